Background: an optimization exercise with open tools, aiming at small area. Do not read the settings as production practice.
In this exercise RTL edits were held to simulation tests only and were not proved equivalent to the original.
The runs stand in the order in which they began. Some may have run side by side, so a run need not build on the results above it, and the first need not be the original design.
The series may have gaps, and a smaller design here may also do less where the tests do not look.
Power and IR drop assume default switching activity.

--- design.v ---
module pm_frame_sync (
    input  wire        clk,
    input  wire        rst,
    input  wire        start,
    input  wire [15:0] magic,
    output wire        busy,
    output wire        rd_valid,
    output wire [2:0]  err,
    output wire [15:0] rd0,
    output wire [15:0] rd1,
    output wire [15:0] rd2,
    output wire [15:0] rd3,
    output wire [15:0] rd4,
    output wire [15:0] rd5,
    output wire [7:0]  nf,
    input  wire [6:0]  f_idx,
    output wire [15:0] f_data,
    output wire        bs_req,
    input  wire        bs_valid,
    input  wire [7:0]  bs_data,
    input  wire        bs_timeout,
    input  wire        bs_closed
);
    localparam integer N          = 2;       
    localparam integer MAX_LENGTH = 256;     
    localparam integer FMAX       = MAX_LENGTH / 2;
    localparam [2:0] P_IDLE    = 3'd0,
                     P_SYNC    = 3'd1,
                     P_LEN     = 3'd2,
                     P_PAYLOAD = 3'd3,
                     P_READING = 3'd4;
    localparam [2:0] E_NONE      = 3'd0,
                     E_TIMEOUT   = 3'd1,
                     E_MALFORMED = 3'd2,
                     E_SHORT     = 3'd3,
                     E_TOOLARGE  = 3'd4,
                     E_TRANSPORT = 3'd5;
    reg [2:0]     phase;
    reg [2:0]     err_r;
    reg           rd_valid_r;
    reg [8*N-1:0] magic_r;    
    reg [8*N-1:0] win;        
    reg [1:0]     wfill;
    reg [15:0]    len;
    reg [15:0]    cnt;
    reg [7:0]     hold;
    reg [7:0]     nf_r;
    reg [15:0]    f  [0:FMAX-1];
    reg [15:0]    rd [0:5];
    assign bs_req = (phase == P_SYNC) || (phase == P_LEN) || (phase == P_PAYLOAD);
    wire got_byte    = bs_req && bs_valid;
    wire got_timeout = bs_req && !bs_valid && bs_timeout;
    wire got_closed  = bs_req && !bs_valid && !bs_timeout && bs_closed;
    wire [8*N-1:0] win_next  = {win[8*N-9:0], bs_data};
    wire [15:0]    len_next  = {len[15:8], bs_data};
    wire [15:0]    cnt_next  = cnt + 16'd1;
    wire f_we = (phase == P_PAYLOAD) && got_byte && cnt[0];
    always @(posedge clk) begin
        if (f_we)
            f[cnt[7:1]] <= {hold, bs_data};
    end
    always @(posedge clk) begin
        if (rst) begin
            phase      <= P_IDLE;
            err_r      <= E_NONE;
            rd_valid_r <= 1'b0;
            wfill      <= 2'd0;
            nf_r       <= 8'd0;
            cnt        <= 16'd0;
        end else begin
            case (phase)
            P_IDLE: begin
                if (start) begin
                    magic_r    <= magic;
                    wfill      <= 2'd0;
                    nf_r       <= 8'd0;
                    err_r      <= E_NONE;
                    rd_valid_r <= 1'b0;
                    phase      <= P_SYNC;
                end
            end
            P_SYNC: begin
                if (got_byte) begin
                    win <= win_next;
                    if (wfill != N)
                        wfill <= wfill + 2'd1;
                    if ((wfill >= N - 1) && (win_next == magic_r)) begin
                        phase <= P_LEN;
                        cnt   <= 16'd0;
                    end
                end
            end
            P_LEN: begin
                if (got_byte) begin
                    if (cnt == 16'd0) begin
                        len[15:8] <= bs_data;
                        cnt       <= 16'd1;
                    end else begin
                        len[7:0] <= bs_data;
                        if (len_next > MAX_LENGTH) begin
                            err_r <= E_TOOLARGE;
                            cnt   <= 16'd2;
                            phase <= P_IDLE;
                        end else if (len_next == 16'd0) begin
                            cnt   <= 16'd0;
                            nf_r  <= 8'd0;
                            phase <= P_READING;
                        end else begin
                            cnt   <= 16'd0;
                            phase <= P_PAYLOAD;
                        end
                    end
                end
            end
            P_PAYLOAD: begin
                if (got_byte) begin
                    if (!cnt[0])
                        hold <= bs_data;
                    cnt <= cnt_next;
                    if (cnt_next == len) begin
                        if (len[0]) begin
                            err_r <= E_MALFORMED;
                            phase <= P_IDLE;
                        end else begin
                            nf_r  <= len[8:1];
                            phase <= P_READING;
                        end
                    end
                end
            end
            P_READING: begin
                if (nf_r < 8'd6) begin
                    err_r <= E_SHORT;
                end else begin
                    rd[0]      <= f[0];
                    rd[1]      <= f[1];
                    rd[2]      <= f[2];
                    rd[3]      <= f[3];
                    rd[4]      <= f[4];
                    rd[5]      <= f[5];
                    rd_valid_r <= 1'b1;
                end
                phase <= P_IDLE;
            end
            default: phase <= P_IDLE;
            endcase
            if (got_timeout) begin
                err_r <= E_TIMEOUT;
                phase <= P_IDLE;
            end else if (got_closed) begin
                err_r <= E_TRANSPORT;
                phase <= P_IDLE;
            end
        end
    end
    assign busy     = (phase != P_IDLE);
    assign rd_valid = rd_valid_r;
    assign err      = err_r;
    assign rd0      = rd[0];
    assign rd1      = rd[1];
    assign rd2      = rd[2];
    assign rd3      = rd[3];
    assign rd4      = rd[4];
    assign rd5      = rd[5];
    assign nf       = nf_r;
    assign f_data   = f[f_idx];
endmodule
--- run.sh ---
#!/bin/bash
# synth_recipe.tcl (not shown) runs the flow's synth.tcl, then flattens the netlist and writes it again
# the make line also repeats each setting of config.mk as NAME=value (left out here)
make -C /OpenROAD-flow-scripts/flow DESIGN_CONFIG=/design/flow/config.mk WORK_HOME=/design/flow/orfs CLKGATE_MAP_FILE= SYNTH_SCRIPT=/design/flow/synth_recipe.tcl finish
--- config.mk ---
export PLATFORM = sky130hd
export DESIGN_NAME = pm_frame_sync
export DESIGN_NICKNAME = pm_frame_sync
export VERILOG_FILES = /design/flow/design.v
export SDC_FILE = /design/flow/constraint.sdc
export NUM_CORES = 4
export LEC_CHECK = 0
export CAP_MARGIN = 20
export CORE_MARGIN = 2
export CORE_UTILIZATION = 40
export SLEW_MARGIN = 20
--- constraint.sdc ---
create_clock -name core_clock -period 6.5 [get_ports {clk}]
set_input_delay 1.3000 -clock core_clock [delete_from_list [all_inputs] [get_ports {clk}]]
set_output_delay 1.3000 -clock core_clock [all_outputs]
set_load 0.01 [all_outputs]
==> results of run 1 <==
[worst min path at each step]
stage | endpoint | cells after the start
after floorplan | rd2[0] | 0
after global placement | rd1[1] | 0
after detailed placement | rd0[2] | 0
after CTS | rd2[0] | 0
after global routing | rd2[11] | 0
final | rd0[4] | 0
[registers in the layout (all words and copies together), names as in the netlist, 8 cells and up]
name / cells
nf_r: 8
rd0: 16
rd4: 16
rd3: 16
rd1: 16
rd2: 16
len: 16
f: 2048
magic_r: 16
cnt: 16
rd5: 16
hold: 8
win: 8
[through the flow]
| stage | hold slack [ns] | instance area, um^2 | util (%) | power (uW) | setup slack (ns) |
|---|---|---|---|---|---|
| after floorplan | 0.4207 | 85140 | - | 16880 | 0.2532 |
| after detailed placement | 0.4308 | 91810 | 43.33 | 17590 | 0.2731 |
| after CTS | 0.4444 | 98790 | 46.63 | 29850 | 0.2566 |
| final | 0.4436 | 98820 | 46.64 | 29590 | 0.3074 |
| after global routing | 0.4541 | 98810 | 46.64 | 30450 | 0.2480 |
| after global placement | 0.4283 | 91800 | 43.33 | 17570 | 0.2568 |
[where the power goes]
part	leakage, uW	internal (uW)	total (uW)	switching (uW)
clock network	0.00339	6940	12300	5390
registers	0.0200	15700	15700	34.3
logic	0.00722	649	1540	894
total	0.0306	23300	29600	6320
[worst reg2reg max path: cells and delay by family, from the launching register on]
family        cells  cell delay, ns
buf+inv           1            0.38
flops             1            0.53
simple gates      6            2.97
[kinds of logic (layout without fill, tap and decap cells)]
group	Yosys count	in the layout	share of synthesized area, %
AOI/OAI and AO/OA	121	121	0.9552
other	0	3	0
adders and majority gates	4	4	0.05878
DFF	2225	2225	78.09
and+or+nand+nor	312	312	1.705
muxes	690	690	17.75
buffers and inverters	204	829	1.092
xor gates and xnor gates	34	34	0.3498
[placed cells by master, fill, tap and decap left out, types with 25 or more instances in the layout]
master	count
mux4_2	656
nor2_1	141
buf_12	32
xnor2_1	25
nand2_1	44
dfxtp_1	33
clkbuf_1	50
mux2i_1	33
a21oi_1	29
clkdlybuf4s50_1	149
clkbuf_16	216
clkinv_2	44
buf_4	233
clkinv_1	41
edfxtp_1	2192
[cell type report]
class | count | area (um^2)
antenna | 3 | 7.507
timing repair buffer | 420 | 3960
inverter | 13 | 48.80
sequential | 2225 | 66480
multi-input combinational | 1161 | 17810
clock inverter | 129 | 1375
fill | 17330 | 113100
tap | 2821 | 3530
clock buffer | 267 | 5607
[layer usage]
layer	wire length, um	vias to the layer above	GRT usage [%]
met3	14620	261	3.078
met2	104800	1601	31.98
met1	88640	21760	27.83
met5	0	-	0
li1	-	16290	-
met4	4950	0	5.121
==> key figures, run 1 <==
Run status
  • Run status: no timing/DRC/antenna violations

Critical path
  • Cell family with most CP delay: buffers and inverters
  • Crit path capture: f_data[7]
  • Critical path type: in -> out
  • Data required, critical path: 5.20 ns
  • Buf/Inv on CP: 5
  • Crit path arrival time: 4.89 ns
  • Reg-to-Reg Start: phase[1]
  • Crit Path Max Fanout: 38
  • FF-to-FF path depth: 7
  • Slowest CP cell: mux4_2
  • Worst Setup End Kind: output pin
  • Reg2reg setup slack: 2.25 ns
  • Critical Path Stages: 10
  • Crit-path cells: buf_8 > buf_12 > buf_12 > buf_4 > mux4_2 > mux4_2 > mux2i_1 > a22oi_1 > o21a_1 > clkdlybuf4s50_1
  • Worst Setup Start Kind: input pin
  • CP Launch Point: f_idx[1]
  • Slowest stage delay, CP: 0.57 ns
  • R2r endpoint: f[119][0]

Detailed routing
  • Drt total wl: 213,000 um
  • Post-route DRC: 0
  • Post-route ant nets: 0
  • Detailed Routing Iterations Pass 1: 5
  • Via Count: 39,910
  • Drt wl/cell: 30.26 um
  • Detailed Route Iter0 Violations: 4,460
  • DR vias/cell: 5.670

Timing
  • Final Hold Viols: 0
  • # setup viols final: 0
  • Actual slew at the worst max-slew pin: 1.100 ns
  • Final Cycle Share: 95.27%
  • Layout Skew: 0.07073 ns
  • Setup total negative slack: 0 ns
  • Tmin final: 6.193 ns
  • RSZ-0062 raised after global routing: false
  • FMAX: 0.1615 GHz
  • Max_slew headroom: 26.66%
  • Slew Viols, Final: 0

CTS
  • Root Buffer: clkbuf_16
  • Post-CTS Resized: 0
  • Max clock buf depth: 3
  • # clock sinks: 2,225
  • Setup Fix Bufs, Post-CTS: 0
  • CTS Hold Bufs: 0
  • CTS tree: done
  • Clock Pin Slew Worst Setup and Hold Paths: 0.06 ns
  • Number of CTS-inserted buffers: 215
  • H-tree depth: 4
  • Clock latency (worst-skew pair): 0.86 ns

Yosys
  • Mean Syn Cell Area: 23.72 um^2
  • Top-count cell post-synth: edfxtp_1
  • Post-synth net total: 3,631
  • Yosys warnings: 2
  • Synth Instances: 3,590
  • Commonest cells in the netlist: edfxtp_1, mux4_2, nor2_1
  • Yosys cell types: 56
  • Synth Register Bits: 2,225
  • Area leader, netlist: edfxtp_1
  • Top cells by area, synth: edfxtp_1, mux4_2, dfxtp_1
  • Sequential share of the synthesized area: 78.09%
  • Mapped Area: 0.08514 mm^2
  • Synth async-reset ratio: 0%
  • Yosys top cell area share: 77.31%
  • Ys flop type: edfxtp_1
  • EDFF count, synth: 2,192

Die
  • Die Wd: 465.4 um
  • Core box area: 0.2119 mm^2
  • DIE AREA: 0.2166 mm^2
  • Initial Util: 40.18%
  • Die height: 465.4 um
  • IO Count: 163
  • Std-Cell Rows: 169

Placement
  • Port bufs: 162
  • Number of placed instances, taps included: 6,638
  • Placer congestion estimate: 0.7771
  • DP HPWL: 124,400 um

Pwr
  • Power Dens Cells: 299.4 mW/mm^2
  • Max VDD drop: 0.2806 mV
  • Lkg Pwr: 0.03057 uW

GRT
  • Initial antenna violation count: 11
  • Gr usage total: 19.66%
  • Largest net degree at the start of global routing: 100
  • Global-route wire length before repair: 303,700 um
  • Vias in the first global route: 40,330
  • Grt ovf: 0

Hold path
  • Worst Hold Class: reg -> reg
  • HP Start: f[0][4]

Finish
  • Share of cells above drive strength 1: 30.04%
  • Final net count: 4,077
  • Layout Cells excl Fill: 7,039
  • Area Growth Syn to Fin: 16.07%

Job
  • Max cap viols: 0
==> run 2, diff against run 1 <==
==> design.v (replaced) <==
module pm_frame_sync (
    input  wire        clk,
    input  wire        rst,
    input  wire        start,
    input  wire [15:0] magic,
    output wire        busy,
    output wire        rd_valid,
    output wire [2:0]  err,
    output wire [15:0] rd0,
    output wire [15:0] rd1,
    output wire [15:0] rd2,
    output wire [15:0] rd3,
    output wire [15:0] rd4,
    output wire [15:0] rd5,
    output wire [7:0]  nf,
    input  wire [6:0]  f_idx,
    output wire [15:0] f_data,
    output wire        bs_req,
    input  wire        bs_valid,
    input  wire [7:0]  bs_data,
    input  wire        bs_timeout,
    input  wire        bs_closed
);
    localparam integer FMAX = 128;
    localparam [1:0] P_IDLE    = 2'd0,
                     P_SYNC    = 2'd1,
                     P_LEN     = 2'd2,
                     P_PAYLOAD = 2'd3;
    localparam [2:0] E_NONE      = 3'd0,
                     E_TIMEOUT   = 3'd1,
                     E_MALFORMED = 3'd2,
                     E_SHORT     = 3'd3,
                     E_TOOLARGE  = 3'd4,
                     E_TRANSPORT = 3'd5;
    reg [1:0]  phase;
    reg [2:0]  err_r;
    reg        rd_valid_r;
    reg [15:0] mreg;
    reg        m1;         
    reg        big;        
    reg        len8;       
    reg [8:0]  cnt;        
    wire [8:0] len  = {len8, mreg[7:0]};
    wire [7:0] hold = mreg[15:8];
    reg [15:0] f [0:FMAX-1];
    assign bs_req = (phase != P_IDLE);
    wire got_byte    = bs_req && bs_valid;
    wire got_timeout = bs_req && !bs_valid && bs_timeout;
    wire got_closed  = bs_req && !bs_valid && !bs_timeout && bs_closed;
    wire [8:0] cnt_next = cnt + 9'd1;
    wire [8:0] len_next = {len8, bs_data};
    wire       f_we     = (phase == P_PAYLOAD) && got_byte && cnt[0];
    wire [15:0] f_wdata = {hold, bs_data};
    genvar w, b;
    generate
        for (w = 0; w < FMAX; w = w + 1) begin : g_f
            wire        we   = f_we && (cnt[7:1] == w);
            wire        keep = ~we;
            wire [15:0] nxt;
            for (b = 0; b < 16; b = b + 1) begin : g_b
                pm_hold u_h (.we(we), .d(f_wdata[b]), .keep(keep), .q(f[w][b]), .y(nxt[b]));
            end
            always @(posedge clk)
                f[w] <= nxt;
        end
    endgenerate
    always @(posedge clk) begin
        if (rst) begin
            phase      <= P_IDLE;
            err_r      <= E_NONE;
            rd_valid_r <= 1'b0;
        end else begin
            case (phase)
            P_IDLE: begin
                if (start) begin
                    mreg       <= magic;
                    m1         <= 1'b0;
                    err_r      <= E_NONE;
                    rd_valid_r <= 1'b0;
                    phase      <= P_SYNC;
                end
            end
            P_SYNC: begin
                if (got_byte) begin
                    m1 <= (bs_data == mreg[15:8]);
                    if (m1 && bs_data == mreg[7:0]) begin
                        m1    <= 1'b0;
                        phase <= P_LEN;
                    end
                end
            end
            P_LEN: begin
                if (got_byte) begin
                    cnt <= 9'd0;
                    if (!m1) begin
                        len8 <= bs_data[0];
                        big  <= |bs_data[7:1];
                        m1   <= 1'b1;
                    end else begin
                        mreg[7:0] <= bs_data;
                        if (big || (len8 && |bs_data)) begin
                            err_r <= E_TOOLARGE;
                            phase <= P_IDLE;
                        end else if (len_next == 9'd0) begin
                            err_r <= E_SHORT;
                            phase <= P_IDLE;
                        end else begin
                            phase <= P_PAYLOAD;
                        end
                    end
                end
            end
            P_PAYLOAD: begin
                if (got_byte) begin
                    if (!cnt[0])
                        mreg[15:8] <= bs_data;
                    cnt <= cnt_next;
                    if (cnt_next == len) begin
                        phase <= P_IDLE;
                        if (len[0])
                            err_r <= E_MALFORMED;
                        else if (len[8:1] < 8'd6)
                            err_r <= E_SHORT;
                        else
                            rd_valid_r <= 1'b1;
                    end
                end
            end
            endcase
            if (got_timeout) begin
                err_r <= E_TIMEOUT;
                phase <= P_IDLE;
            end else if (got_closed) begin
                err_r <= E_TRANSPORT;
                phase <= P_IDLE;
            end
        end
    end
    wire [FMAX-1:0] sel;
    wire [15:0]     f_sel;
    genvar g;
    generate
        for (w = 0; w < FMAX; w = w + 1) begin : g_sel
            assign sel[w] = (f_idx == w);
        end
        for (b = 0; b < 16; b = b + 1) begin : g_rb
            wire [42:0] n;
            for (g = 0; g < 42; g = g + 1) begin : g_g
                pm_aoi222 u_a (.a0(sel[3*g]),   .b0(f[3*g][b]),
                               .a1(sel[3*g+1]), .b1(f[3*g+1][b]),
                               .a2(sel[3*g+2]), .b2(f[3*g+2][b]),
                               .y(n[g]));
            end
            pm_aoi22 u_a (.a0(sel[126]), .b0(f[126][b]),
                          .a1(sel[127]), .b1(f[127][b]), .y(n[42]));
            assign f_sel[b] = ~&n;
        end
    endgenerate
    assign busy     = (phase != P_IDLE);
    assign rd_valid = rd_valid_r;
    assign err      = err_r;
    assign rd0      = f[0];
    assign rd1      = f[1];
    assign rd2      = f[2];
    assign rd3      = f[3];
    assign rd4      = f[4];
    assign rd5      = f[5];
    assign nf       = cnt[8:1];
    assign f_data   = f_sel;
endmodule
module pm_hold (
    input  wire we,
    input  wire d,
    input  wire keep,
    input  wire q,
    output wire y
);
    assign y = (we & d) | (keep & q);
endmodule
module pm_aoi222 (
    input  wire a0, b0, a1, b1, a2, b2,
    output wire y
);
    assign y = ~((a0 & b0) | (a1 & b1) | (a2 & b2));
endmodule
module pm_aoi22 (
    input  wire a0, b0, a1, b1,
    output wire y
);
    assign y = ~((a0 & b0) | (a1 & b1));
endmodule
--- a/config.mk
+++ b/config.mk
@@ -9,3 +9,8 @@
 export CORE_MARGIN = 2
-export CORE_UTILIZATION = 40
+export CORE_UTILIZATION = 60
+export CTS_BUF_LIST = sky130_fd_sc_hd__clkbuf_8 sky130_fd_sc_hd__clkbuf_16
+export CTS_CLUSTER_DIAMETER = 60
+export CTS_CLUSTER_SIZE = 20
 export SLEW_MARGIN = 20
+export SYNTH_HIERARCHICAL = 1
+export SYNTH_MINIMUM_KEEP_SIZE = 0
==> key figures, run 2 <==
Yosys
  • Synth Instances: 5,743
  • Top cells by area, synth: dfxtp_1, a22o_1, a222oi_1
  • Sequential share of the synthesized area: 58.56%
  • Synth Register Bits: 2,082
  • Yosys top cell area share: 57.39%
  • Mapped Area: 0.07165 mm^2
  • Mean Syn Cell Area: 12.48 um^2
  • Commonest cells in the netlist: dfxtp_1, a22o_1, a222oi_1
  • Yosys cell types: 61
  • Area leader, netlist: dfxtp_1
  • Yosys warnings: 9
  • Synth async-reset ratio: 0%
  • EDFF count, synth: 28
  • Ys flop type: dfxtp_1
  • Top-count cell post-synth: dfxtp_1
  • Post-synth net total: 5,786

Detailed routing
  • Drt total wl: 259,900 um
  • Met2 WL: 107,800 um
  • Post-route DRC: 0
  • Metal3 WL: 32,590 um
  • Drt wl/cell: 32.49 um
  • DR vias/cell: 7.652
  • Detailed Routing Iterations Pass 1: 11
  • Via Count: 61,200
  • Detailed Route Iter0 Violations: 11,380
  • Post-route ant nets: 0
  • Top Layer Used: met5
  • Met1 WL: 101,700 um

Critical path
  • R2r endpoint: f[42][9]
  • Crit-path cells: clkdlybuf4s50_1 > or3_4 > buf_6 > nor2_1 > buf_4 > a222oi_1 > nand4_1 > nor4_4 > buf_4 > nand3_1 > buf_4 > clkdlybuf4s50_1
  • Data required, critical path: 5.20 ns
  • Crit Path Max Fanout: 16
  • Reg-to-Reg Start: phase[0]
  • Slowest CP cell: nand4_1
  • Worst Setup Start Kind: input pin
  • FF-to-FF path depth: 11
  • Critical path type: in -> out
  • Worst Setup End Kind: output pin
  • Crit path arrival time: 5.44 ns
  • Slowest stage delay, CP: 0.72 ns
  • Crit-path most repeated cell: buf_4
  • Cell family with most CP delay: buffers and inverters
  • Reg2reg setup slack: 2.31 ns
  • Buf/Inv on CP: 6

Run status
  • Layout check fault list: setup timing
  • Run status: complete, but fails checks

Finish
  • Finished Cell Area: 0.08303 mm^2
  • Final Core Density: 70.22%
  • Max reg flops: 2,048
  • Commonest non-fill, non-tap cell in the layout: dfxtp_1
  • Top flop regs: f: 2048 flops, mreg: 16 flops, cnt: 9 flops
  • Fillcell total: 8,520
  • Multi-input gate area: 0.02933 mm^2
  • Area Growth Syn to Fin: 15.89%
  • Final net count: 6,404
  • Sequential Area: 0.04196 mm^2
  • Share of cells above drive strength 1: 10.95%
  • Most frequent cells in the layout: dfxtp_1, a22o_1, a222oi_1

Placement
  • Post-DP Area: 0.07781 mm^2
  • DP HPWL: 162,900 um
  • Port bufs: 162
  • Placer congestion estimate: 0.9858

Timing
  • Slew Viols, Final: 0
  • Final worst slack: -0.2400 ns
  • Layout Skew: 0.02443 ns
  • Actual slew at the worst max-slew pin: 1.273 ns
  • RSZ-0062 raised after global routing: true
  • Max_slew headroom: 14.83%
  • Final Hold Viols: 0
  • # setup viols final: 10
  • Setup total negative slack: -0.7685 ns
  • Final Cycle Share: 103.7%
  • Tmin final: 6.740 ns
  • FMAX: 0.1484 GHz

GRT
  • Vias in the first global route: 56,640
  • Grt ovf: 0
  • Global-route wire length before repair: 381,200 um
  • Largest net degree at the start of global routing: 130
  • Gr usage total: 40.89%
  • Initial antenna violation count: 12

Die
  • IO Count: 163
  • Std-Cell Rows: 126
  • Core box area: 0.1182 mm^2
  • Initial Util: 60.60%
  • DIE AREA: 0.1222 mm^2
  • Die height: 349.6 um
  • Die Wd: 349.6 um

Hold path
  • HP Start: f[55][15]
  • Hold endpoint: f[55][15]
  • Worst Hold Class: reg -> reg
  • Hold path cells: 1

Pwr
  • Max VDD drop: 0.3026 mV
  • Power Dens Cells: 282.2 mW/mm^2
  • Total chip power: 23,430 uW
  • Lkg Pwr: 0.03217 uW

Job
  • Max cap viols: 0

CTS
  • CTS Hold Bufs: 0
  • H-tree depth: 4
  • Clock Pin Slew Worst Setup and Hold Paths: 0.08 ns
  • Number of CTS-inserted buffers: 143
  • CTS tree: done
  • Clock latency (worst-skew pair): 0.80 ns
  • # clock sinks: 2,082
  • Root Buffer: clkbuf_16
  • Max clock buf depth: 3
-- run 2: cell type report --
type                            instances  share of cell area (%)
Tap cell                             1536                   2.315
Multi-Input combinational cell       3477                   35.32
Antenna cell                            6                 0.01808
Sequential cell                      2082                   50.53
Timing Repair Buffer                  521                   5.461
Inverter                              136                  0.6148
Clock buffer                          158                   4.585
Clock inverter                         82                   1.153
-- run 2: routing by layer --
metal / global-route usage, % / vias to the layer above
met2: 58.00 / 4294
met3: 9.844 / 710
met4: 24.81 / 14
met5: 0 / -
met1: 56.35 / 30130
li1: - / 26050
-- run 2: worst max-delay path by stage --
| stage | from | cells past startpoint | slack [ns] | endpoint |
|---|---|---|---|---|
| floorplan | f_idx[6] | 9 | 1.88 | f_data[0] |
| global placement | f_idx[5] | 13 | -0.77 | f_data[4] |
| detailed placement | f_idx[0] | 11 | -0.61 | f_data[3] |
| CTS | f_idx[0] | 13 | -0.02 | f_data[13] |
| global route | f_idx[4] | 12 | -0.14 | f_data[4] |
| finish | f_idx[4] | 12 | -0.24 | f_data[13] |
-- run 2: cells by family (layout without fill, tap and decap cells) --
kind of cell / count (synthesis) / after routing / share of synthesized area (%)
xor gates and xnor gates: 30 / 30 / 0.3772
adders and majority gates: 6 / 6 / 0.1048
other: 0 / 6 / 0
muxes: 17 / 17 / 0.2654
AOI/OAI and AO/OA: 2781 / 2781 / 35.15
DFF: 2082 / 2082 / 58.56
and+or+nand+nor: 643 / 643 / 4.483
buffers and inverters: 184 / 897 / 1.055
-- run 2: stage by stage --
| stage | hold slack [ns] | instances | setup slack, ns |
|---|---|---|---|
| 2_1_floorplan | 0.4383 | 5743 | 1.882 |
| 3_3_place_gp | 0.4505 | 7746 | -0.7687 |
| 3_5_place_dp | 0.4515 | 7747 | -0.6091 |
| 4_1_cts | 0.4741 | 7987 | -0.01997 |
| 5_1_grt | 0.4825 | 7992 | -0.1379 |
| 6_report | 0.4724 | 7998 | -0.2400 |
-- run 2: per-module statistics from Yosys (local to each module, per instance) --
module / cell area (um^2) / copies in the design
pm_hold: 8.758 / 2048
pm_frame_sync: 46790 / 1
pm_aoi222: 10.01 / 672
pm_aoi22: 12.51 / 16
-- run 2: repair_timing --
item	in CTS	in global routing
resized for setup	54	28
setup buffers	0	3
pin swaps	36	24
setup endpoints to repair	16	16
-- run 2: report_power, final --
part | switching, uW | internal [uW] | total, uW
Clock | 4630 | 4950 | 9580
Combinational | 742 | 243 | 985
Sequential | 45.0 | 12800 | 12900
==> run 3, diff against run 2 <==
==> flow/run.sh (new file) <==
#!/bin/bash
set -e
cp standard.sh out/standard.sh.copy 2>/dev/null || true
export CTS_ARGS="-sink_clustering_enable -repair_clock_nets -buf_list sky130_fd_sc_hd__clkbuf_8 -sink_clustering_size 15 -sink_clustering_max_diameter 50 -dont_use_dummy_load"
export BUFFER_PORTS_ARGS="-buffer_cell sky130_fd_sc_hd__buf_1"
bash standard.sh > standard.log 2>&1
==> standard.sh (new file) <==
#!/bin/bash
# synth_recipe.tcl (not shown) runs the flow's synth.tcl, then flattens the netlist and writes it again
# the make line also repeats each setting of config.mk as NAME=value (left out here)
make -C /OpenROAD-flow-scripts/flow DESIGN_CONFIG=/design/flow/config.mk WORK_HOME=/design/flow/orfs CLKGATE_MAP_FILE= SYNTH_SCRIPT=/design/flow/synth_recipe.tcl "${@:-finish}"
--- a/config.mk
+++ b/config.mk
@@ -9,6 +9,6 @@
 export CORE_MARGIN = 2
-export CORE_UTILIZATION = 60
-export CTS_BUF_LIST = sky130_fd_sc_hd__clkbuf_8 sky130_fd_sc_hd__clkbuf_16
-export CTS_CLUSTER_DIAMETER = 60
-export CTS_CLUSTER_SIZE = 20
+export CORE_UTILIZATION = 75
+export CTS_BUF_LIST = sky130_fd_sc_hd__clkbuf_8
+export CTS_CLUSTER_DIAMETER = 50
+export CTS_CLUSTER_SIZE = 15
 export SLEW_MARGIN = 20
removed: run.sh
==> key figures, run 3 <==
Run status
  • Run status: complete, but fails checks
  • Layout check fault list: setup timing

Yosys
  • Sequential share of the synthesized area: 58.56%
  • Mapped Area: 0.07165 mm^2
  • Synth Instances: 5,743
  • Top-count cell post-synth: dfxtp_1
  • Yosys cell types: 61
  • Area leader, netlist: dfxtp_1
  • Post-synth net total: 5,786
  • Ys flop type: dfxtp_1
  • Mean Syn Cell Area: 12.48 um^2
  • EDFF count, synth: 28
  • Top cells by area, synth: dfxtp_1, a22o_1, a222oi_1
  • Synth Register Bits: 2,082
  • Commonest cells in the netlist: dfxtp_1, a22o_1, a222oi_1
  • Synth async-reset ratio: 0%
  • Yosys warnings: 9
  • Yosys top cell area share: 57.39%

CTS
  • CTS Hold Bufs: 0
  • H-tree depth: 4
  • Root Buffer: clkbuf_8
  • # clock sinks: 2,082
  • Max clock buf depth: 3
  • Number of CTS-inserted buffers: 165
  • Clock Pin Slew Worst Setup and Hold Paths: 0.07 ns
  • Clock latency (worst-skew pair): 0.94 ns
  • CTS tree: done

Finish
  • Max reg flops: 2,048
  • Share of cells above drive strength 1: 8.312%
  • Final net count: 6,313
  • Commonest non-fill, non-tap cell in the layout: dfxtp_1
  • Top flop regs: f: 2048 flops, mreg: 16 flops, cnt: 9 flops
  • Most frequent cells in the layout: dfxtp_1, a22o_1, a222oi_1
  • Finished Cell Area: 0.07814 mm^2
  • Area Growth Syn to Fin: 9.061%
  • Fillcell total: 5,501

Detailed routing
  • DR vias/cell: 8.389
  • Drt total wl: 256,400 um
  • Drt wl/cell: 33.99 um
  • Post-route DRC: 0
  • Detailed Routing Iterations Pass 1: 14
  • Via Count: 63,280
  • Post-route ant nets: 0
  • Detailed Route Iter0 Violations: 15,540

Timing
  • Worst hold margin: 0.4756 ns
  • Final worst slack: -0.4238 ns
  • Slew Viols, Final: 0
  • Actual slew at the worst max-slew pin: 1.249 ns
  • Final Hold Viols: 0
  • Max_slew headroom: 16.71%
  • Final Cycle Share: 106.5%
  • # setup viols final: 15
  • Layout Skew: 0.05389 ns
  • Tmin final: 6.924 ns
  • FMAX: 0.1444 GHz

Die
  • Std-Cell Rows: 113
  • Core box area: 0.09487 mm^2
  • Die Wd: 313.1 um
  • Die height: 313.1 um
  • Initial Util: 75.52%
  • DIE AREA: 0.09802 mm^2
  • IO Count: 163

Job
  • Max cap viols: 0

Pwr
  • Total chip power: 20,080 uW
  • Lkg Pwr: 0.02992 uW
  • Power Dens Cells: 256.9 mW/mm^2
  • Max VDD drop: 0.2706 mV

Critical path
  • Buf/Inv on CP: 4
  • Crit Path Max Fanout: 16
  • Slowest stage delay, CP: 0.76 ns
  • Crit path arrival time: 5.62 ns
  • Data required, critical path: 5.20 ns
  • Cell family with most CP delay: simple AND/OR/NAND/NOR gates
  • Critical path type: in -> out
  • CP Launch Point: f_idx[3]
  • Reg-to-Reg Start: phase[0]
  • Crit-path cells: buf_1 > nor2_1 > nand2_1 > buf_4 > nor2_2 > a222oi_1 > nand4_1 > nor4_2 > buf_4 > nand3_1 > buf_1
  • Slowest CP cell: a222oi_1
  • Worst Setup Start Kind: input pin
  • Worst Setup End Kind: output pin

GRT
  • Global-route wire length before repair: 378,400 um
  • Largest net degree at the start of global routing: 130
  • Vias in the first global route: 58,040
  • Grt ovf: 0
  • GR Util met3: 14.73%
  • Initial antenna violation count: 10
  • GR peak layer: met2
  • Gr usage total: 50.06%
  • GR Util met2: 68.89%
  • GR Util met1: 68.15%

Placement
  • Placer congestion estimate: 1.042
  • DP HPWL: 159,100 um
  • Port bufs: 162
  • Post-DP Area: 0.07558 mm^2

Hold path
  • Worst Hold Class: reg -> reg
  • HP Start: f[72][10]
## run 3: worst paths after layout
path                endpoint  slack (ns)  depth (start not counted)
setup / recovery  f_data[11]       -0.42                         11
hold / removal     f[72][10]        0.48                          1
setup reg to reg     f[5][9]        2.34                         11
hold reg to reg    f[72][10]        0.48                          1
## run 3: stage by stage
step	util [%]	instances	setup WS (ns)	setup TNS (ns)
2_1_floorplan	-	5743	1.882	0
3_3_place_gp	79.59	7359	-0.6406	-3.869
3_5_place_dp	79.67	7362	-0.3375	-2.003
4_1_cts	82.13	7527	0.01622	0
5_1_grt	82.35	7535	-0.05196	-0.05632
6_report	82.37	7543	-0.4238	-3.108
## run 3: layout make-up
type / instances / area, um^2 / share of cell area [%]
antenna: 10 / 25.02 / 0.03202
timing repair buffer: 408 / 2590 / 3.314
clock buffer: 165 / 2271 / 2.906
sequential: 2082 / 41960 / 53.70
tap: 1265 / 1583 / 2.025
multi-input combinational: 3477 / 29200 / 37.37
inverter: 136 / 510.5 / 0.6533
## run 3: worst register-to-register path: cells and delay by family (launching register included)
family	cells	cell delay, ns
simple gates	5	1.73
buf+inv	4	1.38
flops	1	0.43
fa+ha+maj	1	0.31
compound gates	1	0.27
## run 3: per-layer routing
metal	share of wire, %	vias to the layer above
li1	-	25720
met4	8.1	10
met5	0.025	-
met3	16	1150
met2	40	6117
met1	35	30290
## run 3: logic make-up after synthesis
kind of cell | count (synthesis) | share of synthesized area, %
xor+xnor | 30 | 0.3772
fa+ha+maj | 6 | 0.1048
mux | 17 | 0.2654
buf+inv | 184 | 1.055
flops | 2082 | 58.56
compound gates | 2781 | 35.15
simple gates | 643 | 4.483
## run 3: repair_timing
item	4_1_cts	5_1_grt
pin swaps	0	3
setup buffers	0	2
gates resized for setup	12	11
endpoints found under the setup margin	13	14
## run 3: report_power, final
| part | total [uW] | switching, uW | internal, uW |
|---|---|---|---|
| Sequential | 12900 | 44.2 | 12800 |
| Clock | 6240 | 3970 | 2270 |
| Combinational | 967 | 761 | 207 |
## run 3: per-module statistics from Yosys (local to each module, per instance)
module | flip-flops and latches | cells | area [um^2] | times used
pm_frame_sync | 2082 | 3007 | 46790 | 1
pm_aoi22 | 0 | 1 | 12.51 | 16
pm_aoi222 | 0 | 1 | 10.01 | 672
pm_hold | 0 | 1 | 8.758 | 2048
==> run 4, diff against run 3 <==
==> run.sh (new file) <==
#!/bin/bash
# synth_recipe.tcl (not shown) runs the flow's synth.tcl, then flattens the netlist and writes it again
# the make line also repeats each setting of config.mk as NAME=value (left out here)
make -C /OpenROAD-flow-scripts/flow DESIGN_CONFIG=/design/flow/config.mk WORK_HOME=/design/flow/orfs CLKGATE_MAP_FILE= SYNTH_SCRIPT=/design/flow/synth_recipe.tcl finish
--- a/config.mk
+++ b/config.mk
@@ -13,2 +13,3 @@
 export CTS_CLUSTER_SIZE = 15
+export SETUP_SLACK_MARGIN = 0.4
 export SLEW_MARGIN = 20
removed: flow/run.sh
removed: standard.sh
==> key figures, run 4 <==
Critical path
  • FF-to-FF path depth: 11
  • Crit Path Max Fanout: 16
  • Worst Setup End Kind: output pin
  • Crit path arrival time: 4.97 ns
  • Critical path type: in -> out
  • Reg2reg setup slack: 2.47 ns
  • R2r endpoint: f[69][0]
  • Data required, critical path: 5.20 ns
  • Worst Setup Start Kind: input pin
  • Reg-to-Reg Start: phase[0]

Yosys
  • Top cells by area, synth: dfxtp_1, a22o_1, a222oi_1
  • Mean Syn Cell Area: 12.48 um^2
  • Synth Instances: 5,743
  • Mapped Area: 0.07165 mm^2
  • Post-synth net total: 5,786
  • Commonest cells in the netlist: dfxtp_1, a22o_1, a222oi_1
  • Sequential share of the synthesized area: 58.56%
  • Synth async-reset ratio: 0%
  • Synth Register Bits: 2,082
  • Top-count cell post-synth: dfxtp_1
  • Yosys cell types: 61
  • EDFF count, synth: 28
  • Area leader, netlist: dfxtp_1
  • Ys flop type: dfxtp_1
  • Yosys warnings: 9
  • Yosys top cell area share: 57.39%

Finish
  • Top flop regs: f: 2048 flops, mreg: 16 flops, cnt: 9 flops
  • Area Growth Syn to Fin: 13.11%
  • Commonest non-fill, non-tap cell in the layout: dfxtp_1
  • Fillcell total: 5,031
  • Share of cells above drive strength 1: 11.24%
  • Sequential Area: 0.04196 mm^2
  • Finished Cell Area: 0.08104 mm^2
  • Final net count: 6,411
  • Multi-input gate area: 0.02955 mm^2
  • Max reg flops: 2,048
  • Final Core Density: 85.43%
  • Most frequent cells in the layout: dfxtp_1, a22o_1, a222oi_1

Die
  • Core box area: 0.09487 mm^2
  • Die Wd: 313.1 um
  • Initial Util: 75.52%
  • Std-Cell Rows: 113
  • DIE AREA: 0.09802 mm^2
  • IO Count: 163
  • Die height: 313.1 um

CTS
  • # clock sinks: 2,082
  • Max clock buf depth: 3
  • H-tree depth: 4
  • Root Buffer: clkbuf_8
  • CTS Hold Bufs: 0
  • CTS tree: done
  • Clock Pin Slew Worst Setup and Hold Paths: 0.09 ns
  • Number of CTS-inserted buffers: 165
  • Clock latency (worst-skew pair): 0.95 ns

Pwr
  • Switch Pwr: 5012 uW
  • Switching Fraction: 24.01%
  • Clock power frac: 33.5%
  • Comb pwr share: 4.9%
  • Sequential power share: 61.6%
  • Max VDD drop: 0.2769 mV
  • Power Dens Cells: 257.6 mW/mm^2
  • Lkg Pwr: 0.03142 uW
  • Total chip power: 20,870 uW
  • P_int: 15,860 uW

GRT
  • Gr usage total: 50.57%
  • Global-route wire length before repair: 381,900 um
  • Grt ovf: 0
  • Initial antenna violation count: 5
  • Vias in the first global route: 59,510
  • Largest net degree at the start of global routing: 83

Timing
  • Final Cycle Share: 96.48%
  • Actual slew at the worst max-slew pin: 1.333 ns
  • # setup viols final: 0
  • Worst hold margin: 0.4765 ns
  • Final worst slack: 0.2290 ns
  • Tmin final: 6.271 ns
  • Final Hold Viols: 0
  • Slew Viols, Final: 0
  • Max_slew headroom: 10.82%
  • RSZ-0062 raised after global routing: false
  • Layout Skew: 0.03786 ns
  • FMAX: 0.1595 GHz

Detailed routing
  • Via Count: 64,380
  • Drt total wl: 260,100 um
  • DR vias/cell: 8.355
  • Detailed Route Iter0 Violations: 14,410
  • Post-route DRC: 0
  • Drt wl/cell: 33.75 um
  • Detailed Routing Iterations Pass 1: 13
  • Post-route ant nets: 0

Placement
  • DP HPWL: 158,200 um
  • Port bufs: 162
  • Pre-CTS setup slack: -0.9238 ns
  • Placer congestion estimate: 1.044
  • Post-DP Area: 0.07741 mm^2

Hold path
  • HP Start: f[42][14]
  • Worst Hold Class: reg -> reg
  • Hold endpoint: f[42][14]
  • Hold path cells: 1

Run status
  • Run status: no timing/DRC/antenna violations

Job
  • Max cap viols: 0
==> run 4: cell counts after synthesis <==
Identical to the previous run, type by type.
==> run 4: layer usage <==
metal	vias to the layer above	global-route usage (%)	wire length (um)
met5	-	0	26
met2	6170	70.91	105900
met1	30870	67.04	89260
met3	1333	15.59	41690
li1	26000	-	-
met4	4	34.66	23240
==> run 4: layout make-up <==
class | count | share of cell area [%]
repair buffers | 506 | 5.558
inverters | 136 | 0.6299
flip-flops and latches | 2082 | 51.77
multi-input cells | 3477 | 36.46
clock inverters | 52 | 0.5743
diodes | 9 | 0.02779
well taps | 1265 | 1.953
clock buffers | 178 | 3.023
==> run 4: logic make-up (layout without fill, tap and decap cells) <==
group           Yosys count  after routing  share of synthesized area, %
compound gates         2781           2781                         35.15
xor+xnor                 30             30                        0.3772
fa+ha+maj                 6              6                        0.1048
buf+inv                 184            872                         1.055
flops                  2082           2082                         58.56
mux                      17             17                        0.2654
other cells               0              9                             0
simple gates            643            643                         4.483
==> run 4: Yosys stat by module (local to each module, per instance) <==
| module | cells | cell area, um^2 | flops+latches |
|---|---|---|---|
| pm_aoi222 | 1 | 10.01 | 0 |
| pm_aoi22 | 1 | 12.51 | 0 |
| pm_frame_sync | 3007 | 46790 | 2082 |
| pm_hold | 1 | 8.758 | 0 |
==> run 4: worst max-delay path, stage by stage <==
cell and delay, ns:
clkbuf_2 0.16, nor2b_2 0.21, nand2_2 0.10, buf_12 0.16, nor2_1 0.09, buf_6 0.16, a222oi_1 0.62, nand4_1 0.55
nor4_4 0.59, buf_4 0.22, nand3_2 0.12, buf_4 0.18, clkdlybuf4s50_1 0.47
==> run 4: how the worst max path moves through the flow <==
stage	startpoint	end	slack, ns	cells past startpoint
6_report	f_idx[3]	f_data[2]	0.23	13
3_3_place_gp	f_idx[0]	f_data[2]	-0.88	12
5_1_grt	f_idx[2]	f_data[14]	0.39	12
3_5_place_dp	f_idx[0]	f_data[2]	-0.92	12
2_1_floorplan	f_idx[6]	f_data[0]	1.88	9
4_1_cts	f_idx[0]	f_data[2]	0.36	12
==> run 4: repair_timing <==
item | 4_1_cts | 5_1_grt
endpoints found under the setup margin | 16 | 16
setup buffers | 6 | 0
gates resized for setup | 102 | 44
pin swaps | 32 | 31
==> run 4: power by group through the flow <==
stage | registers, uW | logic (uW) | clock network [uW]
final | 12900 | 1020 | 6990
after floorplan | 13300 | 297 | 0
after global placement | 13200 | 905 | 0
after global routing | 12900 | 1010 | 7390
after detailed placement | 13200 | 927 | 0
after CTS | 12900 | 941 | 6900
==> run 4: metrics by stage <==
step | setup TNS (ns) | instances
floorplan | 0 | 5743
global placement | -8.790 | 7452
detailed placement | -8.095 | 7456
CTS | 0 | 7692
global route | 0 | 7697
finish | 0 | 7705
==> run 5, diff against run 4 <==
==> flow/run.sh (new file) <==
#!/bin/bash
set -e
export CTS_ARGS="-sink_clustering_enable -repair_clock_nets -buf_list sky130_fd_sc_hd__clkbuf_8 -sink_clustering_size 15 -sink_clustering_max_diameter 50 -dont_use_dummy_load"
export BUFFER_PORTS_ARGS="-buffer_cell sky130_fd_sc_hd__buf_1"
bash standard.sh > standard.log 2>&1
==> standard.sh (new file) <==
#!/bin/bash
# synth_recipe.tcl (not shown) runs the flow's synth.tcl, then flattens the netlist and writes it again
# the make line also repeats each setting of config.mk as NAME=value (left out here)
make -C /OpenROAD-flow-scripts/flow DESIGN_CONFIG=/design/flow/config.mk WORK_HOME=/design/flow/orfs CLKGATE_MAP_FILE= SYNTH_SCRIPT=/design/flow/synth_recipe.tcl "${@:-finish}"
--- a/config.mk
+++ b/config.mk
@@ -9,3 +9,3 @@
 export CORE_MARGIN = 2
-export CORE_UTILIZATION = 75
+export CORE_UTILIZATION = 70
 export CTS_BUF_LIST = sky130_fd_sc_hd__clkbuf_8
@@ -13,3 +13,3 @@
 export CTS_CLUSTER_SIZE = 15
-export SETUP_SLACK_MARGIN = 0.4
+export SETUP_SLACK_MARGIN = 0.8
 export SLEW_MARGIN = 20
removed: run.sh
==> key figures, run 5 <==
Placement
  • Number of placed instances, taps included: 7,503
  • Placer congestion estimate: 1.030
  • Post-DP Area: 0.07612 mm^2
  • DP HPWL: 158,900 um
  • Port bufs: 162

Yosys
  • Area leader, netlist: dfxtp_1
  • Post-synth net total: 5,786
  • Commonest cells in the netlist: dfxtp_1, a22o_1, a222oi_1
  • Ys flop type: dfxtp_1
  • Top cells by area, synth: dfxtp_1, a22o_1, a222oi_1
  • EDFF count, synth: 28
  • Adder-cell share of the synthesized area: 0.1048%
  • Top-count cell post-synth: dfxtp_1
  • Yosys cell types: 61
  • Synth async-reset ratio: 0%
  • Yosys top cell area share: 57.39%
  • Synth Register Bits: 2,082
  • Mux contribution to synthesized area: 0.2654%
  • Simple-gate share of the synthesized area: 4.483%
  • Complex-gate fraction of the synthesized area: 35.15%
  • Synth Instances: 5,743
  • Yosys warnings: 9
  • Largest family of logic cells by synthesized area: compound AO/OA/AOI/OAI gates
  • Post-synthesis xor/xnor area fraction: 0.3772%
  • Sequential share of the synthesized area: 58.56%
  • Mapped Area: 0.07165 mm^2
  • Mean Syn Cell Area: 12.48 um^2

Die
  • Die height: 323.9 um
  • Initial Util: 70.53%
  • IO Count: 163
  • Core box area: 0.1016 mm^2
  • Die Wd: 323.9 um
  • Std-Cell Rows: 117
  • DIE AREA: 0.1049 mm^2

Finish
  • Fillcell total: 6,676
  • Most frequent cells in the layout: dfxtp_1, a22o_1, a222oi_1
  • Final Core Density: 77.97%
  • Commonest non-fill, non-tap cell in the layout: dfxtp_1
  • Area Growth Syn to Fin: 10.56%
  • Final net count: 6,371
  • Share of cells above drive strength 1: 9.690%
  • Layout Cells excl Fill: 7,704
  • Max reg flops: 2,048
  • Top flop regs: f: 2048 flops, mreg: 16 flops, cnt: 9 flops
  • Finished Cell Area: 0.07921 mm^2

Timing
  • # setup viols final: 0
  • Layout Skew: 0.06971 ns
  • Tmin final: 5.944 ns
  • Slew Viols, Final: 0
  • Actual slew at the worst max-slew pin: 1.268 ns
  • RSZ-0062 raised after global routing: true
  • FMAX: 0.1682 GHz
  • Final Hold Viols: 0
  • Max_slew headroom: 15.13%
  • Final Cycle Share: 91.44%

GRT
  • Largest net degree at the start of global routing: 130
  • Grt ovf: 0
  • Initial antenna violation count: 10
  • Gr usage total: 47.11%
  • Vias in the first global route: 56,850
  • Global-route wire length before repair: 374,900 um

Detailed routing
  • Met2 WL: 105,400 um
  • Detailed Route Iter0 Violations: 13,160
  • Post-route ant nets: 0
  • DR vias/cell: 8.110
  • Top Layer Used: met5
  • Drt wl/cell: 33.42 um
  • Met1 WL: 94,420 um
  • Drt total wl: 257,500 um
  • Post-route DRC: 0
  • Detailed Routing Iterations Pass 1: 13
  • Metal3 WL: 40,590 um
  • Via Count: 62,480

Pwr
  • Switch Pwr: 4802 uW
  • Clock power frac: 31.2%
  • Total chip power: 20,140 uW
  • Comb pwr share: 4.9%
  • Max VDD drop: 0.2377 mV
  • P_int: 15,340 uW
  • Switching Fraction: 23.84%
  • Sequential power share: 63.9%
  • Lkg Pwr: 0.03048 uW
  • Power Dens Cells: 254.3 mW/mm^2

CTS
  • Clock latency (worst-skew pair): 0.91 ns
  • H-tree depth: 4
  • CTS Hold Bufs: 0
  • # clock sinks: 2,082
  • Number of CTS-inserted buffers: 167
  • Max clock buf depth: 3
  • Clock Pin Slew Worst Setup and Hold Paths: 0.08 ns
  • CTS tree: done
  • Root Buffer: clkbuf_8

Critical path
  • Worst Setup Start Kind: input pin
  • Critical path type: in -> out
  • Worst Setup End Kind: output pin
  • Data required, critical path: 5.20 ns
  • Crit Path Max Fanout: 13
  • Crit path arrival time: 4.64 ns

Run status
  • Run status: no timing/DRC/antenna violations

Job
  • Max cap viols: 0

Hold path
  • Worst Hold Class: reg -> reg
run 5: cell counts after synthesis:
Identical to the previous run, type by type.
run 5: routing by layer:
metal	vias to the layer above	GRT usage (%)
met1	30360	65.04
met2	5425	65.40
met5	-	0
met3	850	14.42
met4	6	26.68
li1	25830	-
run 5: power groups by stage:
stage / Clock [uW] / Combinational, uW / Sequential, uW
final: 6280 / 994 / 12900
after global routing: 6710 / 1000 / 12900
after CTS: 6240 / 925 / 12900
after detailed placement: 0 / 911 / 13200
after global placement: 0 / 891 / 13200
after floorplan: 0 / 297 / 13300
run 5: worst paths after layout:
| check | start | endpoint | slack [ns] | cells past startpoint |
|---|---|---|---|---|
| worst min-delay path | f[73][7] | f[73][7] | 0.47 | 1 |
| worst max-delay path | f_idx[2] | f_data[1] | 0.56 | 12 |
| worst max register to register | phase[0] | f[99][13] | 1.83 | 10 |
| worst min register to register | f[73][7] | f[73][7] | 0.47 | 1 |
run 5: area by class of cell:
cell class              instances  area, um^2  share of cell area, %
clock buffers                 167        2298                  2.902
multi-input cells            3477       29450                  37.18
inverters                     136       510.5                 0.6444
well taps                    1368        1712                  2.161
flip-flops and latches       2082       41960                  52.97
diodes                         10       25.02                0.03159
repair buffers                464        3259                  4.115
run 5: logic make-up after synthesis:
logic type	after synthesis
AOI/OAI and AO/OA	2781
muxes	17
xor gates and xnor gates	30
DFF	2082
buffers and inverters	184
adders and majority gates	6
and+or+nand+nor	643
run 5: worst max-delay path, cell delays in order:
cell and delay [ns]:
buf_2 0.18, nor2b_4 0.18, nand2_4 0.15, buf_4 0.19, nor2_2 0.10, buf_6 0.16
a222oi_1 0.81, nand4_1 0.49, nor4_4 0.56, nand3_1 0.19, buf_4 0.18, buf_1 0.12
run 5: per-module statistics from Yosys (local to each module, per instance):
module         flip-flops and latches  cells  area, um^2  times used
pm_hold                             0      1       8.758        2048
pm_aoi222                           0      1       10.01         672
pm_frame_sync                    2082   3007       46790           1
pm_aoi22                            0      1       12.51          16
run 5: stage by stage:
stage	TNS [ns]	hold WS, ns	setup slack (ns)
after floorplan	0	0.4383	1.882
after global placement	-1.796	0.4506	-0.3394
after detailed placement	-2.112	0.4515	-0.4375
after CTS	0	0.4731	0.7844
after global routing	0	0.4851	0.7597
final	0	0.4741	0.5563
run 5: timing repair:
action	4_1_cts	5_1_grt
setup endpoints to repair	16	16
setup buffers	10	14
resized for setup	76	49
pin swaps	43	43
==> run 6, diff against run 5 <==
--- a/config.mk
+++ b/config.mk
@@ -13,3 +13,3 @@
 export CTS_CLUSTER_SIZE = 15
-export SETUP_SLACK_MARGIN = 0.8
+export SETUP_SLACK_MARGIN = 0.5
 export SLEW_MARGIN = 20
==> key figures, run 6 <==
Hold path
  • Hold path cells: 1
  • Worst Hold Class: reg -> reg
  • HP Start: f[13][1]
  • Hold endpoint: f[13][1]

Critical path
  • Reg-to-Reg Start: phase[0]
  • Critical path type: in -> out
  • FF-to-FF path depth: 10
  • Worst Setup End Kind: output pin
  • Crit Path Max Fanout: 12
  • Worst Setup Start Kind: input pin
  • Data required, critical path: 5.20 ns
  • R2r endpoint: f[115][11]
  • Crit path arrival time: 4.84 ns
  • Reg2reg setup slack: 1.79 ns

GRT
  • Global-route wire length before repair: 373,700 um
  • Largest net degree at the start of global routing: 130
  • Gr usage total: 46.91%
  • Grt ovf: 0
  • Initial antenna violation count: 6
  • Vias in the first global route: 56,660

Pwr
  • Max VDD drop: 0.2389 mV
  • Clock power frac: 31.2%
  • Power Dens Cells: 255.5 mW/mm^2
  • Lkg Pwr: 0.03027 uW
  • Sequential power share: 63.9%
  • Total chip power: 20,120 uW
  • Comb pwr share: 4.8%
  • P_int: 15,330 uW
  • Switching Fraction: 23.82%
  • Switch Pwr: 4794 uW

Finish
  • Commonest non-fill, non-tap cell in the layout: dfxtp_1
  • Fillcell total: 6,759
  • Multi-input gate area: 0.02929 mm^2
  • Sequential Area: 0.04196 mm^2
  • Top flop regs: f: 2048 flops, mreg: 16 flops, cnt: 9 flops
  • Finished Cell Area: 0.07877 mm^2
  • Final net count: 6,353
  • Max reg flops: 2,048
  • Most frequent cells in the layout: dfxtp_1, a22o_1, a222oi_1
  • Area Growth Syn to Fin: 9.936%
  • Share of cells above drive strength 1: 8.862%
  • Layout Cells excl Fill: 7,681

CTS
  • CTS Hold Bufs: 0
  • CTS tree: done
  • Root Buffer: clkbuf_8
  • Max clock buf depth: 3
  • Clock latency (worst-skew pair): 0.91 ns
  • Number of CTS-inserted buffers: 167
  • Clock Pin Slew Worst Setup and Hold Paths: 0.08 ns
  • # clock sinks: 2,082
  • H-tree depth: 4

Die
  • IO Count: 163
  • Core box area: 0.1016 mm^2
  • Std-Cell Rows: 117
  • Die height: 323.9 um
  • Initial Util: 70.53%
  • Die Wd: 323.9 um
  • DIE AREA: 0.1049 mm^2

Yosys
  • Commonest cells in the netlist: dfxtp_1, a22o_1, a222oi_1
  • Area leader, netlist: dfxtp_1
  • Synth Register Bits: 2,082
  • Synth async-reset ratio: 0%
  • Post-synth net total: 5,786
  • Yosys warnings: 9
  • Top-count cell post-synth: dfxtp_1
  • Top cells by area, synth: dfxtp_1, a22o_1, a222oi_1
  • Yosys top cell area share: 57.39%
  • Mean Syn Cell Area: 12.48 um^2
  • Sequential share of the synthesized area: 58.56%
  • Ys flop type: dfxtp_1
  • Synth Instances: 5,743
  • EDFF count, synth: 28
  • Yosys cell types: 61
  • Mapped Area: 0.07165 mm^2

Detailed routing
  • DR vias/cell: 8.106
  • Detailed Route Iter0 Violations: 13,910
  • Post-route DRC: 0
  • Detailed Routing Iterations Pass 1: 14
  • Drt wl/cell: 33.37 um
  • Post-route ant nets: 0
  • Drt total wl: 256,300 um
  • Via Count: 62,260

Timing
  • Final Cycle Share: 94.50%
  • FMAX: 0.1628 GHz
  • # setup viols final: 0
  • RSZ-0062 raised after global routing: true
  • Tmin final: 6.143 ns
  • Max_slew headroom: 17.79%
  • Actual slew at the worst max-slew pin: 1.229 ns
  • Layout Skew: 0.07114 ns
  • Final Hold Viols: 0
  • Slew Viols, Final: 0

Run status
  • Run status: no timing/DRC/antenna violations

Placement
  • Placer congestion estimate: 1.030
  • Port bufs: 162
  • Post-DP Area: 0.07612 mm^2
  • DP HPWL: 158,900 um
  • Number of placed instances, taps included: 7,503

Job
  • Max cap viols: 0
==> run 6: cell counts after synthesis <==
Identical to the previous run, type by type.
==> run 6: area by class of cell <==
type | instances | share of cell area (%)
inverter | 136 | 0.6481
sequential | 2082 | 53.27
tap | 1368 | 2.173
multi-input combinational | 3477 | 37.18
clock buffer | 167 | 2.918
timing repair buffer | 446 | 3.792
antenna | 5 | 0.01588
==> run 6: per-stage QoR <==
stage                     setup slack, ns  hold slack [ns]  utilization, %  setup TNS (ns)
after floorplan                     1.882           0.4383               -               0
after global placement            -0.3394           0.4506           74.84          -1.796
after detailed placement          -0.4375           0.4515           74.92          -2.112
after CTS                          0.4208           0.4731           77.39               0
after global routing               0.4235           0.4852           77.52               0
final                              0.3573           0.4743           77.53               0
==> run 6: kinds of logic (layout without fill, tap and decap cells) <==
kind of cell,count (synthesis),count (layout),share of synthesized area [%]
buffers and inverters,184,749,1.055
AOI/OAI and AO/OA,2781,2781,35.15
other,0,5,0
muxes,17,17,0.2654
adders and majority gates,6,6,0.1048
and+or+nand+nor,643,643,4.483
xor gates and xnor gates,30,30,0.3772
DFF,2082,2082,58.56
==> run 6: how the worst max path moves through the flow <==
stage	start	to	slack [ns]	cells after the start
after global routing	f_idx[2]	f_data[13]	0.42	11
after CTS	f_idx[3]	f_data[6]	0.42	12
after floorplan	f_idx[6]	f_data[0]	1.88	9
after global placement	f_idx[0]	f_data[6]	-0.34	10
after detailed placement	f_idx[3]	f_data[6]	-0.44	10
final	f_idx[1]	f_data[3]	0.36	11
==> run 6: Yosys stat by module, one instance, submodules excluded <==
| module | copies in the design | area [um^2] | flops+latches | cells inside |
|---|---|---|---|---|
| pm_aoi22 | 16 | 12.51 | 0 | 1 |
| pm_aoi222 | 672 | 10.01 | 0 | 1 |
| pm_frame_sync | 1 | 46790 | 2082 | 3007 |
| pm_hold | 2048 | 8.758 | 0 | 1 |
==> run 6: repair_timing <==
item,CTS,global route
endpoints found under the setup margin,16,16
cloned,0,0
gates resized for setup,36,18
pin swaps,4,21
setup buffers,0,4
==> run 6: power groups by stage <==
stage	Clock, uW	Combinational, uW	Sequential [uW]
global route	6710	982	12900
floorplan	0	297	13300
finish	6280	973	12900
CTS	6240	917	12900
detailed placement	0	911	13200
global placement	0	891	13200
==> run 6: routing by layer <==
metal / GRT usage [%] / vias to the layer above / routed length, um
li1: - / 25800 / -
met1: 65.17 / 30330 / 95270
met2: 65.38 / 5272 / 104900
met3: 13.55 / 846 / 38930
met4: 26.31 / 10 / 17070
met5: 0 / - / 81
==> run 6: worst max-delay path, stage by stage <==
cell      delay (ns)
buf_1           0.28
nor2_1          0.20
nand3_1         0.20
buf_4           0.29
nor2_1          0.26
a222oi_1        0.85
nand4_1         0.31
nor4_1          0.41
buf_4           0.18
nand3_1         0.29
buf_1           0.24
==> run 7, diff against run 6 <==
--- a/config.mk
+++ b/config.mk
@@ -9,3 +9,3 @@
 export CORE_MARGIN = 2
-export CORE_UTILIZATION = 70
+export CORE_UTILIZATION = 75
 export CTS_BUF_LIST = sky130_fd_sc_hd__clkbuf_8
@@ -13,3 +13,3 @@
 export CTS_CLUSTER_SIZE = 15
-export SETUP_SLACK_MARGIN = 0.5
+export SETUP_SLACK_MARGIN = 0.6
 export SLEW_MARGIN = 20
==> key figures, run 7 <==
Timing
  • Final Cycle Share: 95.04%
  • # setup viols final: 0
  • Actual slew at the worst max-slew pin: 1.353 ns
  • Slew Viols, Final: 0
  • FMAX: 0.1619 GHz
  • Worst hold margin: 0.4738 ns
  • Setup total negative slack: 0 ns
  • RSZ-0062 raised after global routing: true
  • Max_slew headroom: 9.802%
  • Tmin final: 6.178 ns
  • Layout Skew: 0.05474 ns
  • Final Hold Viols: 0

Pwr
  • Max VDD drop: 0.2728 mV
  • Switch Pwr: 4770 uW
  • Sequential power share: 64.1%
  • P_int: 15,300 uW
  • Power Dens Cells: 255.6 mW/mm^2
  • Comb pwr share: 4.9%
  • Clock power frac: 31.0%
  • Switching Fraction: 23.76%
  • Lkg Pwr: 0.03013 uW

Yosys
  • Commonest cells in the netlist: dfxtp_1, a22o_1, a222oi_1
  • Synth Instances: 5,743
  • Mean Syn Cell Area: 12.48 um^2
  • Top-count cell post-synth: dfxtp_1
  • Yosys cell types: 61
  • Post-synth net total: 5,786
  • Sequential share of the synthesized area: 58.56%
  • Yosys top cell area share: 57.39%
  • Synth Register Bits: 2,082
  • Area leader, netlist: dfxtp_1
  • Top cells by area, synth: dfxtp_1, a22o_1, a222oi_1
  • Mapped Area: 0.07165 mm^2
  • Yosys warnings: 9
  • Synth async-reset ratio: 0%
  • Ys flop type: dfxtp_1
  • EDFF count, synth: 28

Placement
  • Placer congestion estimate: 1.042
  • Port bufs: 162
  • DP HPWL: 159,100 um

GRT
  • Gr usage total: 50.21%
  • Global-route wire length before repair: 379,400 um
  • Initial antenna violation count: 7
  • Grt ovf: 0
  • Vias in the first global route: 58,390
  • Largest net degree at the start of global routing: 130

Critical path
  • Slowest CP cell: nor4_2
  • Reg-to-Reg Start: phase[0]
  • Crit path arrival time: 4.88 ns
  • Crit Path Max Fanout: 16
  • Crit-path cells: buf_2 > nor2b_1 > nand3_2 > buf_6 > nor2_1 > buf_4 > a222oi_1 > nand4_1 > nor4_2 > buf_4 > nand3_1 > buf_4 > buf_1
  • Data required, critical path: 5.20 ns
  • Reg2reg setup slack: 2.36 ns
  • Crit-path most repeated cell: buf_4
  • Cell family with most CP delay: simple AND/OR/NAND/NOR gates
  • Critical path type: in -> out
  • Slowest stage delay, CP: 0.69 ns
  • R2r endpoint: f[5][14]
  • Worst Setup Start Kind: input pin
  • Worst Setup End Kind: output pin
  • FF-to-FF path depth: 11
  • Buf/Inv on CP: 6

Detailed routing
  • Post-route ant nets: 0
  • Drt wl/cell: 33.99 um
  • Detailed Route Iter0 Violations: 15,400
  • Via Count: 63,630
  • Drt total wl: 256,900 um
  • Detailed Routing Iterations Pass 1: 15
  • DR vias/cell: 8.420
  • Post-route DRC: 0

CTS
  • H-tree depth: 4
  • Root Buffer: clkbuf_8
  • Clock Pin Slew Worst Setup and Hold Paths: 0.07 ns
  • CTS tree: done
  • # clock sinks: 2,082
  • Max clock buf depth: 3
  • Clock latency (worst-skew pair): 0.92 ns
  • Number of CTS-inserted buffers: 165
  • CTS Hold Bufs: 0

Die
  • IO Count: 163
  • Die height: 313.1 um
  • Initial Util: 75.52%
  • Die Wd: 313.1 um
  • Core box area: 0.09487 mm^2
  • Std-Cell Rows: 113
  • DIE AREA: 0.09802 mm^2

Run status
  • Run status: no timing/DRC/antenna violations

Job
  • Max cap viols: 0

Finish
  • Final Core Density: 82.78%
  • Area Growth Syn to Fin: 9.601%
  • Commonest non-fill, non-tap cell in the layout: dfxtp_1
  • Share of cells above drive strength 1: 9.078%
  • Most frequent cells in the layout: dfxtp_1, a22o_1, a222oi_1
  • Top flop regs: f: 2048 flops, mreg: 16 flops, cnt: 9 flops
  • Fillcell total: 5,407
  • Final net count: 6,324
  • Max reg flops: 2,048

Hold path
  • Hold path cells: 1
  • HP Start: f[72][14]
  • Hold endpoint: f[72][14]
  • Worst Hold Class: reg -> reg
==> run 7: worst max path at each step <==
stage,from,to,slack [ns],cells after the start
3_5_place_dp,f_idx[3],f_data[2],-0.34,11
5_1_grt,f_idx[2],f_data[5],0.59,10
3_3_place_gp,f_idx[3],f_data[5],-0.64,10
6_report,f_idx[3],f_data[14],0.32,13
2_1_floorplan,f_idx[6],f_data[0],1.88,9
4_1_cts,f_idx[6],f_data[2],0.53,11
==> run 7: modules after synthesis (local to each module, per instance) <==
module | cells inside | copies in the design | flip-flops and latches
pm_aoi22 | 1 | 16 | 0
pm_aoi222 | 1 | 672 | 0
pm_frame_sync | 3007 | 1 | 2082
pm_hold | 1 | 2048 | 0
==> run 7: layer usage <==
metal	track usage, %	up-vias	wire length (um)
li1	-	25740	-
met1	68.04	30540	90060
met2	69.44	6160	103400
met3	14.97	1186	42010
met4	33.57	4	21340
met5	0.2418	-	23
==> run 7: stage by stage <==
| step | std cells | cell area, um^2 | worst slack (ns) | total power (uW) |
|---|---|---|---|---|
| 5_1_grt | 7546 | 78500 | 0.5882 | 20470 |
| 6_report | 7557 | 78530 | 0.3225 | 20070 |
| 4_1_cts | 7529 | 78200 | 0.5257 | 19910 |
| 3_3_place_gp | 7359 | 75510 | -0.6406 | 14030 |
| 2_1_floorplan | 5743 | 71650 | 1.882 | 13590 |
| 3_5_place_dp | 7362 | 75580 | -0.3375 | 14060 |
==> run 7: cell families (layout without fill, tap and decap cells) <==
group,after synthesis,count (layout),share of synthesized area [%]
AOI/OAI and AO/OA,2781,2781,35.15
xor gates and xnor gates,30,30,0.3772
adders and majority gates,6,6,0.1048
buffers and inverters,184,720,1.055
DFF,2082,2082,58.56
muxes,17,17,0.2654
other,0,13,0
and+or+nand+nor,643,643,4.483
==> run 7: layout make-up <==
type / count / area (um^2) / area share [%]
inverters: 136 / 510.5 / 0.6501
flip-flops and latches: 2082 / 41960 / 53.43
repair buffers: 419 / 2685 / 3.419
clock buffers: 165 / 2271 / 2.892
multi-input cells: 3477 / 29490 / 37.55
well taps: 1265 / 1583 / 2.016
diodes: 13 / 32.53 / 0.04143
==> run 7: power by group through the flow <==
| stage | Combinational, uW | Clock, uW | Sequential [uW] |
|---|---|---|---|
| 2_1_floorplan | 297 | 0 | 13300 |
| 3_3_place_gp | 872 | 0 | 13200 |
| 3_5_place_dp | 893 | 0 | 13200 |
| 4_1_cts | 900 | 6150 | 12900 |
| 5_1_grt | 974 | 6620 | 12900 |
| 6_report | 976 | 6230 | 12900 |
==> run 7: timing repair <==
| item | CTS | global route |
|---|---|---|
| resized for setup | 58 | 32 |
| pin swaps | 23 | 33 |
| endpoints found under the setup margin | 16 | 16 |
| setup buffers | 2 | 13 |
==> run 8, diff against run 7 <==
--- a/config.mk
+++ b/config.mk
@@ -9,3 +9,3 @@
 export CORE_MARGIN = 2
-export CORE_UTILIZATION = 75
+export CORE_UTILIZATION = 80
 export CTS_BUF_LIST = sky130_fd_sc_hd__clkbuf_8
@@ -13,3 +13,3 @@
 export CTS_CLUSTER_SIZE = 15
-export SETUP_SLACK_MARGIN = 0.6
+export SETUP_SLACK_MARGIN = 0.5
 export SLEW_MARGIN = 20
==> key figures, run 8 <==
Detailed routing
  • Drt total wl: 266,700 um
  • Top Layer Used: met5
  • Metal3 WL: 48,440 um
  • Via Count: 65,730
  • Met2 WL: 105,900 um
  • Drt wl/cell: 35.79 um
  • Post-route DRC: 0
  • Detailed Routing Iterations Pass 1: 22
  • Detailed Route Iter0 Violations: 17,140
  • Post-route ant nets: 0
  • DR vias/cell: 8.823
  • Met1 WL: 86,650 um

Pwr
  • Lkg Pwr: 0.03001 uW
  • Max VDD drop: 0.2889 mV
  • Total chip power: 20,070 uW
  • Power Dens Cells: 256.5 mW/mm^2

Timing
  • Setup total negative slack: 0 ns
  • RSZ-0062 raised after global routing: true
  • Slew Viols, Final: 0
  • Tmin final: 6.250 ns
  • Layout Skew: 0.05325 ns
  • Final Hold Viols: 0
  • # setup viols final: 0
  • Final Cycle Share: 96.15%
  • Actual slew at the worst max-slew pin: 1.304 ns
  • FMAX: 0.1600 GHz
  • Max_slew headroom: 12.97%

GRT
  • Vias in the first global route: 60,430
  • Largest net degree at the start of global routing: 130
  • Global-route wire length before repair: 387,500 um
  • Grt ovf: 0
  • Gr usage total: 55.34%
  • Initial antenna violation count: 17

CTS
  • CTS Hold Bufs: 0
  • Max clock buf depth: 3
  • Root Buffer: clkbuf_8
  • Clock latency (worst-skew pair): 0.92 ns
  • # clock sinks: 2,082
  • Clock Pin Slew Worst Setup and Hold Paths: 0.08 ns
  • Number of CTS-inserted buffers: 161
  • CTS tree: done
  • H-tree depth: 4

Yosys
  • Yosys top cell area share: 57.39%
  • Post-synthesis xor/xnor area fraction: 0.3772%
  • Synth async-reset ratio: 0%
  • Commonest cells in the netlist: dfxtp_1, a22o_1, a222oi_1
  • Top-count cell post-synth: dfxtp_1
  • Top cells by area, synth: dfxtp_1, a22o_1, a222oi_1
  • Sequential share of the synthesized area: 58.56%
  • Complex-gate fraction of the synthesized area: 35.15%
  • Yosys cell types: 61
  • Area leader, netlist: dfxtp_1
  • Yosys warnings: 9
  • Post-synth net total: 5,786
  • Largest family of logic cells by synthesized area: compound AO/OA/AOI/OAI gates
  • Mean Syn Cell Area: 12.48 um^2
  • Synth Instances: 5,743
  • Mapped Area: 0.07165 mm^2
  • Mux contribution to synthesized area: 0.2654%
  • Synth Register Bits: 2,082
  • Simple-gate share of the synthesized area: 4.483%
  • Adder-cell share of the synthesized area: 0.1048%
  • EDFF count, synth: 28
  • Ys flop type: dfxtp_1

Critical path
  • Crit Path Max Fanout: 16
  • Worst Setup End Kind: output pin
  • Critical path type: in -> out
  • Reg2reg setup slack: 1.76 ns
  • R2r endpoint: f[30][7]
  • FF-to-FF path depth: 9
  • Reg-to-Reg Start: phase[0]
  • Data required, critical path: 5.20 ns
  • Worst Setup Start Kind: input pin
  • Crit path arrival time: 4.95 ns

Hold path
  • Hold path cells: 1
  • Worst Hold Class: reg -> reg
  • Hold endpoint: f[9][2]
  • HP Start: f[9][2]

Placement
  • DP HPWL: 160,900 um
  • Number of placed instances, taps included: 7,244
  • Placer congestion estimate: 1.049
  • Port bufs: 162
  • Post-DP Area: 0.07525 mm^2

Finish
  • Area Growth Syn to Fin: 9.168%
  • Top flop regs: f: 2048 flops, mreg: 16 flops, cnt: 9 flops
  • Final net count: 6,300
  • Final Core Density: 88.37%
  • Most frequent cells in the layout: dfxtp_1, a22o_1, a222oi_1
  • Layout Cells excl Fill: 7,450
  • Commonest non-fill, non-tap cell in the layout: dfxtp_1
  • Share of cells above drive strength 1: 8.665%
  • Max reg flops: 2,048
  • Finished Cell Area: 0.07822 mm^2

Die
  • IO Count: 163
  • Std-Cell Rows: 109
  • Core box area: 0.08851 mm^2
  • Initial Util: 80.95%
  • Die height: 303.3 um
  • DIE AREA: 0.09197 mm^2
  • Die Wd: 303.3 um

Job
  • Max cap viols: 0

Run status
  • Run status: no timing/DRC/antenna violations
==> run 8: changes by cell type in the layout (fill, tap and decap cells not counted), moves of 3 or more <==
cell	previous run	this run
buf_12	8	5
buf_2	5	1
buf_4	245	227
clkbuf_2	3	6
clkbuf_8	165	161
diode_2	13	30
nand2_2	6	1
nand2_4	2	9
nand3_2	6	3
nor2_1	123	117
nor2_4	3	10
nor4_1	8	17
nor4_2	11	7
nor4_4	20	15
==> run 8: kinds of logic (layout without fill, tap and decap cells) <==
family,Yosys count,in the layout
multiplexers,17,17
AND/OR/NAND/NOR,643,643
buffers and inverters,184,696
adder cells (fa/ha/maj),6,6
XOR/XNOR,30,30
AO/OA/AOI/OAI,2781,2781
other,0,30
flip-flops,2082,2082
==> run 8: where the power goes <==
part | switching, uW | total [uW] | internal, uW
registers | 45.5 | 12900 | 12800
clock network | 3980 | 6200 | 2220
logic | 792 | 996 | 205
==> run 8: worst max path at each step <==
stage              from          to  depth (start not counted)  slack [ns]
4_1_cts        f_idx[3]   f_data[0]                         11        0.46
2_1_floorplan  f_idx[6]   f_data[0]                          9        1.88
3_3_place_gp   f_idx[3]  f_data[12]                         11       -0.43
6_report       f_idx[5]  f_data[12]                         11        0.25
5_1_grt        f_idx[1]   f_data[4]                         12        0.46
3_5_place_dp   f_idx[3]  f_data[12]                         11       -0.49
==> run 8: through the flow <==
step	hold WS (ns)	worst slack, ns
final	0.4734	0.2500
after global routing	0.4822	0.4601
after CTS	0.4738	0.4568
after detailed placement	0.4519	-0.4889
after global placement	0.4503	-0.4282
after floorplan	0.4383	1.882
==> run 8: worst max-delay path, stage by stage <==
cell	delay (ns)
buf_1	0.24
nand3b_1	0.28
buf_4	0.38
nor2_2	0.25
a222oi_1	0.61
nand4_1	0.46
nor4_4	0.68
buf_4	0.21
nand3_1	0.17
buf_4	0.22
buf_1	0.12
==> run 8: area by class of cell <==
cell class	instances	area, um^2
flip-flops and latches	2082	41960
multi-input cells	3477	29480
clock buffers	161	2216
inverters	136	510.5
diodes	30	75.07
fillers	4118	10290
repair buffers	399	2520
well taps	1165	1458
==> run 8: timing repair <==
action / CTS / global route
setup buffers: 1 / 9
resized for setup: 46 / 51
pin swaps: 4 / 17
setup endpoints to repair: 16 / 16
==> run 8: Yosys stat by module (local to each module, per instance) <==
| module | cells inside | copies in the design | flip-flops and latches | cell area, um^2 |
|---|---|---|---|---|
| pm_aoi22 | 1 | 16 | 0 | 12.51 |
| pm_aoi222 | 1 | 672 | 0 | 10.01 |
| pm_frame_sync | 3007 | 1 | 2082 | 46790 |
| pm_hold | 1 | 2048 | 0 | 8.758 |
==> run 8: layer usage <==
metal / track usage, % / vias to the layer above
met3: 23.02 / 1743
met1: 69.85 / 30950
met5: 1.656 / -
met4: 38.15 / 20
met2: 76.87 / 7283
li1: - / 25740
==> run 9, diff against run 8 <==
==> flow/run.sh (replaced) <==
#!/bin/bash
set -e
export CTS_ARGS="-sink_clustering_enable -repair_clock_nets -buf_list sky130_fd_sc_hd__clkbuf_8 -sink_clustering_size 15 -sink_clustering_max_diameter 60 -dont_use_dummy_load"
export BUFFER_PORTS_ARGS="-buffer_cell sky130_fd_sc_hd__buf_1"
bash standard.sh > standard.log 2>&1
--- a/config.mk
+++ b/config.mk
@@ -9,7 +9,7 @@
 export CORE_MARGIN = 2
-export CORE_UTILIZATION = 80
+export CORE_UTILIZATION = 75
 export CTS_BUF_LIST = sky130_fd_sc_hd__clkbuf_8
-export CTS_CLUSTER_DIAMETER = 50
+export CTS_CLUSTER_DIAMETER = 60
 export CTS_CLUSTER_SIZE = 15
-export SETUP_SLACK_MARGIN = 0.5
+export SETUP_SLACK_MARGIN = 0.35
 export SLEW_MARGIN = 20
==> key figures, run 9 <==
Finish
  • Share of cells above drive strength 1: 8.553%
  • Final net count: 6,312
  • Fillcell total: 5,444
  • Max reg flops: 2,048
  • Commonest non-fill, non-tap cell in the layout: dfxtp_1
  • Top flop regs: f: 2048 flops, mreg: 16 flops, cnt: 9 flops
  • Finished Cell Area: 0.07824 mm^2
  • Most frequent cells in the layout: dfxtp_1, a22o_1, a222oi_1
  • Area Growth Syn to Fin: 9.196%

CTS
  • H-tree depth: 4
  • Clock latency (worst-skew pair): 0.91 ns
  • Clock Pin Slew Worst Setup and Hold Paths: 0.09 ns
  • Max clock buf depth: 3
  • CTS tree: done
  • Number of CTS-inserted buffers: 158
  • Root Buffer: clkbuf_8
  • # clock sinks: 2,082

Pwr
  • Power Dens Cells: 255.0 mW/mm^2
  • Lkg Pwr: 0.02999 uW
  • Max VDD drop: 0.2205 mV

Critical path
  • Buf/Inv on CP: 4
  • Critical path type: in -> out
  • Worst Setup Start Kind: input pin
  • Slowest CP cell: nand4_1
  • Crit-path cells: clkbuf_2 > nor2_1 > nand2_4 > nor2_2 > a222oi_1 > nand4_1 > nor4_4 > buf_4 > nand3_1 > buf_4 > buf_1
  • Crit-path most repeated cell: buf_4
  • Cell family with most CP delay: simple AND/OR/NAND/NOR gates
  • Crit Path Max Fanout: 16
  • Crit path arrival time: 5.16 ns
  • Worst Setup End Kind: output pin
  • Slowest stage delay, CP: 0.88 ns
  • Data required, critical path: 5.20 ns

Yosys
  • Top-count cell post-synth: dfxtp_1
  • Ys flop type: dfxtp_1
  • Post-synth net total: 5,786
  • Yosys cell types: 61
  • EDFF count, synth: 28
  • Mean Syn Cell Area: 12.48 um^2
  • Top cells by area, synth: dfxtp_1, a22o_1, a222oi_1
  • Synth Instances: 5,743
  • Commonest cells in the netlist: dfxtp_1, a22o_1, a222oi_1
  • Area leader, netlist: dfxtp_1
  • Synth Register Bits: 2,082
  • Synth async-reset ratio: 0%
  • Yosys warnings: 9
  • Sequential share of the synthesized area: 58.56%
  • Yosys top cell area share: 57.39%
  • Mapped Area: 0.07165 mm^2

Placement
  • Placer congestion estimate: 1.042
  • Pre-CTS setup slack: -0.3375 ns
  • Post-DP Area: 0.07558 mm^2
  • DP HPWL: 159,100 um
  • Port bufs: 162

GRT
  • Largest net degree at the start of global routing: 130
  • GR Util met3: 15.36%
  • Gr usage total: 50.08%
  • GR peak layer: met2
  • GR Util met2: 69.42%
  • Grt ovf: 0
  • Vias in the first global route: 58,250
  • Global-route wire length before repair: 378,300 um
  • Initial antenna violation count: 7
  • GR Util met1: 67.50%

Timing
  • Slew Viols, Final: 0
  • Final Hold Viols: 0
  • RSZ-0062 raised after global routing: true
  • Final Cycle Share: 99.43%
  • Max_slew headroom: 16.49%
  • Final worst slack: 0.03693 ns
  • FMAX: 0.1547 GHz
  • Setup total negative slack: 0 ns
  • Actual slew at the worst max-slew pin: 1.253 ns
  • Worst hold margin: 0.4759 ns
  • Tmin final: 6.463 ns
  • Layout Skew: 0.05502 ns
  • # setup viols final: 0

Detailed routing
  • Post-route ant nets: 0
  • Drt wl/cell: 34.03 um
  • Detailed Routing Iterations Pass 1: 15
  • Detailed Route Iter0 Violations: 15,370
  • Post-route DRC: 0
  • Drt total wl: 256,700 um
  • DR vias/cell: 8.402
  • Via Count: 63,370

Die
  • DIE AREA: 0.09802 mm^2
  • Die height: 313.1 um
  • Core box area: 0.09487 mm^2
  • Die Wd: 313.1 um
  • Std-Cell Rows: 113
  • IO Count: 163
  • Initial Util: 75.52%

Hold path
  • Worst Hold Class: reg -> reg

Job
  • Max cap viols: 0

Run status
  • Run status: no timing/DRC/antenna violations
## run 9: cell types whose count changed in the layout (fill, tap and decap cells not counted), sizes merged
cell and change:
buf +16, diode -19, clkbuf -4
## run 9: path summary, 6_finish.rpt
path	slack, ns	startpoint	to	cells after the start
worst min register to register	0.48	f[94][11]	f[94][11]	1
worst max-delay path	0.04	f_idx[3]	f_data[4]	11
worst max register to register	2.32	phase[0]	f[5][6]	11
worst min-delay path	0.48	f[94][11]	f[94][11]	1
## run 9: logic make-up (layout without fill, tap and decap cells)
group | Yosys count | after routing | share of synthesized area, %
AO/OA/AOI/OAI | 2781 | 2781 | 35.15
XOR/XNOR | 30 | 30 | 0.3772
adder cells (fa/ha/maj) | 6 | 6 | 0.1048
buffers and inverters | 184 | 708 | 1.055
flip-flops | 2082 | 2082 | 58.56
multiplexers | 17 | 17 | 0.2654
other | 0 | 11 | 0
AND/OR/NAND/NOR | 643 | 643 | 4.483
## run 9: per-stage QoR
stage	total power, uW	std cells	utilization, %
after global routing	20360	7533	82.44
after detailed placement	14060	7362	79.67
after global placement	14030	7359	79.59
after floorplan	13590	5743	-
final	19950	7543	82.47
after CTS	19810	7522	82.21
## run 9: Yosys stat by module, one instance, submodules excluded
module	area, um^2	copies in the design
pm_frame_sync	46790	1
pm_aoi22	12.51	16
pm_aoi222	10.01	672
pm_hold	8.758	2048
## run 9: report_power, final
| group | internal, uW | total, uW | switching [uW] |
|---|---|---|---|
| Combinational | 204 | 966 | 762 |
| Sequential | 12800 | 12900 | 44.4 |
| Clock | 2180 | 6110 | 3930 |
| Total | 15200 | 19900 | 4740 |
## run 9: repair_timing
action,CTS,global route
endpoints found under the hold margin,0,0
setup buffers,2,8
setup endpoints to repair,16,16
gates resized for setup,34,19
hold buffers,0,0
pin swaps,6,22
## run 9: per-layer routing
layer | up-vias | routed length, um
met5 | - | 49
met4 | 8 | 21250
met3 | 1142 | 41970
met2 | 6069 | 103800
met1 | 30430 | 89620
li1 | 25720 | -
## run 9: cell type report
class / instances / area, um^2 / share of cell area [%]
Sequential cell: 2082 / 41960 / 53.63
Tap cell: 1265 / 1583 / 2.023
Multi-Input combinational cell: 3477 / 29370 / 37.53
Clock buffer: 158 / 2175 / 2.779
Timing Repair Buffer: 414 / 2616 / 3.344
Inverter: 136 / 510.5 / 0.6525
Antenna cell: 11 / 27.53 / 0.03518

==> static timing again, ports no longer ideal <==
The results above use ideal ports. As a check the final layouts listed here were re-extracted and re-timed, cells and wires unchanged.
Step 1 (the two cells are an assumption about what drives the block):
set clk [get_ports {clk}]
set_driving_cell -lib_cell sky130_fd_sc_hd__clkbuf_16 $clk
set_driving_cell -lib_cell sky130_fd_sc_hd__buf_2 [delete_from_list [all_inputs] $clk]
Step 2, shift: input delay + t, output delay - t, t = (earliest + latest rising clock arrival at the registers) / 2. This alone moves slack from input paths to output paths.
Three values: no drivers, after step 1, after step 2; two values: the first two.
run	t, ns	setup slack, ns	worst setup path at the end	slew at the worst register clock pin (ns)	worst slew at a driven data input, ns
run 1	0.903	0.307 / 0.238 / 0.238	input to output	0.07 / 0.07	0.10
run 2	0.863	-0.240 / -0.350 / -0.350	input to output	0.09 / 0.09	0.11
run 3	0.986	-0.424 / -0.476 / -0.476	input to output	0.10 / 0.10	0.10
run 4	1.002	0.229 / 0.154 / 0.154	input to output	0.10 / 0.10	0.11
run 5	0.942	0.556 / 0.520 / 0.520	input to output	0.10 / 0.10	0.04
run 6	0.950	0.357 / 0.314 / 0.314	input to output	0.10 / 0.10	0.05
run 7	0.967	0.322 / 0.284 / 0.284	input to output	0.10 / 0.10	0.10
run 8	0.974	0.250 / 0.228 / 0.228	input to output	0.10 / 0.10	0.09
run 9	0.951	0.037 / -0.018 / -0.018	input to output	0.10 / 0.10	0.11
With both steps, setup timing fails in run 9, where it was met with ideal ports. For run 2, which loses most, drivers alone change the setup slack by -0.110 ns; drivers and shift together by -0.110 ns.
